This is an optimization exercise on Yosys and OpenROAD, whose aim is small area, not a production implementation.
Where RTL was checked, it was by simulation tests only, not by an equivalence proof against the original.
Runs are listed by start time; runs that overlapped did not see each other's results, and the first one shown may already differ from the original design.
Some runs may be left out. An edit can pass the tests and still lose a function that they never use.
For runs 3 to 5, only the layout was checked, not whether the RTL still works.
Power is estimated from default activity; no workload was simulated.

==> flow/design.v <==
module spe (
    input  wire         clk,
    input  wire         rst,             
    input  wire         cfg_variant,     
    input  wire [7:0]   cfg_devid,
    input  wire [7:0]   cfg_nch,
    input  wire         cmd_valid,
    output wire         cmd_ready,
    input  wire [31:0]  cmd_head,        
    input  wire [119:0] cmd_ops,         
    output wire         tx_valid,
    input  wire         tx_ready,
    output wire [7:0]   tx_data,
    output wire         tx_last,
    input  wire         tx_ans_valid,
    input  wire         tx_ans_err,
    output wire         rx_req,
    output wire [1:0]   rx_req_n,
    input  wire         rx_ans_valid,
    input  wire [1:0]   rx_ans_code,     
    input  wire [7:0]   rx_ans_count,
    input  wire [23:0]  rx_ans_data,     
    output reg  [3:0]   status,
    output reg  [15:0]  rval,
    output reg  [7:0]   rb0,
    output reg  [7:0]   rb1,
    output reg  [15:0]  roff,
    output reg  [7:0]   rwid,
    output reg          hit,
    output reg          moving,
    output reg  [8:0]   errknown,
    output reg  [6:0]   errunrec,
    output reg  [4:0]   txlen,
    input  wire [4:0]   txbuf_addr,
    output wire [7:0]   txbuf_rdata,
    output reg  [1:0]   rxlen,
    output wire [23:0]  rxbuf
);
    localparam [3:0] ST_OK       = 4'd0;
    localparam [3:0] ST_UNKNOWN  = 4'd1;
    localparam [3:0] ST_CHANNEL  = 4'd2;
    localparam [3:0] ST_VALUE    = 4'd3;
    localparam [3:0] ST_IOERR    = 4'd4;
    localparam [3:0] ST_TIMEOUT  = 4'd5;
    localparam [3:0] ST_PROTOCOL = 4'd6;
    localparam [3:0] OP_PACK16    = 4'h0;
    localparam [3:0] OP_UNPACK16  = 4'h1;
    localparam [3:0] OP_ADDR_DEV  = 4'h2;
    localparam [3:0] OP_ADDR_SERVO= 4'h3;
    localparam [3:0] OP_ENCODE    = 4'h4;
    localparam [3:0] OP_CODE_OF   = 4'h5;
    localparam [3:0] OP_NAME_OF   = 4'h6;
    localparam [3:0] OP_DEC_ERRORS= 4'h7;
    localparam [3:0] OP_XFER      = 4'h8;
    localparam [3:0] OP_SET_TARGET= 4'h9;
    localparam [3:0] OP_SET_SPEED = 4'hA;
    localparam [3:0] OP_SET_ACCEL = 4'hB;
    localparam [3:0] OP_GET_POS   = 4'hC;
    localparam [3:0] OP_GET_MOVING= 4'hD;
    localparam [3:0] OP_GET_ERRORS= 4'hE;
    localparam [3:0] OP_GO_HOME   = 4'hF;
    localparam [1:0] PH_IDLE = 2'd0;
    localparam [1:0] PH_TX   = 2'd1;    
    localparam [1:0] PH_TXW  = 2'd2;    
    localparam [1:0] PH_RX   = 2'd3;    
    localparam [2:0] K_RAW      = 3'd0;
    localparam [2:0] K_NONE     = 3'd1;
    localparam [2:0] K_POSITION = 3'd2;
    localparam [2:0] K_MOVING   = 3'd3;
    localparam [2:0] K_ERRORS   = 3'd4;
    function [7:0] cmd_value(input [3:0] idx);
        case (idx)
            4'd0:    cmd_value = 8'h84;   
            4'd1:    cmd_value = 8'h87;   
            4'd2:    cmd_value = 8'h89;   
            4'd3:    cmd_value = 8'h90;   
            4'd4:    cmd_value = 8'h93;   
            4'd5:    cmd_value = 8'hA1;   
            4'd6:    cmd_value = 8'hA2;   
            4'd7:    cmd_value = 8'hAE;   
            4'd8:    cmd_value = 8'hA4;   
            4'd9:    cmd_value = 8'hA7;   
            4'd10:   cmd_value = 8'hA8;   
            default: cmd_value = 8'h00;
        endcase
    endfunction
    function [24:0] devparam(input [7:0] pid);
        case (pid)
            8'd0:    devparam = {1'b1, 16'd0,  8'd1};
            8'd1:    devparam = {1'b1, 16'd1,  8'd1};
            8'd2:    devparam = {1'b1, 16'd2,  8'd1};
            8'd3:    devparam = {1'b1, 16'd3,  8'd1};
            8'd4:    devparam = {1'b1, 16'd4,  8'd2};
            8'd5:    devparam = {1'b1, 16'd6,  8'd2};
            8'd6:    devparam = {1'b1, 16'd8,  8'd1};
            8'd7:    devparam = {1'b1, 16'd9,  8'd1};
            8'd8:    devparam = {1'b1, 16'd10, 8'd1};
            8'd9:    devparam = {1'b1, 16'd11, 8'd1};
            8'd10:   devparam = {1'b1, 16'd12, 8'd1};
            8'd11:   devparam = {1'b1, 16'd13, 8'd1};
            8'd12:   devparam = {1'b1, 16'd14, 8'd1};
            8'd13:   devparam = {1'b1, 16'd15, 8'd1};
            8'd14:   devparam = {1'b1, 16'd16, 8'd1};
            8'd15:   devparam = {1'b1, 16'd17, 8'd1};
            8'd16:   devparam = {1'b1, 16'd16, 8'd1};
            8'd17:   devparam = {1'b1, 16'd17, 8'd1};
            8'd18:   devparam = {1'b1, 16'd18, 8'd1};
            8'd19:   devparam = {1'b1, 16'd19, 8'd2};
            8'd20:   devparam = {1'b1, 16'd21, 8'd1};
            8'd21:   devparam = {1'b1, 16'd22, 8'd2};
            8'd22:   devparam = {1'b1, 16'd24, 8'd1};
            8'd23:   devparam = {1'b1, 16'd25, 8'd1};
            8'd24:   devparam = {1'b1, 16'd26, 8'd1};
            default: devparam = {1'b0, 16'd0,  8'd0};
        endcase
    endfunction
    function [24:0] field(input [7:0] fid);
        case (fid)
            8'd0:    field = {1'b1, 16'd0, 8'd2};   
            8'd1:    field = {1'b1, 16'd2, 8'd1};   
            8'd2:    field = {1'b1, 16'd3, 8'd1};   
            8'd3:    field = {1'b1, 16'd4, 8'd2};   
            8'd4:    field = {1'b1, 16'd6, 8'd1};   
            8'd5:    field = {1'b1, 16'd7, 8'd1};   
            8'd6:    field = {1'b1, 16'd8, 8'd1};   
            default: field = {1'b0, 16'd0, 8'd0};
        endcase
    endfunction
    reg        variant;
    reg [7:0]  devid;
    reg [7:0]  nch;
    reg [1:0]  phase;
    reg [2:0]  pend_kind;
    reg [1:0]  pend_n;
    reg [4:0]  tx_idx;
    reg [7:0]  txbuf [0:17];
    reg [7:0]  rxb   [0:2];
    wire [3:0]  op    = cmd_head[31:28];
    wire [3:0]  oplen = cmd_head[27:24];
    wire [7:0]  arg_b = cmd_head[23:16];
    wire [15:0] arg_a = cmd_head[15:0];
    wire accept    = cmd_valid && cmd_ready;
    wire value_ok  = (arg_a[15:14] == 2'b00);
    wire chan_ok   = (arg_b < nch);
    reg  [7:0] f_opc;
    reg  [3:0] f_k;
    reg  [7:0] f_ops [0:14];
    reg  [2:0] f_kind;
    reg  [1:0] f_n;
    reg        f_check;
    reg  [3:0] f_fail;
    integer i;
    always @(*) begin
        f_opc   = arg_b;
        f_k     = 4'd0;
        f_kind  = K_NONE;
        f_n     = 2'd0;
        f_check = 1'b1;
        f_fail  = ST_OK;
        for (i = 0; i < 15; i = i + 1)
            f_ops[i] = cmd_ops[8*i +: 8];
        case (op)
            OP_ENCODE, OP_XFER: begin
                f_opc  = arg_b;
                f_k    = oplen;
                f_kind = K_RAW;
                f_n    = arg_a[1:0];
            end
            OP_SET_TARGET, OP_SET_SPEED, OP_SET_ACCEL: begin
                f_opc    = (op == OP_SET_TARGET) ? cmd_value(4'd0) :
                           (op == OP_SET_SPEED)  ? cmd_value(4'd1) : cmd_value(4'd2);
                f_k      = 4'd3;
                f_ops[0] = arg_b;
                f_ops[1] = {1'b0, arg_a[6:0]};
                f_ops[2] = {1'b0, arg_a[13:7]};
                f_check  = value_ok;
                f_fail   = ST_VALUE;
            end
            OP_GET_POS: begin
                f_opc    = cmd_value(4'd3);
                f_k      = 4'd1;
                f_ops[0] = arg_b;
                f_kind   = K_POSITION;
                f_n      = 2'd2;
                f_check  = chan_ok;
                f_fail   = ST_CHANNEL;
            end
            OP_GET_MOVING: begin
                f_opc  = cmd_value(4'd4);
                f_kind = K_MOVING;
                f_n    = 2'd1;
            end
            OP_GET_ERRORS: begin
                f_opc  = cmd_value(4'd5);
                f_kind = K_ERRORS;
                f_n    = 2'd2;
            end
            OP_GO_HOME: begin
                f_opc  = cmd_value(4'd6);
            end
            default: ;
        endcase
    end
    reg [7:0] frame [0:17];
    reg [4:0] frame_len;
    always @(*) begin
        for (i = 0; i < 18; i = i + 1)
            frame[i] = 8'h00;
        if (variant) begin
            frame[0] = 8'hAA;
            frame[1] = {1'b0, devid[6:0]};
            frame[2] = {1'b0, f_opc[6:0]};
            for (i = 0; i < 15; i = i + 1)
                frame[i + 3] = f_ops[i];
            frame_len = 5'd3 + {1'b0, f_k};
        end else begin
            frame[0] = f_opc;
            for (i = 0; i < 15; i = i + 1)
                frame[i + 1] = f_ops[i];
            frame_len = 5'd1 + {1'b0, f_k};
        end
    end
    wire [24:0] dp  = devparam(arg_b);
    wire [24:0] fld = field(arg_a[7:0]);
    wire [15:0] servo_off = arg_b * 16'd9 + 16'd30 + fld[23:8];
    reg        name_hit;
    reg [7:0]  name_idx;
    always @(*) begin
        name_hit = 1'b0;
        name_idx = 8'd0;
        for (i = 0; i < 11; i = i + 1)
            if (cmd_value(i[3:0]) == arg_b) begin
                name_hit = 1'b1;
                name_idx = i[7:0];
            end
    end
    function [15:0] err_word(input [7:0] b0, input [7:0] b1);
        err_word = {8'd0, b0} | ({8'd0, b1} << 7);
    endfunction
    wire [7:0]  rx_b0 = rx_ans_data[7:0];
    wire [7:0]  rx_b1 = rx_ans_data[15:8];
    wire [7:0]  rx_b2 = rx_ans_data[23:16];
    wire [15:0] cmd_err = err_word(arg_b, arg_a[7:0]);
    wire [15:0] rx_err  = err_word(rx_b0, rx_b1);
    assign cmd_ready   = (phase == PH_IDLE) && !rst;
    assign tx_valid    = (phase == PH_TX) && !rst;
    assign tx_data     = txbuf[tx_idx];
    assign tx_last     = (tx_idx == txlen - 5'd1);
    assign rx_req      = (phase == PH_RX) && !rst;
    assign rx_req_n    = pend_n;
    assign txbuf_rdata = (txbuf_addr < 5'd18) ? txbuf[txbuf_addr] : 8'h00;
    assign rxbuf       = {rxb[2], rxb[1], rxb[0]};
    always @(posedge clk) begin
        if (rst) begin
            variant  <= cfg_variant;
            devid    <= cfg_devid;
            nch      <= cfg_nch;
            phase    <= PH_IDLE;
            status   <= ST_OK;
            rval     <= 16'd0;
            rb0      <= 8'd0;
            rb1      <= 8'd0;
            roff     <= 16'd0;
            rwid     <= 8'd0;
            hit      <= 1'b0;
            moving   <= 1'b0;
            errknown <= 9'd0;
            errunrec <= 7'd0;
            txlen    <= 5'd0;
            rxlen    <= 2'd0;
            for (i = 0; i < 18; i = i + 1)
                txbuf[i] <= 8'd0;
            for (i = 0; i < 3; i = i + 1)
                rxb[i] <= 8'd0;
        end else begin
            case (phase)
                PH_IDLE: if (accept) begin
                    case (op)
                        OP_PACK16: begin
                            if (value_ok) begin
                                rb0    <= {1'b0, arg_a[6:0]};
                                rb1    <= {1'b0, arg_a[13:7]};
                                status <= ST_OK;
                            end else
                                status <= ST_VALUE;
                        end
                        OP_UNPACK16: begin
                            rval   <= {8'd0, arg_b} | ({8'd0, arg_a[7:0]} << 7);
                            status <= ST_OK;
                        end
                        OP_ADDR_DEV: begin
                            if (dp[24]) begin
                                roff   <= dp[23:8];
                                rwid   <= dp[7:0];
                                status <= ST_OK;
                            end else
                                status <= ST_UNKNOWN;
                        end
                        OP_ADDR_SERVO: begin
                            if (!chan_ok)
                                status <= ST_CHANNEL;
                            else if (!fld[24])
                                status <= ST_UNKNOWN;
                            else begin
                                roff   <= servo_off;
                                rwid   <= fld[7:0];
                                status <= ST_OK;
                            end
                        end
                        OP_CODE_OF: begin
                            if (arg_b > 8'd10)
                                status <= ST_UNKNOWN;
                            else begin
                                rval   <= {8'd0, cmd_value(arg_b[3:0])};
                                status <= ST_OK;
                            end
                        end
                        OP_NAME_OF: begin
                            hit <= name_hit;
                            if (name_hit)
                                rb0 <= name_idx;
                            status <= ST_OK;
                        end
                        OP_DEC_ERRORS: begin
                            rval     <= cmd_err;
                            errknown <= cmd_err[8:0];
                            errunrec <= cmd_err[15:9];
                            status   <= ST_OK;
                        end
                        default: begin
                            if (!f_check)
                                status <= f_fail;
                            else begin
                                for (i = 0; i < 18; i = i + 1)
                                    if (i < frame_len)
                                        txbuf[i] <= frame[i];
                                txlen <= frame_len;
                                if (op == OP_ENCODE)
                                    status <= ST_OK;
                                else begin
                                    pend_kind <= f_kind;
                                    pend_n    <= f_n;
                                    tx_idx    <= 5'd0;
                                    phase     <= PH_TX;
                                end
                            end
                        end
                    endcase
                end
                PH_TX: if (tx_ready) begin
                    if (tx_last)
                        phase <= PH_TXW;
                    else
                        tx_idx <= tx_idx + 5'd1;
                end
                PH_TXW: if (tx_ans_valid) begin
                    if (tx_ans_err) begin
                        status <= ST_IOERR;
                        phase  <= PH_IDLE;
                    end else if (pend_n == 2'd0) begin
                        rxlen  <= 2'd0;
                        status <= ST_OK;
                        phase  <= PH_IDLE;
                    end else
                        phase  <= PH_RX;
                end
                PH_RX: if (rx_ans_valid) begin
                    phase <= PH_IDLE;
                    if (rx_ans_code == 2'd1)
                        status <= ST_TIMEOUT;
                    else if (rx_ans_code != 2'd0)
                        status <= ST_IOERR;
                    else if (rx_ans_count != {6'd0, pend_n})
                        status <= ST_PROTOCOL;
                    else begin
                        status <= ST_OK;
                        rxlen  <= pend_n;
                        rxb[0] <= rx_b0;
                        if (pend_n >= 2'd2) rxb[1] <= rx_b1;
                        if (pend_n == 2'd3) rxb[2] <= rx_b2;
                        case (pend_kind)
                            K_POSITION: rval <= {8'd0, rx_b0} | ({8'd0, rx_b1} << 7);
                            K_MOVING: begin
                                rval   <= {8'd0, rx_b0};
                                moving <= (rx_b0 != 8'd0);
                            end
                            K_ERRORS: begin
                                rval     <= rx_err;
                                errknown <= rx_err[8:0];
                                errunrec <= rx_err[15:9];
                            end
                            default: ;
                        endcase
                    end
                end
            endcase
        end
    end
endmodule
==> flow/run.sh <==
#!/bin/bash
# synth_recipe.tcl (not shown) runs the flow's synth.tcl, then flattens the netlist and writes it again
# the make line also repeats each setting of config.mk as NAME=value (left out here)
make -C /OpenROAD-flow-scripts/flow DESIGN_CONFIG=/design/flow/config.mk WORK_HOME=/design/flow/orfs CLKGATE_MAP_FILE= SYNTH_SCRIPT=/design/flow/synth_recipe.tcl finish
==> flow/config.mk <==
export PLATFORM = sky130hd
export DESIGN_NAME = spe
export DESIGN_NICKNAME = spe
export VERILOG_FILES = /design/flow/design.v
export SDC_FILE = /design/flow/constraint.sdc
export NUM_CORES = 4
export LEC_CHECK = 0
export CAP_MARGIN = 20
export CORE_MARGIN = 2
export CORE_UTILIZATION = 40
export SLEW_MARGIN = 20
==> flow/constraint.sdc <==
create_clock -name core_clock -period 10.0 [get_ports {clk}]
set_input_delay 2.0000 -clock core_clock [delete_from_list [all_inputs] [get_ports {clk}]]
set_output_delay 2.0000 -clock core_clock [all_outputs]
set_load 0.01 [all_outputs]
==> notes.md, run 1 <==
Period minus WS final=7.715 ns; multiplexer share of the synthesized area=0.1218; Yosys cell types=95; Hold Path Cell Cnt=2; compound-gate portion of the synthesized area=0.2392; critical path's top delay family=buffers and inverters; Post-Syn Instances=2001; Max VDD drop=160.6 uV; Post-CTS Resized=0; post-route ant nets=0; vias post-DR=17170; register bit total from synthesis=266; Initial Util=0.4066; fin. max-slew vios=0; Power Density=153.9 nW/um^2; RSZ-0062 raised after global routing=false; vias in the first global route=16600; Setup WS pre-CTS=2.482 ns; share of cells above drive strength 1=0.06559; Worst-path clk slew=0.06 ns; largest family of logic cells by synthesized area=compound AO/OA/AOI/OAI gates; First DRT Iteration DRCs=1704; placed cells=2762; Detail Placement HPWL=58800 um; WHS Endpoint=rb1[4]$_SDFFE_PP0P_; global-route wire length before repair=112500 um; clk buf depth=3; final WL=77020 um; crit-path cells=clkdlybuf4s50_1 -> or3b_2 -> nor2_1 -> a21oi_1 -> nand2_1 -> a2111oi_0 -> a21oi_1 -> clkdlybuf4s50_1; P_leak=7.725 nW; CTS Hold Bufs=0; Max Cap Viol=0; antenna violations before repair=3; FF-to-FF setup slack=5.77 ns; Post-CTS Setup Bufs=0; Main synth FF type=dfxtp_1; CTS tree=built; synthesized area=16680 sq um; cts bufs inserted=31; Row Count=74; relative slew slack=0.04244; crit path kind=in2out; Period Utilization, post-route=0.7715; crit path buf inv count=2; EDFF count, synth=26; final setup vio count=0; CP max-delay cell=clkdlybuf4s50_1; Hold Crit Class=reg2reg; WP data required=8.00 ns; Pre-antenna DRT Iters=8; residual DRC count=0; vias per cell=6.089; htree depth=1; sequential share of the synthesized area=0.3349; Synth warnings=5; largest net degree at the start of global routing=168; FMAX=129.6 MHz; Die ar.=43350 sq um; synthesis-to-layout area growth=28.29%; final net count=2533; Layout Cells excl Fill=2820; Post-DP Area=20300 sq um; clock skew after layout=0.02044 ns; Sink Count=266; Root Driver=clkbuf_16; Critical Path Sink Type=output port; nature of the critical path startpoint=primary input; Max FO, Critical Path=15; Worst-Margin Slew=1.436 ns; Congestion Overflow GR=0; core area=41020 sq um; worst stage delay on the critical path=0.96 ns; worst skew pair latency=0.61 ns; DIE WIDTH=208.2 um; gp weighted congestion=1.035; fin worst setup slack=2.285 ns; PortBufs=329; routed wire length per instance=27.31 um; status=complete, no violations; arrival time worst endpoint=5.71 ns; Total GRT Usage=0.3458; Critical R2R Launch=variant$_DFFE_PP_; Post-synth ARST share=0; R2R depth=8; I/O pins=346; Hold Path Origin=rb1[4]$_SDFFE_PP0P_; post-synthesis simple-gate area fraction=0.1956; reg2reg end=txbuf[12][7]$_SDFFE_PP0P_; Final Hold Viols=0; average size of a mapped cell=8.335 sq um; xor/xnor cell area share of the yosys netlist=0.01260; adder-cell area share of the yosys netlist=0.04351; post-route cell area=21400 sq um; setup_tns=0 ns; Die Ht=208.2 um
-- kinds of logic after synthesis --
logic type                 Yosys count
AOI/OAI and AO/OA                  555
DFF                                266
adders and majority gates           55
and+or+nand+nor                    700
xor gates and xnor gates            24
buffers and inverters              198
other                                1
muxes                              202
-- placed cells by master, fill, tap and decap left out, types with 33 or more instances in the layout --
cell type	n
clkdlybuf4s50_1	328
nor2_1	301
dfxtp_1	240
mux2i_1	194
nand2_1	146
a21oi_1	140
a211oi_1	85
o21ai_0	71
a22oi_1	69
nand3_1	60
ha_1	50
inv_1	46
nor3_1	46
buf_4	36
clkbuf_16	33
-- registers in the layout, indices dropped and copies added, names as in the netlist, 8 cells and up --
name and cells:
roff 12, nch 8, txbuf 144, rxb 24
rval 15, errknown 9
-- per-stage QoR --
stage | hold WS (ns) | utilization | total power, W
after floorplan | 0.4466 | - | 0.001697
after global placement | 0.4399 | 0.4950 | 0.002083
after detailed placement | 0.4468 | 0.4950 | 0.002092
after CTS | 0.4553 | 0.5213 | 0.003298
after global routing | 0.4744 | 0.5216 | 0.003421
final | 0.4526 | 0.5217 | 0.003293
-- power breakdown --
group	total, W	internal (W)	switching, W
sequential	0.00118	0.00113	0.0000507
clock	0.00120	0.000716	0.000489
combinational	0.000905	0.000367	0.000538
total	0.00329	0.00222	0.00108
-- worst min-delay path, stage by stage, from the launching register on --
cell     delay (ns)
dfxtp_1        0.31
nand2_1        0.05
a21oi_1        0.05
-- worst max path at each step --
stage | startpoint | end | slack, ns | cells past startpoint
5_1_grt | txbuf_addr[2] | txbuf_rdata[1] | 2.21 | 8
4_1_cts | txbuf_addr[1] | txbuf_rdata[7] | 2.48 | 9
3_5_place_dp | txbuf_addr[1] | txbuf_rdata[7] | 2.48 | 9
2_1_floorplan | txbuf_addr[3] | txbuf_rdata[2] | 4.26 | 8
6_report | txbuf_addr[2] | txbuf_rdata[1] | 2.29 | 8
3_3_place_gp | txbuf_addr[1] | txbuf_rdata[1] | 2.45 | 8
-- routing by layer --
layer / track usage / vias up / routed length (um)
met2: 0.5802 / 804 / 35670
met3: 0.06475 / 177 / 5777
li1: - / 7899 / -
met1: 0.4298 / 8287 / 31430
met5: 0 / - / 22
met4: 0.1608 / 4 / 4120
-- area by class of cell --
| class | instances | area [sq um] |
|---|---|---|
| Timing Repair Buffer | 366 | 3585 |
| Inverter | 47 | 176.4 |
| Clock buffer | 43 | 913.4 |
| Fill cell | 3955 | 19620 |
| Multi-Input combinational cell | 1551 | 10300 |
| Sequential cell | 266 | 5585 |
| Tap cell | 532 | 665.6 |
| Clock inverter | 14 | 167.7 |
| Antenna cell | 1 | 2.502 |
-- synthesized netlist by cell type (15+ instances only) --
library cell,instances,area share
nor2_1,301,0.068
dfxtp_1,240,0.29
mux2i_1,194,0.12
nand2_1,146,0.033
a21oi_1,141,0.042
clkbuf_1,98,0.022
a211oi_1,85,0.038
o21ai_0,71,0.021
a22oi_1,69,0.031
nand3_1,60,0.018
ha_1,50,0.038
nor3_1,49,0.015
inv_1,46,0.010
edfxtp_1,26,0.047
nand2b_1,26,0.0098
a221oi_1,22,0.012
a31oi_1,21,0.0079
nand4_1,20,0.0075
nor2b_1,19,0.0071
buf_4,18,0.0081
buf_2,17,0.0051
xnor2_1,17,0.0089
a311oi_1,15,0.0079
==> run 2, diff against run 1 <==
==> flow/design.v (replaced) <==
module spe (
    input  wire         clk,
    input  wire         rst,             
    input  wire         cfg_variant,     
    input  wire [7:0]   cfg_devid,
    input  wire [7:0]   cfg_nch,
    input  wire         cmd_valid,
    output wire         cmd_ready,
    input  wire [31:0]  cmd_head,        
    input  wire [119:0] cmd_ops,         
    output wire         tx_valid,
    input  wire         tx_ready,
    output wire [7:0]   tx_data,
    output wire         tx_last,
    input  wire         tx_ans_valid,
    input  wire         tx_ans_err,
    output wire         rx_req,
    output wire [1:0]   rx_req_n,
    input  wire         rx_ans_valid,
    input  wire [1:0]   rx_ans_code,     
    input  wire [7:0]   rx_ans_count,
    input  wire [23:0]  rx_ans_data,     
    output wire [3:0]   status,
    output wire [15:0]  rval,
    output wire [7:0]   rb0,
    output wire [7:0]   rb1,
    output wire [15:0]  roff,
    output wire [7:0]   rwid,
    output wire         hit,
    output wire         moving,
    output wire [8:0]   errknown,
    output wire [6:0]   errunrec,
    output wire [4:0]   txlen,
    input  wire [4:0]   txbuf_addr,
    output wire [7:0]   txbuf_rdata,
    output wire [1:0]   rxlen,
    output wire [23:0]  rxbuf
);
    localparam [1:0] PH_IDLE = 2'd0;
    localparam [1:0] PH_TX   = 2'd1;
    localparam [1:0] PH_TXW  = 2'd2;
    localparam [1:0] PH_RX   = 2'd3;
    localparam [1:0] K_RAW = 2'd0;
    localparam [1:0] K_POS = 2'd1;
    localparam [1:0] K_MOV = 2'd2;
    localparam [1:0] K_ERR = 2'd3;
    function [7:0] cmd_value(input [3:0] idx);
        case (idx)
            4'd0:    cmd_value = 8'h84;
            4'd1:    cmd_value = 8'h87;
            4'd2:    cmd_value = 8'h89;
            4'd3:    cmd_value = 8'h90;
            4'd4:    cmd_value = 8'h93;
            4'd5:    cmd_value = 8'hA1;
            4'd6:    cmd_value = 8'hA2;
            4'd7:    cmd_value = 8'hAE;
            4'd8:    cmd_value = 8'hA4;
            4'd9:    cmd_value = 8'hA7;
            4'd10:   cmd_value = 8'hA8;
            default: cmd_value = 8'h00;
        endcase
    endfunction
    function [6:0] devparam(input [4:0] pid);
        case (pid)
            5'd0:    devparam = {5'd0,  2'd1};
            5'd1:    devparam = {5'd1,  2'd1};
            5'd2:    devparam = {5'd2,  2'd1};
            5'd3:    devparam = {5'd3,  2'd1};
            5'd4:    devparam = {5'd4,  2'd2};
            5'd5:    devparam = {5'd6,  2'd2};
            5'd6:    devparam = {5'd8,  2'd1};
            5'd7:    devparam = {5'd9,  2'd1};
            5'd8:    devparam = {5'd10, 2'd1};
            5'd9:    devparam = {5'd11, 2'd1};
            5'd10:   devparam = {5'd12, 2'd1};
            5'd11:   devparam = {5'd13, 2'd1};
            5'd12:   devparam = {5'd14, 2'd1};
            5'd13:   devparam = {5'd15, 2'd1};
            5'd14:   devparam = {5'd16, 2'd1};
            5'd15:   devparam = {5'd17, 2'd1};
            5'd16:   devparam = {5'd16, 2'd1};
            5'd17:   devparam = {5'd17, 2'd1};
            5'd18:   devparam = {5'd18, 2'd1};
            5'd19:   devparam = {5'd19, 2'd2};
            5'd20:   devparam = {5'd21, 2'd1};
            5'd21:   devparam = {5'd22, 2'd2};
            5'd22:   devparam = {5'd24, 2'd1};
            5'd23:   devparam = {5'd25, 2'd1};
            5'd24:   devparam = {5'd26, 2'd1};
            default: devparam = 7'd0;
        endcase
    endfunction
    function [5:0] field(input [2:0] fid);
        case (fid)
            3'd0:    field = {4'd0, 2'd2};
            3'd1:    field = {4'd2, 2'd1};
            3'd2:    field = {4'd3, 2'd1};
            3'd3:    field = {4'd4, 2'd2};
            3'd4:    field = {4'd6, 2'd1};
            3'd5:    field = {4'd7, 2'd1};
            3'd6:    field = {4'd8, 2'd1};
            default: field = 6'd0;
        endcase
    endfunction
    reg        variant;
    reg [6:0]  devid;
    reg [7:0]  nch;
    reg [1:0]  phase;
    reg [1:0]  pend_n;
    reg [1:0]  pend_k;
    reg [4:0]  tx_idx;
    reg [7:0]  sb [0:15];
    reg [2:0]  st;
    reg [14:0] rv;
    reg [6:0]  r0, r1;
    reg [11:0] ro;
    reg [1:0]  rw;
    reg        h, mv;
    reg [8:0]  ek;
    reg [5:0]  eu;
    reg [4:0]  tl;
    reg [1:0]  rl;
    reg [23:0] rxd;
    assign status   = {1'b0, st};
    assign rval     = {1'b0, rv};
    assign rb0      = {1'b0, r0};
    assign rb1      = {1'b0, r1};
    assign roff     = {4'd0, ro};
    assign rwid     = {6'd0, rw};
    assign hit      = h;
    assign moving   = mv;
    assign errknown = ek;
    assign errunrec = {1'b0, eu};
    assign txlen    = tl;
    assign rxlen    = rl;
    assign rxbuf    = rxd;
    wire [3:0]  op    = cmd_head[31:28];
    wire [3:0]  oplen = cmd_head[27:24];
    wire [7:0]  arg_b = cmd_head[23:16];
    wire [15:0] arg_a = cmd_head[15:0];
    wire idle     = (phase == PH_IDLE);
    wire accept   = cmd_valid & idle;
    wire value_ok = (arg_a[15:14] == 2'b00);
    reg  chan_ok;
    integer j;
    always @(*) begin
        chan_ok = 1'b0;
        for (j = 0; j < 8; j = j + 1)
            chan_ok = (nch[j] & ~arg_b[j]) | (nch[j] & chan_ok) | (~arg_b[j] & chan_ok);
    end
    wire is_set   = op[3] & ~op[2] & (op[1] | op[0]);       
    wire frame_op = op[3] | (op == 4'h4);
    wire f_ok     = is_set ? value_ok : ((op == 4'hC) ? chan_ok : 1'b1);
    wire wr_frame = accept & frame_op & f_ok;
    wire start_tx = wr_frame & op[3];
    reg [7:0] f_opc;
    reg [3:0] f_k;
    reg [1:0] f_n;
    reg [1:0] f_kind;
    always @(*) begin
        f_opc  = arg_b;
        f_k    = oplen;
        f_n    = arg_a[1:0];
        f_kind = K_RAW;
        case (op)
            4'h9: begin f_opc = 8'h84; f_k = 4'd3; f_n = 2'd0; end
            4'hA: begin f_opc = 8'h87; f_k = 4'd3; f_n = 2'd0; end
            4'hB: begin f_opc = 8'h89; f_k = 4'd3; f_n = 2'd0; end
            4'hC: begin f_opc = 8'h90; f_k = 4'd1; f_n = 2'd2; f_kind = K_POS; end
            4'hD: begin f_opc = 8'h93; f_k = 4'd0; f_n = 2'd1; f_kind = K_MOV; end
            4'hE: begin f_opc = 8'hA1; f_k = 4'd0; f_n = 2'd2; f_kind = K_ERR; end
            4'hF: begin f_opc = 8'hA2; f_k = 4'd0; f_n = 2'd0; end
            default: ;
        endcase
    end
    wire [4:0] f_len = {1'b0, f_k} + {3'd0, variant, 1'b1};
    wire       in_tx = (phase == PH_TX);
    wire [4:0] ridx  = in_tx ? tx_idx : txbuf_addr;
    wire [2:0] rhi   = ridx[3:1] - {2'd0, variant};
    wire [3:0] pidx  = {rhi, ridx[0]};
    wire       hdr   = variant & (ridx[4:1] == 4'd0);
    wire [7:0] rdat  = hdr ? (ridx[0] ? {1'b0, devid} : 8'hAA) : sb[pidx];
    assign txbuf_rdata = rdat;
    assign tx_data     = rdat;
    wire [4:0] tx_inc = tx_idx + 5'd1;
    assign tx_last   = (tx_inc == tl);
    assign cmd_ready = idle;
    assign tx_valid  = in_tx;
    assign rx_req    = (phase == PH_RX);
    assign rx_req_n  = pend_n;
    wire       dev_known = ~|arg_b[7:5] & ~(arg_b[4] & arg_b[3] & |arg_b[2:0]);
    wire [4:0] pid       = arg_b[4:0];
    wire [1:0] dp_adj    = (pid == 5'd5 || pid == 5'd20 || pid == 5'd21) ? 2'd1 :
                           ((pid >= 5'd6 && pid <= 5'd15) || pid >= 5'd22) ? 2'd2 : 2'd0;
    wire       dp_w2     = (pid == 5'd4 || pid == 5'd5 || pid == 5'd19 || pid == 5'd21);
    wire [6:0] dp        = {pid + {3'd0, dp_adj}, dp_w2, ~dp_w2};
    wire       fld_known = ~|arg_a[7:3] & ~&arg_a[2:0];
    wire       code_big  = |arg_b[7:4] | (arg_b[3] & (arg_b[2] | (arg_b[1] & arg_b[0])));
    wire [5:0] fld       = field(arg_a[2:0]);
    wire [5:0]  s_c = 6'd30 + {2'd0, fld[5:2]};
    reg  [8:0]  s1;
    reg  [11:0] servo_off;
    reg         cy;
    reg  [11:0] xa, xb;
    integer k;
    always @(*) begin
        xa = {4'd0, arg_b};
        xb = {6'd0, s_c};
        cy = 1'b0;
        for (k = 0; k < 8; k = k + 1) begin
            s1[k] = xa[k] ^ xb[k] ^ cy;
            cy    = (xa[k] & xb[k]) | (xa[k] & cy) | (xb[k] & cy);
        end
        s1[8] = cy;
        xa = {1'b0, arg_b, 3'd0};
        xb = {3'd0, s1};
        cy = 1'b0;
        for (k = 0; k < 12; k = k + 1) begin
            servo_off[k] = xa[k] ^ xb[k] ^ cy;
            cy           = (xa[k] & xb[k]) | (xa[k] & cy) | (xb[k] & cy);
        end
    end
    reg        name_hit;
    reg [3:0]  name_idx;
    integer i;
    always @(*) begin
        name_hit = 1'b0;
        name_idx = 4'd0;
        for (i = 0; i < 11; i = i + 1)
            if (cmd_value(i[3:0]) == arg_b) begin
                name_hit = 1'b1;
                name_idx = i[3:0];
            end
    end
    reg [2:0] st_acc;
    always @(*) begin
        st_acc = 3'd0;
        case (op)
            4'h0, 4'h9, 4'hA, 4'hB: if (!value_ok) st_acc = 3'd3;
            4'h2: if (!dev_known) st_acc = 3'd1;
            4'h3: if (!chan_ok) st_acc = 3'd2; else if (!fld_known) st_acc = 3'd1;
            4'h5: if (code_big) st_acc = 3'd1;
            4'hC: if (!chan_ok) st_acc = 3'd2;
            default: ;
        endcase
    end
    wire [7:0] rx_b0 = rx_ans_data[7:0];
    wire [7:0] rx_b1 = rx_ans_data[15:8];
    wire [7:0] rx_b2 = rx_ans_data[23:16];
    wire       rx_ok = (rx_ans_code == 2'd0) & (rx_ans_count == {6'd0, pend_n});
    wire        is_code = (op == 4'h5);
    wire [7:0]  x0 = idle ? (is_code ? cmd_value(arg_b[3:0]) : arg_b) : rx_b0;
    wire [7:0]  x1 = idle ? (is_code ? 8'd0 : arg_a[7:0]) : ((pend_k == K_MOV) ? 8'd0 : rx_b1);
    wire [14:0] xw = {7'd0, x0} | {x1, 7'd0};
    always @(posedge clk) begin
        if (wr_frame) begin
            sb[0] <= {f_opc[7] & ~variant, f_opc[6:0]};
            sb[1] <= (is_set | (op == 4'hC)) ? arg_b : cmd_ops[7:0];
            sb[2] <= is_set ? {1'b0, arg_a[6:0]}  : cmd_ops[15:8];
            sb[3] <= is_set ? {1'b0, arg_a[13:7]} : cmd_ops[23:16];
            for (i = 4; i < 16; i = i + 1)
                sb[i] <= cmd_ops[8*(i-1) +: 8];
        end
        if (start_tx) begin
            pend_n <= f_n;
            pend_k <= f_kind;
        end
        if (idle)
            tx_idx <= 5'd0;
        else if (in_tx & tx_ready)
            tx_idx <= tx_inc;
        if (rst) begin
            variant <= cfg_variant;
            devid   <= cfg_devid[6:0];
            nch     <= cfg_nch;
            phase   <= PH_IDLE;
            st      <= 3'd0;
            rv      <= 15'd0;
            r0      <= 7'd0;
            r1      <= 7'd0;
            ro      <= 12'd0;
            rw      <= 2'd0;
            h       <= 1'b0;
            mv      <= 1'b0;
            ek      <= 9'd0;
            eu      <= 6'd0;
            tl      <= 5'd0;
            rl      <= 2'd0;
            rxd     <= 24'd0;
        end else begin
            case (phase)
                PH_IDLE: if (cmd_valid) begin
                    st <= st_acc;
                    if (wr_frame)
                        tl <= f_len;
                    if (start_tx)
                        phase <= PH_TX;
                    case (op)
                        4'h0: if (value_ok) begin
                            r0 <= arg_a[6:0];
                            r1 <= arg_a[13:7];
                        end
                        4'h1: rv <= xw;
                        4'h2: if (dev_known) begin
                            ro <= {7'd0, dp[6:2]};
                            rw <= dp[1:0];
                        end
                        4'h3: if (chan_ok & fld_known) begin
                            ro <= servo_off;
                            rw <= fld[1:0];
                        end
                        4'h5: if (!code_big)
                            rv <= xw;
                        4'h6: begin
                            h <= name_hit;
                            if (name_hit)
                                r0 <= {3'd0, name_idx};
                        end
                        4'h7: begin
                            rv <= xw;
                            ek <= xw[8:0];
                            eu <= xw[14:9];
                        end
                        default: ;
                    endcase
                end
                PH_TX: if (tx_ready & tx_last)
                    phase <= PH_TXW;
                PH_TXW: if (tx_ans_valid) begin
                    if (tx_ans_err) begin
                        st    <= 3'd4;
                        phase <= PH_IDLE;
                    end else if (pend_n == 2'd0) begin
                        rl    <= pend_n;
                        st    <= 3'd0;
                        phase <= PH_IDLE;
                    end else
                        phase <= PH_RX;
                end
                PH_RX: if (rx_ans_valid) begin
                    phase <= PH_IDLE;
                    if (rx_ans_code == 2'd1)
                        st <= 3'd5;
                    else if (rx_ans_code != 2'd0)
                        st <= 3'd4;
                    else if (!rx_ok)
                        st <= 3'd6;
                    else begin
                        st <= 3'd0;
                        rl <= pend_n;
                        rxd[7:0] <= rx_b0;
                        if (pend_n[1]) rxd[15:8] <= rx_b1;
                        if (pend_n == 2'd3) rxd[23:16] <= rx_b2;
                        if (pend_k != K_RAW)
                            rv <= xw;
                        if (pend_k == K_MOV)
                            mv <= (rx_b0 != 8'd0);
                        if (pend_k == K_ERR) begin
                            ek <= xw[8:0];
                            eu <= xw[14:9];
                        end
                    end
                end
            endcase
        end
    end
endmodule
==> flow/flow/run.sh (new file) <==
#!/bin/bash
# The standard layout (bash standard.sh) with two changes:
#  - port buffers use the smallest buffer cell instead of the default choice
#  - the clock tree uses clkbuf_8 buffers, clusters of at most 12 sinks, and no dummy loads
# ORFS writes each step's full log under orfs/logs; make's output goes to standard.log.
export BUFFER_PORTS_ARGS="-buffer_cell sky130_fd_sc_hd__buf_1"
export CTS_ARGS="-sink_clustering_enable -repair_clock_nets -dont_use_dummy_load -buf_list sky130_fd_sc_hd__clkbuf_8 -sink_clustering_size 12 -sink_clustering_max_diameter 50"
bash standard.sh > standard.log 2>&1
==> flow/standard.sh (new file) <==
#!/bin/bash
# synth_recipe.tcl (not shown) runs the flow's synth.tcl, then flattens the netlist and writes it again
# the make line also repeats each setting of config.mk as NAME=value (left out here)
make -C /OpenROAD-flow-scripts/flow DESIGN_CONFIG=/design/flow/config.mk WORK_HOME=/design/flow/orfs CLKGATE_MAP_FILE= SYNTH_SCRIPT=/design/flow/synth_recipe.tcl "${@:-finish}"
--- a/flow/config.mk
+++ b/flow/config.mk
@@ -8,4 +8,4 @@
 export CAP_MARGIN = 20
 export CORE_MARGIN = 2
-export CORE_UTILIZATION = 40
+export CORE_UTILIZATION = 65
 export SLEW_MARGIN = 20
removed: flow/run.sh
==> run 2 against run 1 <==
Effect of this change:
- still clean
- clock power decreased by 51%
- flip-flop and latch count is 17 lower
- critical path depth up 3
- critical endpoint is now tx_data[5]
- largest cell class is now sequential cells
==> notes.md, run 2 <==
vias in the first global route=10050 (-39%); average size of a mapped cell=10.36 sq um (+24%); switching pwr=0.0007963 W (-26%); FF-to-FF setup slack=6.77 ns (+1.00 ns); sequential share of the synthesized area=0.5256 (+0.1907); relative slew slack=0.2847 (+0.2423); Synth top area share=0.3612 (+0.07316); Sink Count=249 (-6.4%); htree depth=1 (unchanged); Final Hold Viols=0 (unchanged); reg2reg end=sb[2][0]$_DFFE_PN_; RSZ-0062 raised after global routing=false; R2R depth=7 (-1); Row Count=50 (-32%); clock skew after layout=0.05847 ns (+0.03803 ns); Detail Placement HPWL=25340 um (-57%); combinational power share=0.272 (-0.003); Worst-Margin Slew=1.073 ns (-0.3634 ns); largest net degree at the start of global routing=86 (-49%); clock share of power=0.240 (-0.126); final net count=1734 (-32%); top post-synthesis cells by area=edfxtp_1 (36%), dfxtp_1 (16%), mux2i_1 (6.5%); CTS Hold Bufs=0 (unchanged); commonest non-fill, non-tap cell in the layout=buf_1; Largest register FFs=128 (-11%); vias per cell=6.027 (-1.0%); WHS Endpoint=rl[0]$_SDFFE_PP0P_; crit path kind=in2out; sw frac=0.3250 (-0.002045); Hold Crit Class=reg2reg; setup_tns=0 ns (unchanged); Worst-path clk slew=0.05 ns (about the same); post-route ant nets=0 (unchanged); Hold Path Origin=rl[0]$_SDFFE_PP0P_; fin. max-slew vios=0 (unchanged); Max FO, Critical Path=43 (+28); synthesized area=12300 sq um (-26%); Pre-antenna DRT Iters=5 (-3); CP dominant cell by count=buf_1; PortBufs=329 (unchanged); Max VDD drop=122.7 uV (-24%); gp weighted congestion=0.9410 (-9.1%); crit-path cells=buf_1 -> mux2i_1 -> ha_2 -> ha_1 -> buf_4 -> inv_1 -> or3_1 -> nand2_1 -> a211oi_1 -> a221oi_1 -> buf_1; multi-input logic area=5324 sq um (-48%); synth cell count leaders=edfxtp_1 (148), nor2_1 (130), nand2_1 (115), dfxtp_1 (101), mux2i_1 (80); worst stage delay on the critical path=0.60 ns (-0.36 ns); arrival time worst endpoint=5.03 ns (-0.68 ns); Main synth FF type=edfxtp_1; Reg with most FFs=sb; Die ar.=20040 sq um (-54%); global-route wire length before repair=53260 um (-53%); WP data required=8.00 ns (about the same); critical path's top delay family=buffers and inverters; residual DRC count=0 (unchanged); final setup vio count=0 (unchanged); Period minus WS final=7.028 ns (-0.6867 ns); most numerous cell in the Yosys netlist=edfxtp_1; routed wire length per instance=20.36 um (-25%); internal power=0.001654 W (-25%); cts bufs inserted=29 (-6.5%); Post-synth ARST share=0 (unchanged); Max Cap Viol=0 (unchanged); Sequential Area=6466 sq um (+16%); FMAX=142.3 MHz (+9.8%); Post-CTS Resized=0 (unchanged); Initial Util=0.6599 (+0.2533); Period Utilization, post-route=0.7028 (-0.06867); Levels on crit path=11 (+3); Power Density=175.1 nW/um^2 (+14%); Congestion Overflow GR=0 (unchanged); worst skew pair latency=0.58 ns (-0.03 ns); core area=18640 sq um (-55%); most frequent cells in the layout=buf_1 (328), edfxtp_1 (148), nor2_1 (130); Synth warnings=2 (-3); Sequential Power Share=0.488 (+0.128); nature of the critical path startpoint=primary input; Die Ht=141.6 um (-32%); largest registers=sb: 128 flops, rxd: 24 flops, rv: 15 flops; Hold Path Cell Cnt=2 (unchanged); status=complete, no violations; register bit total from synthesis=249 (-6.4%); vias post-DR=10360 (-40%); CTS tree=built; Critical Path Sink Type=output port; I/O pins=346 (unchanged); synthesis-to-layout area growth=13.72%; post-route cell area=13990 sq um (-35%); clk buf depth=3 (unchanged); Critical R2R Launch=nch[5]$_DFFE_PP_; Post-CTS Setup Bufs=0 (unchanged); final WL=34980 um (-55%); CP max-delay cell=or3_1; EDFF count, synth=148 (+470%); DIE WIDTH=141.6 um (-32%); P_leak=5.022 nW (-35%); share of cells above drive strength 1=0.05267 (-0.01292); Total GRT Usage=0.3417 (-0.004085); crit path buf inv count=4 (+2); fillcell total=1364 (-66%); Synth area leader=edfxtp_1; Yosys cell types=74 (-22%); First DRT Iteration DRCs=828 (-51%); antenna violations before repair=3 (unchanged); Post-Syn Instances=1187 (-41%); Root Driver=clkbuf_8; Post-DP Area=13580 sq um (-33%)
## run 2: cells by family after synthesis
| kind of cell | share of synthesized area |
|---|---|
| flip-flops | 0.5256 |
| multiplexers | 0.08431 |
| buffers and inverters | 0.04983 |
| XOR/XNOR | 0.01698 |
| AO/OA/AOI/OAI | 0.1320 |
| other | 0.0003048 |
| AND/OR/NAND/NOR | 0.1471 |
| adder cells (fa/ha/maj) | 0.04393 |
## run 2: metrics by stage
| stage | power (W) | hold slack (ns) | worst slack [ns] | instances | util |
|---|---|---|---|---|---|
| final | 0.002450 | 0.4544 | 2.972 | 1718 | 0.7505 |
| after global routing | 0.002555 | 0.4746 | 2.793 | 1715 | 0.7501 |
| after CTS | 0.002451 | 0.4560 | 3.024 | 1715 | 0.7501 |
| after detailed placement | 0.001874 | 0.4473 | 2.647 | 1686 | 0.7287 |
| after global placement | 0.001858 | 0.4375 | 2.844 | 1686 | 0.7287 |
| after floorplan | 0.001691 | 0.4761 | 2.226 | 1201 | - |
## run 2: per-layer routing
layer	track usage	share of wire
met5	0	0.00034
met4	0.1326	0.042
met3	0.07864	0.099
met2	0.5846	0.49
met1	0.4239	0.37
## run 2: worst max path at each step
stage / start / slack (ns) / endpoint
floorplan: cmd_head[29] / 2.23 / pend_k[0]$_DFFE_PP_
global route: txbuf_addr[1] / 2.79 / tx_data[5]
global placement: cmd_head[17] / 2.84 / ro[10]$_SDFFE_PP0P_
finish: txbuf_addr[1] / 2.97 / tx_data[5]
detailed placement: cmd_head[17] / 2.65 / ro[10]$_SDFFE_PP0P_
CTS: txbuf_addr[1] / 3.02 / tx_data[5]
## run 2: cell type report
| type | instances | area share |
|---|---|---|
| Timing Repair Buffer | 345 | 0.09712 |
| Clock buffer | 29 | 0.02853 |
| Sequential cell | 249 | 0.4622 |
| Tap cell | 234 | 0.02093 |
| Antenna cell | 3 | 0.0005366 |
| Inverter | 38 | 0.01019 |
| Multi-Input combinational cell | 820 | 0.3805 |
## run 2: power by group through the flow
stage / combinational [W] / sequential (W) / clock, W
2_1_floorplan: 0.000465 / 0.00123 / 0
3_3_place_gp: 0.000645 / 0.00121 / 0
3_5_place_dp: 0.000657 / 0.00122 / 0
4_1_cts: 0.000661 / 0.00119 / 0.000596
5_1_grt: 0.000728 / 0.00120 / 0.000626
6_report: 0.000667 / 0.00120 / 0.000589
## run 2: tightest hold or removal path, cell delays in order, from the launching register on
cell and delay [ns]:
dfxtp_1 0.31, nand2_1 0.05, a21oi_1 0.05
==> run 3, diff against run 2 <==
--- a/flow/design.v
+++ b/flow/design.v
@@ -190,13 +190,13 @@
     assign rx_req_n  = pend_n;
     wire       dev_known = ~|arg_b[7:5] & ~(arg_b[4] & arg_b[3] & |arg_b[2:0]);
+    wire       fld_known = ~|arg_a[7:3] & ~&arg_a[2:0];
+    wire       code_big  = |arg_b[7:4] | (arg_b[3] & (arg_b[2] | (arg_b[1] & arg_b[0])));
+    wire [5:0] fld       = field(arg_a[2:0]);
     wire [4:0] pid       = arg_b[4:0];
     wire [1:0] dp_adj    = (pid == 5'd5 || pid == 5'd20 || pid == 5'd21) ? 2'd1 :
                            ((pid >= 5'd6 && pid <= 5'd15) || pid >= 5'd22) ? 2'd2 : 2'd0;
     wire       dp_w2     = (pid == 5'd4 || pid == 5'd5 || pid == 5'd19 || pid == 5'd21);
-    wire [6:0] dp        = {pid + {3'd0, dp_adj}, dp_w2, ~dp_w2};
-    wire       fld_known = ~|arg_a[7:3] & ~&arg_a[2:0];
-    wire       code_big  = |arg_b[7:4] | (arg_b[3] & (arg_b[2] | (arg_b[1] & arg_b[0])));
-    wire [5:0] fld       = field(arg_a[2:0]);
-    wire [5:0]  s_c = 6'd30 + {2'd0, fld[5:2]};
+    wire        is_servo = op[0];            
+    wire [5:0]  s_c = is_servo ? 6'd30 + {2'd0, fld[5:2]} : {4'd0, dp_adj};
     reg  [8:0]  s1;
     reg  [11:0] servo_off;
@@ -213,5 +213,5 @@
         end
         s1[8] = cy;
-        xa = {1'b0, arg_b, 3'd0};
+        xa = {1'b0, arg_b & {8{is_servo}}, 3'd0};
         xb = {3'd0, s1};
         cy = 1'b0;
@@ -221,4 +221,5 @@
         end
     end
+    wire        w2 = is_servo ? fld[1] : dp_w2;
     reg        name_hit;
     reg [3:0]  name_idx;
@@ -302,11 +303,7 @@
                         end
                         4'h1: rv <= xw;
-                        4'h2: if (dev_known) begin
-                            ro <= {7'd0, dp[6:2]};
-                            rw <= dp[1:0];
-                        end
-                        4'h3: if (chan_ok & fld_known) begin
+                        4'h2, 4'h3: if (is_servo ? (chan_ok & fld_known) : dev_known) begin
                             ro <= servo_off;
-                            rw <= fld[1:0];
+                            rw <= {w2, ~w2};
                         end
                         4'h5: if (!code_big)
==> flow/flow/run.sh (replaced) <==
#!/bin/bash
# The standard layout (bash standard.sh) with two changes:
#  - port buffers use the smallest buffer cell instead of the default choice
#  - the clock tree uses clkbuf_8 buffers, clusters of at most 16 sinks, and no dummy loads
# ORFS writes each step's full log under orfs/logs; make's output goes to standard.log.
export BUFFER_PORTS_ARGS="-buffer_cell sky130_fd_sc_hd__buf_1"
export CTS_ARGS="-sink_clustering_enable -repair_clock_nets -dont_use_dummy_load -buf_list sky130_fd_sc_hd__clkbuf_8 -sink_clustering_size 16 -sink_clustering_max_diameter 60"
bash standard.sh > standard.log 2>&1
==> run 3 against run 2 <==
Effect of this change:
- still clean
- clock power down 15%
- wire length down 2.3%
- area after synthesis up 0.22%
- clock skew down 0.029 ns
- flip-flop and latch count unchanged
- final cell count down 1.9%
- non-clock buffer count down 1
- clock-buffer cell count down 8
- first-iteration DRC count up 0.12%
- design area down 0.80%
- global-route usage down 1.1 points
- largest power group unchanged
==> notes.md, run 3 <==
status=complete, no violations; largest registers=sb: 128 flops, rxd: 24 flops, rv: 15 flops; final setup vio count=0 (unchanged); PortBufs=329 (unchanged); commonest non-fill, non-tap cell in the layout=buf_1; most frequent cells in the layout=buf_1 (328), edfxtp_1 (148), nor2_1 (130); CTS tree=built; most numerous cell in the Yosys netlist=edfxtp_1; DIE WIDTH=141.7 um (+0.11%); setup_tns=0 ns (unchanged); nature of the critical path startpoint=primary input; P_leak=4.906 nW (-2.3%); Synth area leader=edfxtp_1; average size of a mapped cell=10.59 sq um (+2.2%); Worst-path clk slew=0.10 ns (+0.05 ns); Critical Path Sink Type=flip-flop; Power Density=169.9 nW/um^2 (-3.0%); multi-input logic area=5375 sq um (+0.96%); Initial Util=0.6614 (+0.001476); Main synth FF type=edfxtp_1; sw frac=0.3265 (+0.001546); Largest register FFs=128 (unchanged); I/O pins=346 (unchanged); Die ar.=20090 sq um (+0.21%); register bit total from synthesis=249 (unchanged); EDFF count, synth=148 (unchanged); Max VDD drop=139.7 uV (+14%); switching pwr=0.0007699 W (-3.3%); synthesized area=12330 sq um (+0.22%); vias per cell=6.053 (+0.42%); fin. max-slew vios=0 (unchanged); Total GRT Usage=0.3309 (-0.01089); Worst-Margin Slew=1.034 ns (-0.03856 ns); cts bufs inserted=21 (-28%); Synth top area share=0.3604 (-0.0008064); clock skew after layout=0.02947 ns (-0.02900 ns); Post-CTS Setup Bufs=0 (unchanged); Sink Count=249 (unchanged); routed wire length per instance=20.28 um (-0.42%); share of cells above drive strength 1=0.06211 (+0.009445); clk buf depth=3 (unchanged); Hold Crit Class=reg2reg; Sequential Power Share=0.506 (+0.018); Post-Syn Instances=1164 (-1.9%); fillcell total=1403 (+2.9%); First DRT Iteration DRCs=829 (+0.12%); final net count=1699 (-2.0%); Post-CTS Resized=0 (unchanged); worst hold margin=0.4553 ns (+0.0008110 ns); Die Ht=141.7 um (+0.11%); synth cell count leaders=edfxtp_1 (148), nor2_1 (130), nand2_1 (115), dfxtp_1 (101), mux2i_1 (73); Detail Placement HPWL=24960 um (-1.5%); arrival time worst endpoint=8.02 ns (+2.99 ns); Max Cap Viol=0 (unchanged); sequential share of the synthesized area=0.5244 (-0.001173); internal power=0.001588 W (-4.0%); Period minus WS final=7.611 ns (+0.5834 ns); Pre-antenna DRT Iters=5 (unchanged); crit path kind=in2reg; global-route wire length before repair=51800 um (-2.7%); antenna violations before repair=4 (+1); top post-synthesis cells by area=edfxtp_1 (36%), dfxtp_1 (16%), mux2i_1 (5.9%); CTS Hold Bufs=0 (unchanged); worst skew pair latency=0.54 ns (-0.04 ns); clock share of power=0.213 (-0.027); gp weighted congestion=0.8750 (-7.0%); Root Driver=clkbuf_8; Final Hold Viols=0 (unchanged); synthesis-to-layout area growth=12.56%; Yosys cell types=85 (+15%); Reg with most FFs=sb; Period Utilization, post-route=0.7611 (+0.05834); residual DRC count=0 (unchanged); combinational power share=0.281 (+0.009); vias in the first global route=9844 (-2.0%); Row Count=50 (unchanged); WP data required=10.41 ns (+2.41 ns); htree depth=1 (unchanged); largest net degree at the start of global routing=93 (+8.1%); relative slew slack=0.2957 (+0.01097); Max FO, Critical Path=10 (-77%); FMAX=131.4 MHz (-7.7%); Congestion Overflow GR=0 (unchanged); vias post-DR=10210 (-1.4%); RSZ-0062 raised after global routing=false; Synth warnings=2 (unchanged); final WL=34190 um (-2.3%); post-route ant nets=0 (unchanged); Post-synth ARST share=0 (unchanged); Sequential Area=6466 sq um (unchanged); core area=18640 sq um (unchanged)
[run 3: worst paths after layout]
check	startpoint	to	slack (ns)	cells after the start
max	cmd_head[17]	ro[10]$_SDFFE_PP0P_	2.39	21
min	rxd[21]$_SDFFE_PP0P_	rxd[21]$_SDFFE_PP0P_	0.46	2
max reg2reg	nch[4]$_DFFE_PP_	sb[3][1]$_DFFE_PP_	7.13	7
min reg2reg	rxd[21]$_SDFFE_PP0P_	rxd[21]$_SDFFE_PP0P_	0.46	2
[run 3: cell families (layout without fill, tap and decap cells)]
group / after synthesis / after routing / share of synthesized area
AOI/OAI and AO/OA: 242 / 242 / 0.1289
adders and majority gates: 33 / 33 / 0.04018
other: 1 / 18 / 0.0003041
buffers and inverters: 119 / 390 / 0.04678
DFF: 249 / 249 / 0.5244
muxes: 104 / 104 / 0.09325
and+or+nand+nor: 396 / 396 / 0.1505
xor gates and xnor gates: 20 / 20 / 0.01573
[run 3: critical path, stage by stage]
cell and delay, ns:
buf_1 0.32, clkinv_1 0.41, ha_1 0.41, a21oi_1 0.18, nor2_1 0.07, nor4_1 0.24, a21oi_1 0.09, fa_1 0.41
fa_1 0.40, fa_1 0.37, inv_1 0.08, fa_1 0.43, fa_1 0.41, fa_1 0.39, fa_1 0.39, fa_1 0.40
fa_1 0.38, ha_1 0.19, ha_1 0.26, mux2i_1 0.14, nor2_1 0.05
[run 3: per-stage QoR]
step | total power [W] | utilization | cells | setup slack (ns) | cell area [sq um]
global placement | 0.001858 | 0.7284 | 1662 | 1.930 | 13580
detailed placement | 0.001870 | 0.7284 | 1662 | 1.830 | 13580
floorplan | 0.001683 | - | 1178 | 2.720 | 12380
CTS | 0.002359 | 0.7439 | 1683 | 2.391 | 13870
finish | 0.002358 | 0.7445 | 1686 | 2.389 | 13880
global route | 0.002459 | 0.7442 | 1684 | 2.037 | 13870
[run 3: power by group through the flow]
| stage | registers, W | clock network [W] | logic, W |
|---|---|---|---|
| 2_1_floorplan | 0.00122 | 0 | 0.000458 |
| 3_3_place_gp | 0.00121 | 0 | 0.000644 |
| 3_5_place_dp | 0.00122 | 0 | 0.000653 |
| 4_1_cts | 0.00119 | 0.000508 | 0.000656 |
| 5_1_grt | 0.00120 | 0.000539 | 0.000720 |
| 6_report | 0.00119 | 0.000502 | 0.000662 |
[run 3: layer usage]
layer	part of all wire	vias to the layer above	track usage
met4	0.036	2	0.1221
met1	0.37	4865	0.4052
met2	0.50	504	0.5805
met3	0.090	85	0.06851
met5	0.00050	-	0
li1	-	4749	-
[run 3: layout make-up]
| cell class | count | share of cell area |
|---|---|---|
| repair buffers | 344 | 0.09763 |
| inverters | 25 | 0.006761 |
| multi-input cells | 810 | 0.3873 |
| well taps | 234 | 0.02109 |
| diodes | 3 | 0.0005409 |
| clock buffers | 21 | 0.02082 |
| flip-flops and latches | 249 | 0.4659 |
==> run 4, diff against run 3 <==
--- a/flow/config.mk
+++ b/flow/config.mk
@@ -6,4 +6,5 @@
 export NUM_CORES = 4
 export LEC_CHECK = 0
+export ABC_AREA = 1
 export CAP_MARGIN = 20
 export CORE_MARGIN = 2
==> run 4 against run 3 <==
Effect of this change:
- register-to-register slack got worse by 0.33 ns
- maximum frequency increased by 0.25%
- power decreased by 11%
- combinational power decreased by 33%
- design area decreased by 1.4%
- worst setup slack improved by 0.019 ns
- via count increased by 4.0%
- clock power decreased by 3%
- hold slack improved by 0.015 ns
- non-clock buffer count decreased by 10
- largest power group unchanged
==> notes.md, run 4 <==
Max VDD drop=96.02 uV (-31%); Period Utilization, post-route=0.7592 (-0.001935); Root Driver=clkbuf_8; Max Cap Viol=0 (unchanged); average size of a mapped cell=9.005 sq um (-15%); vias per cell=5.605 (-7.4%); most numerous cell in the Yosys netlist=nand2_1; synth cell count leaders=nand2_1 (305), nor2_1 (158), edfxtp_1 (148), inv_1 (119), o21ai_0 (112); global-route wire length before repair=52080 um (+0.55%); Pre-antenna DRT Iters=5 (unchanged); reg2reg end=sb[8][1]$_DFFE_PP_; Reg with most FFs=sb; First DRT Iteration DRCs=772 (-6.9%); vias post-DR=10620 (+4.0%); PortBufs=329 (unchanged); largest net degree at the start of global routing=78 (-16%); Initial Util=0.6575 (-0.003909); Total GRT Usage=0.3370 (+0.006123); Sink Count=249 (unchanged); CP dominant cell by count=fa_1; worst stage delay on the critical path=0.43 ns (about the same); Post-CTS Setup Bufs=0 (unchanged); Main synth FF type=edfxtp_1; final setup vio count=0 (unchanged); Post-Syn Instances=1352 (+16%); Power Density=153.0 nW/um^2 (-9.9%); Max FO, Critical Path=12 (+2); synthesized area=12180 sq um (-1.3%); Synth warnings=2 (unchanged); Detail Placement HPWL=25920 um (+3.8%); cts bufs inserted=20 (-4.8%); synthesis-to-layout area growth=12.44%; R2R depth=9 (+2); DIE WIDTH=140.9 um (-0.61%); Die Ht=140.9 um (-0.61%); gp weighted congestion=0.9138 (+4.4%); largest registers=sb: 128 flops, rxd: 24 flops, rv: 15 flops; final net count=1909 (+12%); fin. max-slew vios=0 (unchanged); P_leak=5.506 nW (+12%); Post-synth ARST share=0 (unchanged); Post-CTS Resized=0 (unchanged); routed wire length per instance=18.18 um (-10%); share of cells above drive strength 1=0.07052 (+0.008413); Hold Path Cell Cnt=2 (unchanged); top post-synthesis cells by area=edfxtp_1 (37%), dfxtp_1 (17%), nand2_1 (9.4%); worst hold margin=0.4705 ns (+0.01527 ns); Row Count=50 (unchanged); crit path kind=in2reg; status=complete, no violations; Yosys cell types=59 (-31%); clk buf depth=3 (unchanged); EDFF count, synth=148 (unchanged); antenna violations before repair=2 (-2); crit-path cells=buf_1 -> inv_2 -> nor2_1 -> inv_1 -> o21ai_0 -> a21oi_1 -> a21oi_1 -> ha_1 -> inv_1 -> fa_1 -> fa_1 -> fa_1 -> inv_1 -> fa_1 -> fa_1 -> fa_1 -> fa_1 -> fa_1 -> fa_1 -> ha_1 -> ha_1 -> nor2_1 -> nor2_1; Critical Path Sink Type=flip-flop; worst skew pair latency=0.54 ns (about the same); setup_tns=0 ns (unchanged); residual DRC count=0 (unchanged); core area=18520 sq um (-0.67%); FF-to-FF setup slack=6.80 ns (-0.33 ns); clock skew after layout=0.02532 ns (-0.004149 ns); arrival time worst endpoint=8.01 ns (about the same); sequential share of the synthesized area=0.5311 (+0.006682); Worst-Margin Slew=0.9493 ns (-0.08511 ns); nature of the critical path startpoint=primary input; Die ar.=19840 sq um (-1.2%); CTS Hold Bufs=0 (unchanged); final WL=34430 um (+0.70%); Period minus WS final=7.592 ns (-0.01935 ns); I/O pins=346 (unchanged); Synth area leader=edfxtp_1; post-route ant nets=0 (unchanged); relative slew slack=0.3671 (+0.07147); htree depth=1 (unchanged); Hold Path Origin=r0[6]$_SDFFE_PP0P_; Worst-path clk slew=0.10 ns (about the same); FMAX=131.7 MHz (+0.25%); most frequent cells in the layout=buf_1 (328), nand2_1 (305), nor2_1 (158); Critical R2R Launch=phase[1]$_SDFFE_PP0P_; WHS Endpoint=r0[6]$_SDFFE_PP0P_; Synth top area share=0.3650 (+0.004593); Hold Crit Class=reg2reg; Congestion Overflow GR=0 (unchanged); WP data required=10.41 ns (about the same); Largest register FFs=128 (unchanged); CTS tree=built; Final Hold Viols=0 (unchanged); register bit total from synthesis=249 (unchanged); RSZ-0062 raised after global routing=false; vias in the first global route=10000 (+1.6%); commonest non-fill, non-tap cell in the layout=buf_1; CP max-delay cell=buf_1
[run 4: stage by stage]
stage	std cells	power (W)	setup slack (ns)	instance area [sq um]	utilization
floorplan	1366	0.001488	2.808	12230	-
global placement	1873	0.001615	2.004	13410	0.7243
detailed placement	1873	0.001623	1.857	13410	0.7243
CTS	1893	0.002094	2.431	13690	0.7391
global route	1894	0.002175	2.070	13690	0.7393
finish	1894	0.002094	2.408	13690	0.7393
[run 4: metal layers]
layer,wire (um),vias to the layer above,GRT usage
met5,10,-,0
met4,1279,2,0.1226
met3,3341,87,0.07609
met2,17050,502,0.5869
met1,12750,4945,0.4136
li1,-,5079,-
[run 4: cell type report]
type	instances	area [sq um]
Sequential cell	249	6466
Fill cell	1487	4827
Multi-Input combinational cell	911	4825
Timing Repair Buffer	334	1274
Inverter	145	555.5
Tap cell	234	292.8
Clock buffer	20	275.3
Antenna cell	1	2.502
[run 4: logic make-up (layout without fill, tap and decap cells)]
kind of cell,after synthesis,after routing,synth area share
compound gates,268,268,0.1242
xor+xnor,11,11,0.01100
fa+ha+maj,33,33,0.04069
buf+inv,206,499,0.07697
flops,249,249,0.5311
mux,1,1,0.0008221
other cells,1,16,0.0003080
simple gates,583,583,0.2149
[run 4: worst max path at each step]
stage,from,end,cells after the start
global placement,cmd_head[18],ro[10]$_SDFFE_PP0P_,23
finish,cmd_head[18],ro[10]$_SDFFE_PP0P_,23
global route,cmd_head[18],ro[10]$_SDFFE_PP0P_,23
CTS,cmd_head[18],ro[10]$_SDFFE_PP0P_,23
detailed placement,cmd_head[18],ro[10]$_SDFFE_PP0P_,23
floorplan,cmd_head[17],ro[10]$_SDFFE_PP0P_,22
[run 4: worst max-delay path, delay by kind of cell]
kind / cells / cell delay (ns)
AO/OA/AOI/OAI: 3 / 0.50
adder cells (fa/ha/maj): 12 / 4.19
buffers and inverters: 5 / 0.89
AND/OR/NAND/NOR: 3 / 0.42
[run 4: report_power, final]
part / internal, W / switching, W / total, W
clock: 0.000180 / 0.000308 / 0.000488
sequential: 0.00115 / 0.0000195 / 0.00117
combinational: 0.000133 / 0.000308 / 0.000441
==> run 5, diff against run 4 <==
--- a/flow/config.mk
+++ b/flow/config.mk
@@ -7,6 +7,6 @@
 export LEC_CHECK = 0
 export ABC_AREA = 1
-export CAP_MARGIN = 20
+export CAP_MARGIN = 5
 export CORE_MARGIN = 2
-export CORE_UTILIZATION = 65
-export SLEW_MARGIN = 20
+export CORE_UTILIZATION = 72
+export SLEW_MARGIN = 5
==> run 5 against run 4 <==
Effect of this change:
- die area is 9.4% lower
- flip-flop and latch count stayed put
- clock skew is 0.0053 ns lower
- clock power is 1% lower
- design area is 0.35% lower
- largest power group unchanged
- area after synthesis stayed put
==> notes.md, run 5 <==
synthesis-to-layout area growth=12.05%; Max FO, Critical Path=12 (unchanged); Synth area leader=edfxtp_1; final WL=35740 um (+3.8%); Die Ht=134.0 um (-4.8%); Post-CTS Resized=0 (unchanged); Detail Placement HPWL=27100 um (+4.6%); clock share of power=0.230 (-0.003); WP data required=10.43 ns (+0.02 ns); final net count=1906 (-0.16%); Max Cap Viol=0 (unchanged); Pre-antenna DRT Iters=5 (unchanged); worst hold margin=0.4735 ns (+0.002984 ns); Initial Util=0.7342 (+0.07669); average size of a mapped cell=9.005 sq um (unchanged); CTS tree=built; final setup vio count=0 (unchanged); Sequential Power Share=0.558 (+0.002); Post-synth ARST share=0 (unchanged); Layout Cells excl Fill=1877 (-0.90%); routed wire length per instance=19.04 um (+4.8%); vias in the first global route=10660 (+6.5%); relative slew slack=0.2401 (-0.1270); Critical Path Sink Type=flip-flop; Sink Count=249 (unchanged); clk buf depth=3 (unchanged); First DRT Iteration DRCs=954 (+24%); Largest register FFs=128 (unchanged); status=complete, no violations; post-route ant nets=0 (unchanged); synth cell count leaders=nand2_1 (305), nor2_1 (158), edfxtp_1 (148), inv_1 (119), o21ai_0 (112); htree depth=1 (unchanged); Post-CTS Setup Bufs=0 (unchanged); share of cells above drive strength 1=0.06884 (-0.001684); synthesized area=12180 sq um (unchanged); PortBufs=329 (unchanged); switching pwr=0.0006401 W (+0.78%); Period Utilization, post-route=0.7669 (+0.007679); Post-Syn Instances=1352 (unchanged); Final Hold Viols=0 (unchanged); vias per cell=5.893 (+5.1%); clock skew after layout=0.02003 ns (-0.005283 ns); RSZ-0062 raised after global routing=false; Period minus WS final=7.669 ns (+0.07679 ns); Power Density=153.3 nW/um^2 (+0.18%); post-route cell area=13640 sq um (-0.35%); gp weighted congestion=0.9242 (+1.1%); worst skew pair latency=0.53 ns (about the same); Yosys cell types=59 (unchanged); Reg with most FFs=sb; residual DRC count=0 (unchanged); largest net degree at the start of global routing=77 (-1.3%); crit path kind=in2reg; cts bufs inserted=19 (-5.0%); Root Driver=clkbuf_8; placed cells=1857 (-0.85%); FMAX=130.4 MHz (-1.0%); arrival time worst endpoint=8.10 ns (+0.09 ns); combinational power share=0.212 (about the same); vias post-DR=11060 (+4.2%); Max VDD drop=126.7 uV (+32%); global-route wire length before repair=54260 um (+4.2%); Row Count=47 (-6.0%); EDFF count, synth=148 (unchanged); I/O pins=346 (unchanged); setup_tns=0 ns (unchanged); Worst-Margin Slew=1.140 ns (+0.1905 ns); most frequent cells in the layout=buf_1 (328), nand2_1 (305), nor2_1 (158); commonest non-fill, non-tap cell in the layout=buf_1; Post-DP Area=13380 sq um (-0.24%); sequential share of the synthesized area=0.5311 (unchanged); Synth warnings=2 (unchanged); Hold Crit Class=reg2reg; largest registers=sb: 128 flops, rxd: 24 flops, rv: 15 flops; most numerous cell in the Yosys netlist=nand2_1; nature of the critical path startpoint=primary input; Total GRT Usage=0.3901 (+0.05308); CTS Hold Bufs=0 (unchanged); internal power=0.001451 W (-0.58%); core area=16580 sq um (-10%); Worst-path clk slew=0.10 ns (about the same); Die ar.=17970 sq um (-9.4%); register bit total from synthesis=249 (unchanged); Main synth FF type=edfxtp_1; DIE WIDTH=134.0 um (-4.8%); P_leak=5.489 nW (-0.31%); Congestion Overflow GR=0 (unchanged); fin. max-slew vios=0 (unchanged); Synth top area share=0.3650 (unchanged); top post-synthesis cells by area=edfxtp_1 (37%), dfxtp_1 (17%), nand2_1 (9.4%); sw frac=0.3061 (+0.002869); antenna violations before repair=2 (unchanged)
-- run 5: cell counts after synthesis --
Identical to the previous run, type by type.
-- run 5: worst paths after layout --
kind / to / cells after the start / slack [ns] / from
hold reg to reg: r0[5]$_SDFFE_PP0P_ / 2 / 0.47 / r0[5]$_SDFFE_PP0P_
setup / recovery: ro[10]$_SDFFE_PP0P_ / 23 / 2.33 / cmd_head[18]
hold / removal: r0[5]$_SDFFE_PP0P_ / 2 / 0.47 / r0[5]$_SDFFE_PP0P_
setup reg to reg: sb[12][7]$_DFFE_PP_ / 9 / 6.80 / phase[1]$_SDFFE_PP0P_
-- run 5: kinds of logic after synthesis --
| logic type | share of synthesized area |
|---|---|
| other | 0.0003080 |
| and+or+nand+nor | 0.2149 |
| adders and majority gates | 0.04069 |
| AOI/OAI and AO/OA | 0.1242 |
| xor gates and xnor gates | 0.01100 |
| buffers and inverters | 0.07697 |
| muxes | 0.0008221 |
| DFF | 0.5311 |
-- run 5: power by group through the flow --
| stage | Sequential, W | Clock (W) | Combinational (W) |
|---|---|---|---|
| after floorplan | 0.00119 | 0 | 0.000295 |
| after global placement | 0.00119 | 0 | 0.000418 |
| after detailed placement | 0.00119 | 0 | 0.000431 |
| after CTS | 0.00117 | 0.000481 | 0.000435 |
| after global routing | 0.00117 | 0.000509 | 0.000480 |
| final | 0.00117 | 0.000481 | 0.000443 |
-- run 5: layout make-up --
class	instances	area, sq um
fill	1098	2940
timing repair buffer	332	1259
multi-input combinational	911	4825
antenna	1	2.502
sequential	249	6466
clock buffer	19	261.5
inverter	145	554.3
tap	220	275.3
-- run 5: per-stage QoR --
step | setup WS [ns] | utilization | total power [W]
2_1_floorplan | 2.808 | - | 0.001488
3_3_place_gp | 1.996 | 0.8068 | 0.001605
3_5_place_dp | 1.880 | 0.8068 | 0.001620
4_1_cts | 2.428 | 0.8225 | 0.002082
5_1_grt | 2.077 | 0.8227 | 0.002160
6_report | 2.331 | 0.8227 | 0.002091
-- run 5: worst max-delay path: stages --
cell	delay, ns
buf_1	0.44
inv_2	0.25
nor2_1	0.29
inv_1	0.09
o21ai_0	0.26
a21oi_1	0.10
a21oi_1	0.18
ha_1	0.17
inv_1	0.05
fa_1	0.37
fa_1	0.40
fa_1	0.40
inv_1	0.09
fa_1	0.43
fa_1	0.42
fa_1	0.39
fa_1	0.39
fa_1	0.39
fa_1	0.37
ha_1	0.19
ha_1	0.26
nor2_1	0.10
nor2_1	0.05
-- run 5: metal layers --
layer / global-route usage / share of wire
met5: 0 / 0.00031
met4: 0.1977 / 0.056
met3: 0.08503 / 0.11
met2: 0.6855 / 0.50
met1: 0.4517 / 0.34
==> run 6, diff against run 5 <==
--- a/flow/design.v
+++ b/flow/design.v
@@ -41,8 +41,4 @@
     localparam [1:0] PH_TXW  = 2'd2;
     localparam [1:0] PH_RX   = 2'd3;
-    localparam [1:0] K_RAW = 2'd0;
-    localparam [1:0] K_POS = 2'd1;
-    localparam [1:0] K_MOV = 2'd2;
-    localparam [1:0] K_ERR = 2'd3;
     function [7:0] cmd_value(input [3:0] idx);
         case (idx)
@@ -107,6 +103,9 @@
     reg [7:0]  nch;
     reg [1:0]  phase;
-    reg [1:0]  pend_n;
-    reg [1:0]  pend_k;
+    reg [2:0]  pend;
+    wire       pk_pos = (pend == 3'b100);
+    wire       pk_mov = (pend == 3'b101);
+    wire       pk_err = (pend == 3'b110);
+    wire [1:0] pend_n = {pend[1] | pk_pos, pend[0]};
     reg [4:0]  tx_idx;
     reg [7:0]  sb [0:15];
@@ -156,19 +155,17 @@
     reg [7:0] f_opc;
     reg [3:0] f_k;
-    reg [1:0] f_n;
-    reg [1:0] f_kind;
+    reg [2:0] f_pend;
     always @(*) begin
         f_opc  = arg_b;
         f_k    = oplen;
-        f_n    = arg_a[1:0];
-        f_kind = K_RAW;
+        f_pend = {1'b0, arg_a[1:0]};
         case (op)
-            4'h9: begin f_opc = 8'h84; f_k = 4'd3; f_n = 2'd0; end
-            4'hA: begin f_opc = 8'h87; f_k = 4'd3; f_n = 2'd0; end
-            4'hB: begin f_opc = 8'h89; f_k = 4'd3; f_n = 2'd0; end
-            4'hC: begin f_opc = 8'h90; f_k = 4'd1; f_n = 2'd2; f_kind = K_POS; end
-            4'hD: begin f_opc = 8'h93; f_k = 4'd0; f_n = 2'd1; f_kind = K_MOV; end
-            4'hE: begin f_opc = 8'hA1; f_k = 4'd0; f_n = 2'd2; f_kind = K_ERR; end
-            4'hF: begin f_opc = 8'hA2; f_k = 4'd0; f_n = 2'd0; end
+            4'h9: begin f_opc = 8'h84; f_k = 4'd3; f_pend = 3'b000; end
+            4'hA: begin f_opc = 8'h87; f_k = 4'd3; f_pend = 3'b000; end
+            4'hB: begin f_opc = 8'h89; f_k = 4'd3; f_pend = 3'b000; end
+            4'hC: begin f_opc = 8'h90; f_k = 4'd1; f_pend = 3'b100; end
+            4'hD: begin f_opc = 8'h93; f_k = 4'd0; f_pend = 3'b101; end
+            4'hE: begin f_opc = 8'hA1; f_k = 4'd0; f_pend = 3'b110; end
+            4'hF: begin f_opc = 8'hA2; f_k = 4'd0; f_pend = 3'b000; end
             default: ;
         endcase
@@ -252,5 +249,5 @@
     wire        is_code = (op == 4'h5);
     wire [7:0]  x0 = idle ? (is_code ? cmd_value(arg_b[3:0]) : arg_b) : rx_b0;
-    wire [7:0]  x1 = idle ? (is_code ? 8'd0 : arg_a[7:0]) : ((pend_k == K_MOV) ? 8'd0 : rx_b1);
+    wire [7:0]  x1 = idle ? (is_code ? 8'd0 : arg_a[7:0]) : (pk_mov ? 8'd0 : rx_b1);
     wire [14:0] xw = {7'd0, x0} | {x1, 7'd0};
     always @(posedge clk) begin
@@ -264,6 +261,5 @@
         end
         if (start_tx) begin
-            pend_n <= f_n;
-            pend_k <= f_kind;
+            pend <= f_pend;
         end
         if (idle)
@@ -328,5 +324,5 @@
                         st    <= 3'd4;
                         phase <= PH_IDLE;
-                    end else if (pend_n == 2'd0) begin
+                    end else if (pend == 3'd0) begin
                         rl    <= pend_n;
                         st    <= 3'd0;
@@ -349,9 +345,9 @@
                         if (pend_n[1]) rxd[15:8] <= rx_b1;
                         if (pend_n == 2'd3) rxd[23:16] <= rx_b2;
-                        if (pend_k != K_RAW)
+                        if (pend[2])
                             rv <= xw;
-                        if (pend_k == K_MOV)
+                        if (pk_mov)
                             mv <= (rx_b0 != 8'd0);
-                        if (pend_k == K_ERR) begin
+                        if (pk_err) begin
                             ek <= xw[8:0];
                             eu <= xw[14:9];
==> run 6 against run 5 <==
Effect of this change:
- sequential share of layout area grew 0.50 points
- synthesized cell count increased by 0.81%
- wire length increased by 1.4%
- area after synthesis down 2.1%
- maximum frequency is 0.63% lower
- power down 0.65%
- largest power group unchanged
==> notes.md, run 6 <==
Post-CTS Resized=0 (unchanged); crit path kind=in2reg; Root Driver=clkbuf_8; Worst-Margin Slew=1.200 ns (+0.06009 ns); Synth area leader=edfxtp_1; sequential share of the synthesized area=0.5402 (+0.009136); status=complete, no violations; Period Utilization, post-route=0.7718 (+0.004866); fin worst setup slack=2.282 ns (-0.04866 ns); Reg with most FFs=sb; setup_tns=0 ns (unchanged); Setup WS pre-CTS=1.770 ns (-0.1094 ns); Post-Syn Instances=1363 (+0.81%); post-route ant nets=0 (unchanged); core area=16350 sq um (-1.4%); P_leak=5.305 nW (-3.4%); WP data required=10.41 ns (-0.02 ns); vias in the first global route=10700 (+0.43%); global-route wire length before repair=55230 um (+1.8%); Sink Count=248 (-0.40%); fin. max-slew vios=0 (unchanged); Row Count=47 (unchanged); Synth warnings=2 (unchanged); largest registers=sb: 128 flops, rxd: 24 flops, rv: 15 flops; synthesized area=11910 sq um (-2.1%); Max VDD drop=131.8 uV (+4.0%); Hold Crit Class=reg2reg; top post-synthesis cells by area=edfxtp_1 (37%), dfxtp_1 (17%), nand2_1 (9.1%); FMAX=129.6 MHz (-0.63%); I/O pins=346 (unchanged); Pre-antenna DRT Iters=6 (+1); Synth top area share=0.3705 (+0.005491); Worst-path clk slew=0.10 ns (about the same); CTS Hold Bufs=0 (unchanged); arrival time worst endpoint=8.12 ns (+0.02 ns); PortBufs=329 (unchanged); Post-synth ARST share=0 (unchanged); fin util=0.8219 (about the same); share of cells above drive strength 1=0.03533 (-0.03351); relative slew slack=0.2001 (-0.04006); clk buf depth=3 (unchanged); Post-CTS Setup Bufs=0 (unchanged); post-route cell area=13440 sq um (-1.5%); average size of a mapped cell=8.741 sq um (-2.9%); worst skew pair latency=0.56 ns (+0.03 ns); htree depth=1 (unchanged); Die ar.=17590 sq um (-2.1%); vias post-DR=11210 (+1.3%); Post-DP Area=13170 sq um (-1.6%); Congestion Overflow GR=0 (unchanged); residual DRC count=0 (unchanged); Period minus WS final=7.718 ns (+0.04866 ns); most numerous cell in the Yosys netlist=nand2_1; Main synth FF type=edfxtp_1; R2R depth=9 (unchanged); register bit total from synthesis=248 (-0.40%); Total GRT Usage=0.4038 (+0.01372); nature of the critical path startpoint=primary input; Final Hold Viols=0 (unchanged); Die Ht=132.6 um (-1.0%); Yosys cell types=54 (-8.5%); Max FO, Critical Path=9 (-3); cts bufs inserted=19 (unchanged); antenna violations before repair=4 (+2); First DRT Iteration DRCs=1350 (+42%); largest net degree at the start of global routing=89 (+16%); CTS tree=built; DIE WIDTH=132.6 um (-1.0%); commonest non-fill, non-tap cell in the layout=buf_1; Max Cap Viol=0 (unchanged); EDFF count, synth=147 (-0.68%); Largest register FFs=128 (unchanged); routed wire length per instance=19.15 um (+0.59%); Initial Util=0.7288 (-0.005432); synth cell count leaders=nand2_1 (288), nor2_1 (201), o21ai_0 (163), edfxtp_1 (147), inv_1 (139); most frequent cells in the layout=buf_1 (329), nand2_1 (288), nor2_1 (201); final net count=1920 (+0.73%); final WL=36240 um (+1.4%); Critical Path Sink Type=flip-flop; Hold Path Cell Cnt=2 (unchanged); Power Density=154.6 nW/um^2 (+0.88%); final setup vio count=0 (unchanged); gp weighted congestion=0.9475 (+2.5%); RSZ-0062 raised after global routing=false; clock skew after layout=0.07552 ns (+0.05549 ns); synthesis-to-layout area growth=12.78%; vias per cell=5.925 (+0.54%); Detail Placement HPWL=27150 um (+0.16%)
## run 6: changes by cell type in the layout (fill, tap and decap cells not counted), moves of 12 or more
cell     previous run  this run
inv_1             118       137
nor2_1            158       201
o21ai_0           112       163
o21ai_1            25         9
nand2_1           305       288
nor3_1              7        19
nand2_2            16         2
a21oi_1            66        48
inv_2              23         8
## run 6: area by class of cell
class                           count  area [sq um]
Antenna cell                        2         5.005
Clock buffer                       19         261.5
Fill cell                        1050          2912
Inverter                          149         561.8
Multi-Input combinational cell    922          4639
Sequential cell                   248          6436
Tap cell                          220         275.3
Timing Repair Buffer              332          1257
## run 6: metrics by stage
step | instances | hold WS, ns | total power [W]
CTS | 1890 | 0.4562 | 0.002058
finish | 1892 | 0.4513 | 0.002077
global route | 1892 | 0.4697 | 0.002147
global placement | 1871 | 0.4332 | 0.001587
floorplan | 1377 | 0.4611 | 0.001465
detailed placement | 1871 | 0.4413 | 0.001606
## run 6: where the power goes
| part | switching, W | total [W] | internal (W) |
|---|---|---|---|
| logic | 0.000306 | 0.000434 | 0.000128 |
| registers | 0.0000216 | 0.00116 | 0.00114 |
| clock network | 0.000308 | 0.000479 | 0.000171 |
| total | 0.000635 | 0.00208 | 0.00144 |
## run 6: routing by layer
| layer | global-route usage | up-vias | routed length, um |
|---|---|---|---|
| met5 | 0 | - | 21 |
| met4 | 0.2210 | 4 | 2172 |
| met3 | 0.09923 | 170 | 4194 |
| met2 | 0.6903 | 800 | 17780 |
| met1 | 0.4693 | 5135 | 12070 |
| li1 | - | 5101 | - |
## run 6: cell families after synthesis
family | Yosys count | synth area share
AO/OA/AOI/OAI | 264 | 0.1205
XOR/XNOR | 10 | 0.009558
adder cells (fa/ha/maj) | 33 | 0.04159
buffers and inverters | 207 | 0.07477
flip-flops | 248 | 0.5402
multiplexers | 1 | 0.0008402
other | 1 | 0.0003148
AND/OR/NAND/NOR | 599 | 0.2122
## run 6: worst paths after layout
kind,start,endpoint,slack (ns)
worst min register to register,rxd[13]$_SDFFE_PP0P_,rxd[13]$_SDFFE_PP0P_,0.45
worst max-delay path,cmd_head[17],ro[10]$_SDFFE_PP0P_,2.28
worst min-delay path,rxd[13]$_SDFFE_PP0P_,rxd[13]$_SDFFE_PP0P_,0.45
worst max register to register,phase[1]$_SDFFE_PP0P_,sb[4][0]$_DFFE_PP_,6.10
## run 6: critical path, stage by stage
cell,delay [ns]
buf_1,0.22
inv_1,0.32
ha_1,0.29
inv_1,0.05
nor2_1,0.25
inv_1,0.09
o211ai_1,0.22
nand2_1,0.08
inv_1,0.06
ha_1,0.12
inv_1,0.05
fa_1,0.38
fa_1,0.40
fa_1,0.38
inv_1,0.08
fa_1,0.44
fa_1,0.42
fa_1,0.40
fa_1,0.41
fa_1,0.39
fa_1,0.38
ha_1,0.20
ha_1,0.26
o21ai_0,0.17
nor2_1,0.05
==> run 7, diff against run 6 <==
==> flow/flow/run.sh (replaced) <==
#!/bin/bash
# Layout flow: the standard layout (standard.sh) with these changes:
#  - port buffers use the smallest buffer cell (buf_1);
#  - the clock tree uses clkbuf_8 buffers, clusters of at most 16 sinks, and
#    no dummy loads.
# Each tool's full log stays under orfs/logs (and orfs_std/logs); make's output
# goes to std_synth.log, synth.log and standard.log.
set -euo pipefail
W=$PWD
export BUFFER_PORTS_ARGS="-buffer_cell sky130_fd_sc_hd__buf_1"
export CTS_ARGS="-sink_clustering_enable -repair_clock_nets -dont_use_dummy_load -buf_list sky130_fd_sc_hd__clkbuf_8 -sink_clustering_size 16 -sink_clustering_max_diameter 60"

# standard synthesis, for the register comparison only
make -C "$FLOW_HOME" DESIGN_CONFIG="$W/config.mk" WORK_HOME="$W/orfs_std" CLKGATE_MAP_FILE= \
  SYNTH_SCRIPT="$W/synth_recipe.tcl" synth > std_synth.log 2>&1

# our synthesis into the layout's work folder; standard.sh then continues from it
make -C "$FLOW_HOME" DESIGN_CONFIG="$W/config.mk" WORK_HOME="$W/orfs" CLKGATE_MAP_FILE= \
  SYNTH_SCRIPT="$W/flow/synth.tcl" synth > synth.log 2>&1

regs() { grep -oE 'sky130_fd_sc_hd__[a-z]*df[a-z]*_[0-9]+ +\\?[^ ]+' "$1" | sed -E 's/_[0-9]+ +/ /' | sort; }
R=results/$FLOW_PLATFORM/spe/base/1_2_yosys.v
if ! diff <(regs "orfs_std/$R") <(regs "orfs/$R") > regs_diff.log; then
  echo "register mismatch with the standard synthesis, see regs_diff.log" >&2
  exit 1
fi

bash standard.sh > standard.log 2>&1
==> flow/flow/abc_area.script (new file) <==
strash
ifraig
dc2
dch -f
amap
strash
dch -f
amap
topo
stime -c
==> flow/flow/synth.tcl (new file) <==
# The standard flow's synthesis script (synth_recipe.tcl) with one change: ABC maps the
# combinational logic with the area-oriented script abc_area.script beside this
# file instead of ORFS's script. Flip-flop mapping (dfflibmap, before ABC) and
# register names are untouched.
set abc_area_script [file join [file dirname [file normalize [info script]]] abc_area.script]
proc synth {args} { yosys synth -nofsm -noshare {*}$args }
proc abc {args} {
  global abc_area_script
  set i [lsearch $args -script]
  if { $i >= 0 } { lset args [expr {$i + 1}] $abc_area_script }
  yosys abc {*}$args
}
source $::env(SCRIPTS_DIR)/synth.tcl
# left out here: clear keep_hierarchy, flatten, clean up, hide names made inside functions, write 1_2_yosys.v
==> run 7 against run 6 <==
Effect of this change:
- still clean on timing, DRC and antenna
- critical path depth is the same
- utilization grew 4.7 points
- clock-buffer cell count grew 1
- synthesized cell count decreased by 28%
- power up 31%
- wire length decreased by 6.3%
- clock skew decreased by 0.050 ns
- first-iteration DRC count grew 9.6%
- critical path type unchanged
- critical endpoint unchanged
- largest power group unchanged
==> notes.md, run 7 <==
status=complete, no violations; antenna violations before repair=1 (-3); sw frac=0.3728 (+0.06698); Max Cap Viol=0 (unchanged); Synth warnings=2 (unchanged); worst skew pair latency=0.53 ns (-0.03 ns); clock share of power=0.177 (-0.054); worst stage delay on the critical path=0.43 ns (about the same); Worst-Margin Slew=1.182 ns (-0.01830 ns); post-route ant nets=0 (unchanged); P_leak=4.236 nW (-20%); crit path kind=in2reg; Post-Syn Instances=988 (-28%); setup_tns=0 ns (unchanged); CTS tree=built; global-route wire length before repair=51420 um (-6.9%); Final Hold Viols=0 (unchanged); WP data required=10.39 ns (-0.02 ns); htree depth=1 (unchanged); Max FO, Critical Path=8 (-1); Critical Path Start=cmd_head[16]; relative slew slack=0.2123 (+0.01220); switching pwr=0.001013 W (+59%); share of cells above drive strength 1=0.03558 (+0.0002526); Overall Power=0.002717 W (+31%); Period minus WS final=7.928 ns (+0.2109 ns); fillcell total=802 (-24%); average size of a mapped cell=11.03 sq um (+26%); largest net degree at the start of global routing=98 (+10%); Post-synth ARST share=0 (unchanged); Total GRT Usage=0.4127 (+0.008868); Root Driver=clkbuf_8; clk buf depth=3 (unchanged); register bit total from synthesis=248 (unchanged); GRT busiest layer=met2; synthesis-to-layout area growth=16.73%; core area=14640 sq um (-10%); Synth top area share=0.4050 (+0.03449); fin. max-slew vios=0 (unchanged); Initial Util=0.7443 (+0.01551); vias per cell=6.668 (+13%); Synth area leader=edfxtp_1; Worst-path clk slew=0.09 ns (about the same); largest registers=sb: 128 flops, rxd: 24 flops, rv: 15 flops; synthesized area=10900 sq um (-8.5%); Pre-antenna DRT Iters=6 (unchanged); Critical Path Sink Type=flip-flop; Reg with most FFs=sb; I/O pins=346 (unchanged); met2 Resource Use GR=0.7011 (+0.01087); RSZ-0062 raised after global routing=false; Die ar.=16140 sq um (-8.3%); most numerous cell in the Yosys netlist=nor2_1; Main synth FF type=edfxtp_1; DIE WIDTH=127.0 um (-4.2%); Critical R2R Launch=pend[2]$_DFFE_PP_; top post-synthesis cells by area=edfxtp_1 (41%), dfxtp_1 (19%), nor2_1 (6.2%); vias post-DR=10230 (-8.8%); Post-CTS Setup Bufs=0 (unchanged); Hold Crit Class=reg2reg; Congestion Overflow GR=0 (unchanged); Largest register FFs=128 (unchanged); Hold Path Origin=rw[1]$_SDFFE_PP0P_; crit path buf inv count=7 (unchanged); arrival time worst endpoint=8.32 ns (+0.20 ns); synth cell count leaders=nor2_1 (180), edfxtp_1 (147), dfxtp_1 (101), clkinv_1 (95), a22oi_1 (56); residual DRC count=0 (unchanged); Detail Placement HPWL=25290 um (-6.8%); First DRT Iteration DRCs=1480 (+9.6%); CP dominant cell by count=fa_1; final WL=33960 um (-6.3%); cts bufs inserted=20 (+1); Period Utilization, post-route=0.7928 (+0.02109); combinational power share=0.360 (+0.151); sequential share of the synthesized area=0.5905 (+0.05030); most frequent cells in the layout=buf_1 (328), nor2_1 (179), edfxtp_1 (147); met1 Resource Use GR=0.4896 (+0.02027); Yosys cell types=44 (-19%); nature of the critical path startpoint=primary input; internal power=0.001704 W (+18%); grt met3 use=0.09590 (-0.003338); EDFF count, synth=147 (unchanged); Row Count=44 (-6.4%); vias in the first global route=9897 (-7.5%); PortBufs=329 (unchanged); final setup vio count=0 (unchanged); CP max-delay cell=fa_1; critical path's top delay family=adder cells; FMAX=126.1 MHz (-2.7%); gp weighted congestion=0.9937 (+4.9%); Power Density=213.6 nW/um^2 (+38%); Die Ht=127.0 um (-4.2%); multi-input logic area=4018 sq um (-13%); final net count=1599 (-17%); Sequential Area=6436 sq um (unchanged); routed wire length per instance=22.14 um (+16%); Post-CTS Resized=0 (unchanged); commonest non-fill, non-tap cell in the layout=buf_1; Sink Count=248 (unchanged); Sequential Power Share=0.462 (-0.099); Max VDD drop=166.1 uV (+26%); clock skew after layout=0.02560 ns (-0.04992 ns); CTS Hold Bufs=0 (unchanged)
## run 7: routing by layer
layer | share of wire | vias up | wire length, um
met4 | 0.064 | 2 | 2172
met2 | 0.48 | 873 | 16270
met3 | 0.13 | 205 | 4309
met1 | 0.33 | 4682 | 11190
li1 | - | 4467 | -
met5 | 0.00032 | - | 11
## run 7: cell families after synthesis
group,count (synthesis),share of synthesized area
xor+xnor,1,0.0008037
flops,248,0.5905
buf+inv,119,0.04925
compound gates,282,0.1931
other cells,1,0.0003441
simple gates,304,0.1205
fa+ha+maj,33,0.04546
## run 7: power by group through the flow
| stage | clock (W) | sequential, W | combinational (W) |
|---|---|---|---|
| floorplan | 0 | 0.00129 | 0.000619 |
| global placement | 0 | 0.00127 | 0.000908 |
| detailed placement | 0 | 0.00127 | 0.000944 |
| CTS | 0.000481 | 0.00125 | 0.000953 |
| global route | 0.000522 | 0.00126 | 0.00104 |
| finish | 0.000482 | 0.00126 | 0.000979 |
## run 7: cell type report
class                           count  share of cell area
Antenna cell                        1           0.0001967
Clock buffer                       20             0.02164
Inverter                           95             0.02803
Multi-Input combinational cell    635              0.3158
Sequential cell                   248              0.5059
Tap cell                          184             0.01810
Timing Repair Buffer              351              0.1103
## run 7: worst min-delay path, stage by stage, from the launching register on
cell and delay [ns]:
dfxtp_1 0.32, nand2_1 0.05, a21oi_1 0.05
## run 7: final timing paths
| path | end | cells past startpoint | slack [ns] |
|---|---|---|---|
| min | rw[1]$_SDFFE_PP0P_ | 2 | 0.47 |
| max reg2reg | rxd[21]$_SDFFE_PP0P_ | 13 | 5.43 |
| min reg2reg | rw[1]$_SDFFE_PP0P_ | 2 | 0.47 |
| max | ro[10]$_SDFFE_PP0P_ | 25 | 2.07 |
## run 7: stage by stage
step,hold WS (ns),cells,setup slack (ns),utilization,area (sq um)
floorplan,0.4745,1002,0.3576,-,10970
global placement,0.4417,1513,1.833,0.8498,12440
detailed placement,0.4545,1513,1.675,0.8498,12440
CTS,0.4682,1533,2.221,0.8686,12720
global route,0.5025,1533,1.925,0.8686,12720
finish,0.4693,1534,2.072,0.8688,12720
==> run 8, diff against run 7 <==
--- a/flow/design.v
+++ b/flow/design.v
@@ -39,6 +39,6 @@
     localparam [1:0] PH_IDLE = 2'd0;
     localparam [1:0] PH_TX   = 2'd1;
-    localparam [1:0] PH_TXW  = 2'd2;
-    localparam [1:0] PH_RX   = 2'd3;
+    localparam [1:0] PH_TXW  = 2'd3;
+    localparam [1:0] PH_RX   = 2'd2;
     function [7:0] cmd_value(input [3:0] idx);
         case (idx)
==> flow/flow/abc_area.script (replaced) <==
strash
ifraig
dc2
dch -f
amap
mfs2
strash
dch -f
amap
mfs2
strash
dch -f
amap
topo
stime -c
--- a/flow/config.mk
+++ b/flow/config.mk
@@ -6,7 +6,6 @@
 export NUM_CORES = 4
 export LEC_CHECK = 0
-export ABC_AREA = 1
 export CAP_MARGIN = 5
 export CORE_MARGIN = 2
-export CORE_UTILIZATION = 72
+export CORE_UTILIZATION = 65
 export SLEW_MARGIN = 5
==> run 8 against run 7 <==
Effect of this change:
- maximum frequency shrank 2.2%
- hold slack gained 0.029 ns
- area after synthesis shrank 2.3%
- register-to-register slack lost 0.80 ns
- clock-buffer cell count shrank 1
- utilization shrank 8.4 points
- sequential share of layout area grew 0.85 points
- critical endpoint is now txbuf_rdata[3]
- wire length shrank 4.8%
- via count shrank 6.1%
- first-iteration DRC count shrank 12%
- design area shrank 1.7%
- non-clock buffer count grew 1
==> notes.md, run 8 <==
First DRT Iteration DRCs=1301 (-12%); vias per cell=6.195 (-7.1%); Worst-Margin Slew=1.196 ns (+0.01456 ns); average size of a mapped cell=10.94 sq um (-0.82%); core area=15940 sq um (+8.9%); nature of the critical path startpoint=primary input; FMAX=123.4 MHz (-2.2%); Detail Placement HPWL=24160 um (-4.5%); Post-CTS Setup Bufs=0 (unchanged); synth cell count leaders=nor2_1 (164), edfxtp_1 (147), dfxtp_1 (101), o22ai_1 (98), clkinv_1 (75); gp weighted congestion=0.9878 (-0.59%); RSZ-0062 raised after global routing=false; most frequent cells in the layout=buf_1 (328), nor2_1 (163), edfxtp_1 (147); Post-Syn Instances=973 (-1.5%); Hold Crit Class=reg2reg; clock skew after layout=0.04031 ns (+0.01470 ns); Die Ht=132.0 um (+3.9%); worst hold margin=0.4982 ns (+0.02896 ns); Largest register FFs=128 (unchanged); P_leak=4.157 nW (-1.9%); DIE WIDTH=132.0 um (+3.9%); Yosys cell types=41 (-6.8%); Die ar.=17420 sq um (+7.9%); Max VDD drop=166.5 uV (+0.19%); Synth area leader=edfxtp_1; Setup WS pre-CTS=1.849 ns (+0.1745 ns); Reg with most FFs=sb; relative slew slack=0.1959 (-0.01634); fin. max-slew vios=0 (unchanged); CTS tree=built; antenna violations before repair=1 (unchanged); arrival time worst endpoint=6.10 ns (-2.22 ns); PortBufs=329 (unchanged); fin worst setup slack=1.897 ns (-0.1749 ns); Final Hold Viols=0 (unchanged); post-route cell area=12510 sq um (-1.7%); htree depth=1 (unchanged); Period minus WS final=8.103 ns (+0.1749 ns); Period Utilization, post-route=0.8103 (+0.01749); synthesized area=10650 sq um (-2.3%); EDFF count, synth=147 (unchanged); final setup vio count=0 (unchanged); Sink Count=248 (unchanged); clk buf depth=3 (unchanged); crit path kind=in2out; sequential share of the synthesized area=0.6046 (+0.01409); commonest non-fill, non-tap cell in the layout=buf_1; Post-DP Area=12250 sq um (-1.6%); final net count=1580 (-1.2%); Sequential Area=6436 sq um (unchanged); setup_tns=0 ns (unchanged); Post-CTS Resized=0 (unchanged); Total GRT Usage=0.3651 (-0.04752); WP data required=8.00 ns (-2.39 ns); Max FO, Critical Path=9 (+1); CTS Hold Bufs=0 (unchanged); global-route wire length before repair=49710 um (-3.3%); share of cells above drive strength 1=0.03748 (+0.001899); most numerous cell in the Yosys netlist=nor2_1; Post-synth ARST share=0 (unchanged); Congestion Overflow GR=0 (unchanged); I/O pins=346 (unchanged); largest registers=sb: 128 flops, rxd: 24 flops, rv: 15 flops; cts bufs inserted=19 (-5.0%); vias post-DR=9609 (-6.1%); status=complete, no violations; Pre-antenna DRT Iters=7 (+1); Max Cap Viol=0 (unchanged); residual DRC count=0 (unchanged); synthesis-to-layout area growth=17.54%; fin util=0.7848 (-0.08396); multi-input logic area=3849 sq um (-4.2%); vias in the first global route=9225 (-6.8%); Root Driver=clkbuf_8; final WL=32340 um (-4.8%); Power Density=215.1 nW/um^2 (+0.71%); Worst-path clk slew=0.09 ns (about the same); Critical Path Sink Type=output port; Row Count=46 (+4.5%); worst skew pair latency=0.54 ns (about the same); Main synth FF type=edfxtp_1; Synth top area share=0.4147 (+0.009663); register bit total from synthesis=248 (unchanged); routed wire length per instance=20.85 um (-5.8%); post-route ant nets=0 (unchanged); largest net degree at the start of global routing=86 (-12%); Synth warnings=2 (unchanged); Initial Util=0.6677 (-0.07656); top post-synthesis cells by area=edfxtp_1 (41%), dfxtp_1 (19%), nor2_1 (5.8%); fillcell total=1087 (+36%)
run 8: cell type report:
cell class                 instances  share of cell area
sequential                       248              0.5144
multi-input combinational        640              0.3076
timing repair buffer             352              0.1128
inverter                          75             0.02250
tap                              216             0.02160
antenna                            1           0.0002000
clock buffer                      19             0.02090
run 8: worst paths after layout:
kind | startpoint | to | slack [ns] | depth (start not counted)
min reg2reg | rw[0]$_SDFFE_PP0P_ | rw[0]$_SDFFE_PP0P_ | 0.50 | 2
max reg2reg | pend[0]$_DFFE_PP_ | rxd[20]$_SDFFE_PP0P_ | 4.63 | 11
min | rw[0]$_SDFFE_PP0P_ | rw[0]$_SDFFE_PP0P_ | 0.50 | 2
max | txbuf_addr[1] | txbuf_rdata[3] | 1.90 | 13
run 8: layer usage:
metal / vias up / wire length (um) / GRT usage
met5: - / 0 / 0
met4: 0 / 1640 / 0.1709
met3: 114 / 3575 / 0.08651
met2: 604 / 15520 / 0.6027
met1: 4476 / 11610 / 0.4581
li1: 4415 / - / -
run 8: cells by family after synthesis:
logic type / synth area share
simple gates: 0.1269
compound gates: 0.1829
flops: 0.6046
buf+inv: 0.04337
fa+ha+maj: 0.04184
other cells: 0.0003523
run 8: power by group:
group	switching [W]	internal, W	total (W)
clock network	0.000302	0.000171	0.000474
logic	0.000627	0.000316	0.000943
registers	0.0000556	0.00122	0.00127
total	0.000985	0.00171	0.00269
run 8: through the flow:
step | power (W) | cells
after detailed placement | 0.002218 | 1531
after CTS | 0.002673 | 1550
after global placement | 0.002192 | 1531
after floorplan | 0.001902 | 987
after global routing | 0.002826 | 1550
final | 0.002692 | 1551
run 8: critical path, cell delays in order:
cell	delay, ns
buf_1	0.07
o22ai_1	0.12
ha_1	0.21
ha_1	0.18
o21ai_0	0.85
clkinv_1	0.53
nor4_2	1.01
a222oi_1	0.16
nand3_1	0.18
a2111oi_0	0.08
buf_4	0.17
a41oi_1	0.33
buf_1	0.20
==> run 9, diff against run 8 <==
--- a/flow/flow/run.sh
+++ b/flow/flow/run.sh
@@ -17,5 +17,5 @@
 # our synthesis into the layout's work folder; standard.sh then continues from it
 make -C "$FLOW_HOME" DESIGN_CONFIG="$W/config.mk" WORK_HOME="$W/orfs" CLKGATE_MAP_FILE= \
-  SYNTH_SCRIPT="$W/flow/synth.tcl" synth > synth.log 2>&1
+  ADDER_MAP_FILE= SYNTH_SCRIPT="$W/flow/synth.tcl" synth > synth.log 2>&1
 
 regs() { grep -oE 'sky130_fd_sc_hd__[a-z]*df[a-z]*_[0-9]+ +\\?[^ ]+' "$1" | sed -E 's/_[0-9]+ +/ /' | sort; }
==> run 9 against run 8 <==
Effect of this change:
- die area shrank 1.3%
- largest power group unchanged
- largest cell class unchanged
- critical path type unchanged
- design area shrank 1.7%
- sequential share of layout area grew 0.87 points
- worst setup slack gained 0.85 ns
- clock skew shrank 0.013 ns
- still clean
- wire length shrank 2.3%
==> notes.md, run 9 <==
Detail Placement HPWL=23270 um (-3.7%); DIE WIDTH=131.1 um (-0.64%); multi-input logic area=3701 sq um (-3.8%); largest net degree at the start of global routing=76 (-12%); Row Count=46 (unchanged); Final Hold Viols=0 (unchanged); post-synthesis simple-gate area fraction=0.1326 (+0.005624); Die Ht=131.1 um (-0.64%); clk buf depth=3 (unchanged); register bit total from synthesis=248 (unchanged); Critical Path Sink Type=output port; adder-cell area share of the yosys netlist=0 (-0.04184); Power Density=175.3 nW/um^2 (-19%); routed wire length per instance=20.10 um (-3.6%); vias in the first global route=9329 (+1.1%); Sink Count=248 (unchanged); PortBufs=329 (unchanged); Worst-Margin Slew=1.131 ns (-0.06534 ns); FF-to-FF setup slack=5.12 ns (+0.49 ns); fin worst setup slack=2.743 ns (+0.8459 ns); Initial Util=0.6637 (-0.003998); Setup WS pre-CTS=2.818 ns (+0.9685 ns); Congestion Overflow GR=0 (unchanged); gp weighted congestion=0.9100 (-7.9%); largest registers=sb: 128 flops, rxd: 24 flops, rv: 15 flops; cts bufs inserted=19 (unchanged); Post-CTS Setup Bufs=0 (unchanged); post-route ant nets=0 (unchanged); most numerous cell in the Yosys netlist=nor2_1; synth cell count leaders=nor2_1 (190), edfxtp_1 (147), dfxtp_1 (101), o22ai_1 (87), clkinv_1 (75); share of cells above drive strength 1=0.03026 (-0.007223); sequential share of the synthesized area=0.6127 (+0.008065); Reg with most FFs=sb; Sequential Area=6436 sq um (unchanged); Worst-path clk slew=0.08 ns (about the same); clock skew after layout=0.02757 ns (-0.01273 ns); Largest register FFs=128 (unchanged); top post-synthesis cells by area=edfxtp_1 (42%), dfxtp_1 (19%), nor2_1 (6.8%); First DRT Iteration DRCs=912 (-30%); Max VDD drop=145.1 uV (-13%); xor/xnor cell area share of the yosys netlist=0 (unchanged); arrival time worst endpoint=5.26 ns (-0.84 ns); Root Driver=clkbuf_8; nature of the critical path startpoint=primary input; core area=15830 sq um (-0.72%); Main synth FF type=edfxtp_1; status=complete, no violations; synthesis-to-layout area growth=17.13%; Post-CTS Resized=0 (unchanged); Synth area leader=edfxtp_1; relative slew slack=0.2382 (+0.04223); vias post-DR=9792 (+1.9%); crit path kind=in2out; Post-synth ARST share=0 (unchanged); average size of a mapped cell=10.48 sq um (-4.2%); WP data required=8.00 ns (about the same); most frequent cells in the layout=buf_1 (328), nor2_1 (188), edfxtp_1 (147); Yosys cell types=46 (+12%); worst skew pair latency=0.54 ns (about the same); global-route wire length before repair=48790 um (-1.8%); Hold Crit Class=reg2reg; final net count=1572 (-0.51%); EDFF count, synth=147 (unchanged); Post-Syn Instances=1002 (+3.0%); final WL=31600 um (-2.3%); Synth top area share=0.4202 (+0.005532); largest family of logic cells by synthesized area=compound AO/OA/AOI/OAI gates; commonest non-fill, non-tap cell in the layout=buf_1; setup_tns=0 ns (unchanged); CTS tree=built; fillcell total=1139 (+4.8%); Max Cap Viol=0 (unchanged); final setup vio count=0 (unchanged); Period minus WS final=7.257 ns (-0.8459 ns); Max FO, Critical Path=11 (+2); FMAX=137.8 MHz (+12%); residual DRC count=0 (unchanged); RSZ-0062 raised after global routing=false; Total GRT Usage=0.3573 (-0.007802); P_leak=4.007 nW (-3.6%); Synth warnings=2 (unchanged); synthesized area=10510 sq um (-1.3%); antenna violations before repair=1 (unchanged); Pre-antenna DRT Iters=8 (+1); htree depth=1 (unchanged); fin. max-slew vios=0 (unchanged); I/O pins=346 (unchanged); Period Utilization, post-route=0.7257 (-0.08459); Die ar.=17200 sq um (-1.3%); compound-gate portion of the synthesized area=0.2105 (+0.02757); vias per cell=6.229 (+0.54%); CTS Hold Bufs=0 (unchanged); multiplexer share of the synthesized area=0 (unchanged)
-- run 9: logic make-up (layout without fill, tap and decap cells) --
kind of cell / after synthesis / count (layout)
compound gates: 324 / 324
buf+inv: 99 / 438
other cells: 1 / 16
simple gates: 330 / 330
flops: 248 / 248
-- run 9: worst paths after layout --
path / startpoint / end / depth (start not counted)
worst max-delay path: txbuf_addr[1] / txbuf_rdata[6] / 11
worst min-delay path: rw[1]$_SDFFE_PP0P_ / rw[1]$_SDFFE_PP0P_ / 2
worst max register to register: pend[2]$_DFFE_PP_ / rxd[19]$_SDFFE_PP0P_ / 12
worst min register to register: rw[1]$_SDFFE_PP0P_ / rw[1]$_SDFFE_PP0P_ / 2
-- run 9: area by class of cell --
type                            count  area share
Clock buffer                       19     0.02125
Multi-Input combinational cell    669      0.3008
Inverter                           75     0.02288
Sequential cell                   248      0.5231
Antenna cell                        1   0.0002034
Timing Repair Buffer              344      0.1098
Tap cell                          216     0.02196
-- run 9: stage by stage --
step | area [sq um] | util | cells | hold WS [ns] | total power [W]
after floorplan | 10580 | - | 1016 | 0.4723 | 0.001530
after global placement | 12040 | 0.7607 | 1552 | 0.4639 | 0.001681
after detailed placement | 12040 | 0.7607 | 1552 | 0.4752 | 0.001692
after CTS | 12300 | 0.7772 | 1571 | 0.5002 | 0.002148
after global routing | 12300 | 0.7772 | 1571 | 0.5220 | 0.002237
final | 12300 | 0.7774 | 1572 | 0.4946 | 0.002157
-- run 9: worst max-delay path, stage by stage --
cell	delay [ns]
buf_1	0.07
o22ai_1	0.09
o21ai_0	0.90
clkinv_1	0.26
or3_1	0.38
nor2_1	0.54
a22oi_1	0.20
nand3_1	0.17
a211oi_1	0.09
a32oi_1	0.36
buf_1	0.19
-- run 9: where the power goes --
part	internal, W	leakage (nW)	switching [W]
combinational	0.000165	1.68	0.000326
sequential	0.00116	2.19	0.0000302
clock	0.000171	0.137	0.000305
-- run 9: metal layers --
layer,track usage,vias up,wire [um],share of wire
met5,0,-,0,0
met4,0.1425,0,1374,0.043
met3,0.08179,98,3488,0.11
met2,0.5912,603,15010,0.47
met1,0.4606,4570,11730,0.37
li1,-,4521,-,-
==> run 10, diff against run 9 <==
--- a/flow/flow/run.sh
+++ b/flow/flow/run.sh
@@ -2,4 +2,5 @@
 # Layout flow: the standard layout (standard.sh) with these changes:
 #  - port buffers use the smallest buffer cell (buf_1);
+#  - the constant-0 outputs share one tie cell (no repair_tie_fanout);
 #  - the clock tree uses clkbuf_8 buffers, clusters of at most 16 sinks, and
 #    no dummy loads.
@@ -9,4 +10,5 @@
 W=$PWD
 export BUFFER_PORTS_ARGS="-buffer_cell sky130_fd_sc_hd__buf_1"
+export SKIP_REPAIR_TIE_FANOUT=1
 export CTS_ARGS="-sink_clustering_enable -repair_clock_nets -dont_use_dummy_load -buf_list sky130_fd_sc_hd__clkbuf_8 -sink_clustering_size 16 -sink_clustering_max_diameter 60"
 
==> run 10 against run 9 <==
Effect of this change:
- register-to-register slack better by 0.05 ns
- clock power fell by 0.8%
- final cell count down 1.1%
- power is 0.42% lower
- global-route usage shrank 0.45 points
- sequential share of layout area increased by 0.33 points
- critical path depth up 1
- first-iteration DRC count down 0.77%
- maximum frequency down 1.2%
- clock-buffer cell count is the same
- critical path type unchanged
- largest cell class unchanged
- largest power group unchanged
==> notes.md, run 10 <==
Die Ht=131.1 um (unchanged); routed wire length per instance=20.12 um (about the same); # diodes=0 (-1); Hold Crit Class=reg2reg; synthesis-to-layout area growth=16.39%; final WL=31270 um (-1.1%); vias in the first global route=9020 (-3.3%); multiplexer share of the synthesized area=0 (unchanged); met1 Resource Use GR=0.4610 (about the same); post-route ant nets=0 (unchanged); clock skew after layout=0.03021 ns (+0.002634 ns); fin. max-slew vios=0 (unchanged); Initial Util=0.6637 (unchanged); Row Count=46 (unchanged); RSZ-0062 raised after global routing=false; Worst-path clk slew=0.09 ns (about the same); commonest non-fill, non-tap cell in the layout=buf_1; Post-synth ARST share=0 (unchanged); average size of a mapped cell=10.48 sq um (unchanged); vias per cell=6.190 (-0.63%); Max VDD drop=144.1 uV (-0.68%); residual DRC count=0 (unchanged); top post-synthesis cells by area=edfxtp_1 (42%), dfxtp_1 (19%), nor2_1 (6.8%); synth cell count leaders=nor2_1 (190), edfxtp_1 (147), dfxtp_1 (101), o22ai_1 (87), clkinv_1 (75); GRT busiest layer=met2; Max Cap Viol=0 (unchanged); clk buf depth=3 (unchanged); Post-CTS Setup Bufs=0 (unchanged); Die ar.=17200 sq um (unchanged); htree depth=1 (unchanged); largest registers=sb: 128 flops, rxd: 24 flops, rv: 15 flops; Root Driver=clkbuf_8; arrival time worst endpoint=5.34 ns (+0.08 ns); Pre-antenna DRT Iters=5 (-3); adder-cell area share of the yosys netlist=0 (unchanged); register bit total from synthesis=248 (unchanged); Power Density=175.7 nW/um^2 (+0.21%); synthesized area=10510 sq um (unchanged); Yosys cell types=46 (unchanged); CTS Hold Bufs=0 (unchanged); Synth area leader=edfxtp_1; relative slew slack=0.1888 (-0.04940); met2 Resource Use GR=0.5816 (-0.009649); worst skew pair latency=0.54 ns (about the same); Synth warnings=2 (unchanged); FMAX=136.2 MHz (-1.2%); P_leak=3.946 nW (-1.5%); grt met3 use=0.07948 (-0.002315); share of cells above drive strength 1=0.02840 (-0.001858); WP data required=8.00 ns (about the same); Max FO, Critical Path=11 (unchanged); Main synth FF type=edfxtp_1; fillcell total=1145 (+0.53%); Period minus WS final=7.344 ns (+0.08680 ns); final setup vio count=0 (unchanged); vias post-DR=9619 (-1.8%); gp weighted congestion=0.9259 (+1.7%); Synth top area share=0.4202 (unchanged); crit path kind=in2out; EDFF count, synth=147 (unchanged); Sink Count=248 (unchanged); DIE WIDTH=131.1 um (unchanged); most numerous cell in the Yosys netlist=nor2_1; Reg with most FFs=sb; most frequent cells in the layout=buf_1 (328), nor2_1 (188), edfxtp_1 (147); nature of the critical path startpoint=primary input; Period Utilization, post-route=0.7344 (+0.008680); compound-gate portion of the synthesized area=0.2105 (unchanged); Largest register FFs=128 (unchanged); First DRT Iteration DRCs=905 (-0.77%); I/O pins=346 (unchanged); largest family of logic cells by synthesized area=compound AO/OA/AOI/OAI gates; Detail Placement HPWL=23130 um (-0.63%); largest net degree at the start of global routing=93 (+22%); Worst-Margin Slew=1.210 ns (+0.07945 ns); PortBufs=329 (unchanged); post-synthesis simple-gate area fraction=0.1326 (unchanged); final net count=1555 (-1.1%); Overall Power=0.002148 W (-0.42%); core area=15830 sq um (unchanged); global-route wire length before repair=48020 um (-1.6%); setup_tns=0 ns (unchanged); xor/xnor cell area share of the yosys netlist=0 (unchanged); Total GRT Usage=0.3528 (-0.004509); sequential share of the synthesized area=0.6127 (unchanged); Final Hold Viols=0 (unchanged); Congestion Overflow GR=0 (unchanged); CTS tree=built; Critical Path Sink Type=output port; cts bufs inserted=19 (unchanged); status=complete, no violations; Post-CTS Resized=0 (unchanged); antenna violations before repair=1 (unchanged); Post-Syn Instances=1002 (unchanged)
==> run 10: cell types whose count changed in the layout (fill, tap and decap cells not counted), sizes merged <==
cell   previous run  this run
conb             15         1
buf             343       340
diode             1         0
==> run 10: per-layer routing <==
metal | part of all wire | vias up
li1 | - | 4485
met1 | 0.37 | 4497
met2 | 0.48 | 547
met3 | 0.11 | 88
met4 | 0.043 | 2
met5 | 0.00035 | -
==> run 10: power by group <==
part           internal (W)  total, W  switching [W]
logic              0.000164  0.000488       0.000324
registers           0.00116   0.00119      0.0000288
clock network      0.000171  0.000472       0.000300
==> run 10: area by class of cell <==
| cell class | count | area (sq um) | share of cell area |
|---|---|---|---|
| clock buffers | 19 | 261.5 | 0.02139 |
| inverters | 75 | 281.5 | 0.02303 |
| multi-input cells | 655 | 3649 | 0.2984 |
| flip-flops and latches | 248 | 6436 | 0.5264 |
| well taps | 216 | 270.3 | 0.02210 |
| repair buffers | 341 | 1329 | 0.1087 |
==> run 10: path summary, 6_finish.rpt <==
check,from,endpoint,slack (ns),cells past startpoint
setup / recovery,txbuf_addr[1],tx_data[2],2.66,12
hold / removal,ro[10]$_SDFFE_PP0P_,ro[10]$_SDFFE_PP0P_,0.49,2
setup reg to reg,pend[2]$_DFFE_PP_,rxd[20]$_SDFFE_PP0P_,5.17,12
hold reg to reg,ro[10]$_SDFFE_PP0P_,ro[10]$_SDFFE_PP0P_,0.49,2
==> run 10: critical path, stage by stage <==
cell and delay (ns):
buf_1 0.08, o22ai_1 0.10, o21ai_0 0.84, clkinv_1 0.33
or3_1 0.40, nor2_1 0.55, a22o_1 0.26, a221oi_1 0.05
nand2_1 0.13, a21oi_1 0.06, a41oi_1 0.35, buf_1 0.19
==> run 10: logic make-up (layout without fill, tap and decap cells) <==
logic type	count (synthesis)	after routing
AO/OA/AOI/OAI	324	324
buffers and inverters	99	435
flip-flops	248	248
other	1	1
AND/OR/NAND/NOR	330	330
==> run 10: per-stage QoR <==
step / setup WS [ns] / cell area [sq um] / util / hold slack [ns] / std cells
2_1_floorplan: 0.7935 / 10520 / - / 0.4723 / 1002
3_3_place_gp: 2.855 / 11970 / 0.7560 / 0.4618 / 1535
3_5_place_dp: 2.760 / 11970 / 0.7560 / 0.4716 / 1535
4_1_cts: 2.704 / 12230 / 0.7725 / 0.4965 / 1554
5_1_grt: 2.392 / 12230 / 0.7725 / 0.5249 / 1554
6_report: 2.656 / 12230 / 0.7725 / 0.4935 / 1554
==> run 11, diff against run 10 <==
--- a/flow/config.mk
+++ b/flow/config.mk
@@ -9,3 +9,4 @@
 export CORE_MARGIN = 2
 export CORE_UTILIZATION = 65
+export PLACE_DENSITY = 0.9
 export SLEW_MARGIN = 5
==> run 11 against run 10 <==
Effect of this change:
- largest power group unchanged
- critical endpoint is now tx_data[6]
- die area unchanged
- worst setup slack worse by 0.29 ns
- non-clock buffer count unchanged
- clock power about the same
- combinational power up 2%
- critical path depth down 2
==> notes.md, run 11 <==
Max FO, Critical Path=11 (unchanged); PortBufs=329 (unchanged); nature of the critical path startpoint=primary input; final WL=33330 um (+6.6%); synth cell count leaders=nor2_1 (190), edfxtp_1 (147), dfxtp_1 (101), o22ai_1 (87), clkinv_1 (75); relative slew slack=0.08848 (-0.1003); fin util=0.7725 (unchanged); Critical Path Sink Type=output port; FMAX=131.0 MHz (-3.8%); crit path kind=in2out; vias in the first global route=9704 (+7.6%); final setup vio count=0 (unchanged); Post-CTS Setup Bufs=0 (unchanged); clk buf depth=3 (unchanged); post-route cell area=12230 sq um (unchanged); Die ar.=17200 sq um (unchanged); routed wire length per instance=21.45 um (+6.6%); synthesis-to-layout area growth=16.39% (unchanged); antenna violations before repair=0 (-1); register bit total from synthesis=248 (unchanged); WP data required=8.00 ns (about the same); Congestion Overflow GR=0 (unchanged); Synth area leader=edfxtp_1; Synth top area share=0.4202 (unchanged); worst stage delay on the critical path=1.14 ns (+0.30 ns); arrival time worst endpoint=5.63 ns (+0.29 ns); Row Count=46 (unchanged); average size of a mapped cell=10.48 sq um (unchanged); clock skew after layout=0.03248 ns (+0.002273 ns); Largest register FFs=128 (unchanged); Initial Util=0.6637 (unchanged); CTS tree=built; EDFF count, synth=147 (unchanged); largest registers=sb: 128 flops, rxd: 24 flops, rv: 15 flops; Hold Crit Class=reg2reg; RSZ-0062 raised after global routing=false; Max Cap Viol=0 (unchanged); gp weighted congestion=0.9465 (+2.2%); Worst-Margin Slew=1.357 ns (+0.1466 ns); htree depth=1 (unchanged); vias post-DR=9982 (+3.8%); Reg with most FFs=sb; most frequent cells in the layout=buf_1 (328), nor2_1 (188), edfxtp_1 (147); Power Density=176.8 nW/um^2 (+0.64%); Post-CTS Resized=0 (unchanged); sequential share of the synthesized area=0.6127 (unchanged); Total GRT Usage=0.3786 (+0.02576); Period Utilization, post-route=0.7635 (+0.02906); Post-synth ARST share=0 (unchanged); DIE WIDTH=131.1 um (unchanged); Post-DP Area=11970 sq um (unchanged); Detail Placement HPWL=24480 um (+5.9%); Root Driver=clkbuf_8; Period minus WS final=7.635 ns (+0.2906 ns); vias per cell=6.423 (+3.8%); Overall Power=0.002162 W (+0.64%); share of cells above drive strength 1=0.02840 (unchanged); P_leak=3.946 nW (about the same); CTS Hold Bufs=0 (unchanged); cts bufs inserted=19 (unchanged); Sink Count=248 (unchanged); core area=15830 sq um (unchanged); Post-Syn Instances=1002 (unchanged); final net count=1555 (unchanged); CP max-delay cell=nor3_1; First DRT Iteration DRCs=1537 (+70%); Pre-antenna DRT Iters=6 (+1); post-route ant nets=0 (unchanged); Max VDD drop=148.2 uV (+2.9%); CP dominant cell by count=buf_1; global-route wire length before repair=51780 um (+7.8%); top post-synthesis cells by area=edfxtp_1 (42%), dfxtp_1 (19%), nor2_1 (6.8%); Synth warnings=2 (unchanged); worst hold margin=0.4947 ns (+0.001201 ns); Die Ht=131.1 um (unchanged); Main synth FF type=edfxtp_1; residual DRC count=0 (unchanged); worst skew pair latency=0.53 ns (about the same); # diodes=0 (unchanged); synthesized area=10510 sq um (unchanged); largest net degree at the start of global routing=88 (-5.4%); setup_tns=0 ns (unchanged); I/O pins=346 (unchanged); fin. max-slew vios=0 (unchanged); Yosys cell types=46 (unchanged); status=complete, no violations; most numerous cell in the Yosys netlist=nor2_1; Final Hold Viols=0 (unchanged); Worst-path clk slew=0.10 ns (about the same); commonest non-fill, non-tap cell in the layout=buf_1; crit-path cells=buf_1 -> o22ai_1 -> o21ai_0 -> clkinv_1 -> nor3_1 -> a22oi_1 -> nand3_1 -> a211oi_1 -> a32oi_1 -> buf_1
-- run 11: cell counts after synthesis --
No cell type changed its count.
-- run 11: critical path, delay by kind of cell --
family	cells	cell delay, ns
and+or+nand+nor	2	1.37
AOI/OAI and AO/OA	5	1.71
buffers and inverters	3	0.54
-- run 11: power breakdown --
group          total (W)  internal, W  switching (W)
logic           0.000499     0.000164       0.000335
registers        0.00119      0.00116      0.0000313
clock network   0.000472     0.000172       0.000301
-- run 11: cell type report --
cell class | instances | area [sq um]
clock buffers | 19 | 261.5
fillers | 1046 | 3601
inverters | 75 | 281.5
multi-input cells | 655 | 3649
flip-flops and latches | 248 | 6436
well taps | 216 | 270.3
repair buffers | 341 | 1329
-- run 11: final timing paths --
check / from / end / slack, ns / cells after the start
worst max-delay path: txbuf_addr[1] / tx_data[6] / 2.37 / 10
worst max register to register: pend[0]$_DFFE_PP_ / rxd[22]$_SDFFE_PP0P_ / 5.08 / 11
worst min register to register: rw[1]$_SDFFE_PP0P_ / rw[1]$_SDFFE_PP0P_ / 0.49 / 2
worst min-delay path: rw[1]$_SDFFE_PP0P_ / rw[1]$_SDFFE_PP0P_ / 0.49 / 2
-- run 11: metal layers --
| metal | share of wire | GRT usage |
|---|---|---|
| met1 | 0.35 | 0.4687 |
| met2 | 0.49 | 0.6515 |
| met3 | 0.12 | 0.08179 |
| met4 | 0.043 | 0.1510 |
| met5 | 0 | 0 |
-- run 11: logic make-up after synthesis --
family          Yosys count  synth area share
compound gates          324            0.2105
simple gates            330            0.1326
flops                   248            0.6127
buf+inv                  99           0.04395
other cells               1         0.0003570
-- run 11: through the flow --
step           instances  setup slack [ns]
5_1_grt             1554             2.291
2_1_floorplan       1002            0.7935
6_report            1554             2.365
3_5_place_dp        1535             2.566
3_3_place_gp        1535             2.766
4_1_cts             1554             2.537

static timing again, ports no longer ideal:
Ports are ideal in the flow. The routed layouts listed here were re-timed in OpenROAD. Step 1 assumes that a clkbuf_16 drives the clock port and a buf_2 every other input. Step 2 times the ports against the registers' clock, not the clock port: input delays grow and output delays shrink by t, the midpoint of the rising clock arrivals with the driver on. Three values: no drivers, after step 1, after step 2; two values: the first two.
| run | t (ns) | setup slack, ns | hold slack, ns | worst setup path after step 2 | latest minus earliest clock arrival (ns) |
|---|---|---|---|---|---|
| run 1 | 0.657 | 2.285 / 2.257 / 2.257 | 0.453 / 0.453 / 0.453 | input to output | 0.023 / 0.023 |
| run 2 | 0.593 | 2.972 / 2.938 / 2.572 | 0.454 / 0.454 / 0.454 | input to register | 0.059 / 0.059 |
| run 3 | 0.569 | 2.389 / 2.393 / 1.824 | 0.455 / 0.455 / 0.455 | input to register | 0.031 / 0.031 |
| run 4 | 0.558 | 2.408 / 2.423 / 1.865 | 0.471 / 0.471 / 0.471 | input to register | 0.042 / 0.042 |
| run 5 | 0.567 | 2.331 / 2.347 / 1.781 | 0.474 / 0.474 / 0.474 | input to register | 0.022 / 0.021 |
| run 6 | 0.570 | 2.282 / 2.309 / 1.739 | 0.451 / 0.451 / 0.451 | input to register | 0.077 / 0.077 |
| run 7 | 0.555 | 2.072 / 2.076 / 1.521 | 0.469 / 0.469 / 0.469 | input to register | 0.028 / 0.028 |
| run 8 | 0.562 | 1.897 / 1.874 / 1.745 | 0.498 / 0.498 / 0.498 | input to register | 0.041 / 0.041 |
| run 9 | 0.570 | 2.743 / 2.683 / 2.683 | 0.495 / 0.495 / 0.495 | input to output | 0.029 / 0.029 |
| run 10 | 0.568 | 2.656 / 2.602 / 2.602 | 0.494 / 0.494 / 0.494 | input to output | 0.031 / 0.032 |
| run 11 | 0.551 | 2.365 / 2.307 / 2.307 | 0.495 / 0.495 / 0.495 | input to output | 0.033 / 0.033 |
After both steps setup and hold are still met in every run listed. For run 3, which loses most, drivers alone change the setup slack by +0.004 ns; drivers and shift together by -0.565 ns.
